From an optimization exercise on the open Yosys and OpenROAD flow, aimed at small area, a short achievable clock period and few clock cycles; shortcuts taken in it are not production practice. Where RTL was checked, it was by simulation tests only, not by an equivalence proof against the original. Order is by start time. A run may have started before the one above it ended, and the first run may already hold edits. Not every run is shown, and edits may drop behaviour that the tests do not exercise. No functional check of the RTL was part of runs 1 and 2. Power and IR drop assume default switching activity.

===== design/flow/run.sh =====
#!/bin/bash
# synth_recipe.tcl (not shown) runs the flow's synth.tcl, then flattens the netlist and writes it again
# the make line also repeats each setting of config.mk as NAME=value (left out here)
make -C /OpenROAD-flow-scripts/flow DESIGN_CONFIG=/design/flow/config.mk WORK_HOME=/design/flow/orfs CLKGATE_MAP_FILE= SYNTH_SCRIPT=/design/flow/synth_recipe.tcl finish

===== design/flow/config.mk =====
export PLATFORM = sky130hd
export DESIGN_NAME = ryo_b64xor
export DESIGN_NICKNAME = ryo_b64xor
export VERILOG_FILES = /design/flow/design.v
export SDC_FILE = /design/flow/constraint.sdc
export NUM_CORES = 4
export LEC_CHECK = 0
export CAP_MARGIN = 20
export CORE_MARGIN = 2
export CORE_UTILIZATION = 40
export SLEW_MARGIN = 20

===== design/flow/design.v =====
module ryo_hexval (
    input  wire [7:0] c,
    output reg        ok,
    output reg  [3:0] v
);
    always @* begin
        ok = 1'b1;
        v  = 4'd0;
        if (c >= 8'h30 && c <= 8'h39)      v = c[3:0];
        else if (c >= 8'h41 && c <= 8'h46) v = c[3:0] + 4'd9;
        else if (c >= 8'h61 && c <= 8'h66) v = c[3:0] + 4'd9;
        else                               ok = 1'b0;
    end
endmodule
module ryo_b64char (
    input  wire [5:0] idx,
    output reg  [7:0] c
);
    always @* begin
        if (idx < 6'd26)       c = 8'h41 + {2'b00, idx};
        else if (idx < 6'd52)  c = 8'h61 + {2'b00, idx} - 8'd26;
        else if (idx < 6'd62)  c = 8'h30 + {2'b00, idx} - 8'd52;
        else if (idx == 6'd62) c = 8'h2B;
        else                   c = 8'h2F;
    end
endmodule
module ryo_hfmatch (
    input  wire [7:0] c,
    output wire       hit
);
    assign hit = (c == 8'h65) | (c == 8'h74) | (c == 8'h61) |
                 (c == 8'h69) | (c == 8'h6F) | (c == 8'h6E) |
                 (c == 8'h73) | (c == 8'h68) | (c == 8'h72);
endmodule
module ryo_b64xor (
    input  wire        clk,
    input  wire        rst,         
    input  wire        clr_a,
    input  wire        clr_b,
    input  wire        push_a,
    input  wire        push_b,
    input  wire [7:0]  push_data,
    input  wire        cmd_we,
    input  wire [15:0] cmd_wdata,
    input  wire [6:0]  out_idx,
    output wire [7:0]  out_data,
    output wire [7:0]  status,
    output wire [15:0] cmd,
    output wire [6:0]  len_a,
    output wire [6:0]  len_b,
    output wire [6:0]  len_out,
    output wire [7:0]  res
);
    localparam NMAX = 64;
    localparam OMAX = 88;
    localparam OP_HEXDEC  = 3'd1;
    localparam OP_B64ENC  = 3'd2;
    localparam OP_HEX2B64 = 3'd3;
    localparam OP_XORBUF  = 3'd4;
    localparam OP_XORKEY  = 3'd5;
    localparam OP_RECOVER = 3'd6;
    localparam S_IDLE  = 3'd0;
    localparam S_CHECK = 3'd1;
    localparam S_HEX   = 3'd2;
    localparam S_B64   = 3'd3;
    localparam S_XOR   = 3'd4;
    localparam S_REC   = 3'd5;
    reg [7:0]  buf_a [0:NMAX-1];
    reg [7:0]  buf_b [0:NMAX-1];
    reg [7:0]  buf_o [0:OMAX-1];
    reg [6:0]  len_a_q, len_b_q, len_out_q;
    reg [15:0] cmd_q;
    reg        busy, done, ovfa, ovfb;
    reg [2:0]  err;
    reg [7:0]  res_q;
    reg [2:0]  state;
    reg [6:0]  idx;         
    reg [4:0]  grp;         
    reg [1:0]  gpos;        
    reg [7:0]  g0, g1;      
    reg [7:0]  key;         
    reg [6:0]  cnt;         
    reg [6:0]  best_cnt;
    reg [7:0]  best_key;
    wire [2:0] op   = cmd_q[2:0];
    wire [4:0] rsv  = cmd_q[7:3];
    wire [7:0] imm8 = cmd_q[15:8];
    wire illegal = (rsv != 5'd0) || (op == 3'd0) || (op == 3'd7) ||
                   (op != OP_XORKEY && imm8 != 8'd0);
    wire        hex_mode = (op == OP_HEXDEC) || (op == OP_HEX2B64);
    wire [5:0]  ra0 = hex_mode ? {idx[4:0], 1'b0} : idx[5:0];
    wire [5:0]  ra1 = {idx[4:0], 1'b1};
    wire [7:0]  a0 = buf_a[ra0];
    wire [7:0]  a1 = buf_a[ra1];
    wire [7:0]  b0 = buf_b[idx[5:0]];
    wire       hv0_ok, hv1_ok;
    wire [3:0] hv0, hv1;
    ryo_hexval u_hv0 (.c(a0), .ok(hv0_ok), .v(hv0));
    ryo_hexval u_hv1 (.c(a1), .ok(hv1_ok), .v(hv1));
    wire       pair_ok = hv0_ok & hv1_ok;
    wire [7:0] pair    = {hv0, hv1};
    wire [7:0] src_byte = (op == OP_HEX2B64) ? pair : a0;
    wire [6:0] src_len  = (op == OP_HEX2B64) ? {1'b0, len_a_q[6:1]} : len_a_q;
    wire       src_last = (idx == src_len - 7'd1);
    reg  [7:0] ga, gb, gc;
    reg  [1:0] nv;
    always @* begin
        ga = g0; gb = g1; gc = 8'd0; nv = gpos + 2'd1;
        case (gpos)
            2'd0: begin ga = src_byte; gb = 8'd0; end
            2'd1: begin gb = src_byte; end
            default: begin gc = src_byte; end
        endcase
    end
    wire [7:0] ch0, ch1, ch2, ch3;
    ryo_b64char u_c0 (.idx(ga[7:2]),                .c(ch0));
    ryo_b64char u_c1 (.idx({ga[1:0], gb[7:4]}),     .c(ch1));
    ryo_b64char u_c2 (.idx({gb[3:0], gc[7:6]}),     .c(ch2));
    ryo_b64char u_c3 (.idx(gc[5:0]),                .c(ch3));
    wire [7:0] o2 = (nv >= 2'd2) ? ch2 : 8'h3D;
    wire [7:0] o3 = (nv == 2'd3) ? ch3 : 8'h3D;
    wire       grp_write = (state == S_B64) && ((gpos == 2'd2) || src_last) &&
                           ((op != OP_HEX2B64) || pair_ok);
    wire [7:0] xor_val = a0 ^ ((op == OP_XORBUF) ? b0 : imm8);
    wire hf_hit;
    ryo_hfmatch u_hf (.c(a0 ^ key), .hit(hf_hit));
    wire [6:0] cnt_next = cnt + {6'd0, hf_hit};
    wire       key_last = (idx == len_a_q - 7'd1);
    wire host_ok = !rst && !busy;
    always @(posedge clk) begin
        if (host_ok && push_a && len_a_q < NMAX) buf_a[len_a_q[5:0]] <= push_data;
        if (host_ok && push_b && len_b_q < NMAX) buf_b[len_b_q[5:0]] <= push_data;
    end
    always @(posedge clk) begin
        if (!rst) begin
            if ((state == S_HEX && pair_ok) || state == S_XOR)
                buf_o[idx] <= (state == S_HEX) ? pair : xor_val;
            if (grp_write) begin
                buf_o[{grp, 2'd0}] <= ch0;
                buf_o[{grp, 2'd1}] <= ch1;
                buf_o[{grp, 2'd2}] <= o2;
                buf_o[{grp, 2'd3}] <= o3;
            end
        end
    end
    task finish_ok(input [6:0] l, input [7:0] r);
        begin
            len_out_q <= l;
            res_q     <= r;
            err       <= 3'd0;
            busy      <= 1'b0;
            done      <= 1'b1;
            state     <= S_IDLE;
        end
    endtask
    task finish_err(input [2:0] code);
        begin
            len_out_q <= 7'd0;
            res_q     <= 8'd0;
            err       <= code;
            busy      <= 1'b0;
            done      <= 1'b1;
            state     <= S_IDLE;
        end
    endtask
    always @(posedge clk) begin
        if (rst) begin
            len_a_q   <= 7'd0;
            len_b_q   <= 7'd0;
            len_out_q <= 7'd0;
            cmd_q     <= 16'd0;
            busy      <= 1'b0;
            done      <= 1'b0;
            err       <= 3'd0;
            ovfa      <= 1'b0;
            ovfb      <= 1'b0;
            res_q     <= 8'd0;
            state     <= S_IDLE;
        end else if (!busy) begin
            if (clr_a) begin
                len_a_q <= 7'd0;
                ovfa    <= 1'b0;
            end
            if (clr_b) begin
                len_b_q <= 7'd0;
                ovfb    <= 1'b0;
            end
            if (push_a) begin
                if (len_a_q < NMAX) len_a_q <= len_a_q + 7'd1;
                else                ovfa    <= 1'b1;
            end
            if (push_b) begin
                if (len_b_q < NMAX) len_b_q <= len_b_q + 7'd1;
                else                ovfb    <= 1'b1;
            end
            if (cmd_we) begin
                cmd_q <= cmd_wdata;
                busy  <= 1'b1;
                done  <= 1'b0;
                err   <= 3'd0;
                state <= S_CHECK;
            end
        end else begin
            case (state)
                S_CHECK: begin
                    idx      <= 7'd0;
                    grp      <= 5'd0;
                    gpos     <= 2'd0;
                    key      <= 8'd0;
                    cnt      <= 7'd0;
                    best_cnt <= 7'd0;
                    best_key <= 8'd0;
                    if (illegal)
                        finish_err(3'd4);
                    else if (ovfa || (op == OP_XORBUF && ovfb))
                        finish_err(3'd5);
                    else begin
                        case (op)
                            OP_HEXDEC, OP_HEX2B64: begin
                                if (len_a_q[0])           finish_err(3'd1);
                                else if (len_a_q == 7'd0) finish_ok(7'd0, 8'd0);
                                else state <= (op == OP_HEXDEC) ? S_HEX : S_B64;
                            end
                            OP_B64ENC: begin
                                if (len_a_q == 7'd0) finish_ok(7'd0, 8'd0);
                                else                 state <= S_B64;
                            end
                            OP_XORBUF: begin
                                if (len_a_q != len_b_q)   finish_err(3'd3);
                                else if (len_a_q == 7'd0) finish_ok(7'd0, 8'd0);
                                else                      state <= S_XOR;
                            end
                            OP_XORKEY: begin
                                if (len_a_q == 7'd0) finish_ok(7'd0, 8'd0);
                                else                 state <= S_XOR;
                            end
                            OP_RECOVER: begin
                                if (len_a_q == 7'd0) finish_ok(7'd0, 8'd0);
                                else                 state <= S_REC;
                            end
                            default: finish_err(3'd4);
                        endcase
                    end
                end
                S_HEX: begin
                    if (!pair_ok)                            finish_err(3'd2);
                    else if (idx == {1'b0, len_a_q[6:1]} - 7'd1) finish_ok({1'b0, len_a_q[6:1]}, 8'd0);
                    else                                     idx <= idx + 7'd1;
                end
                S_B64: begin
                    if (op == OP_HEX2B64 && !pair_ok) begin
                        finish_err(3'd2);
                    end else begin
                        case (gpos)
                            2'd0: g0 <= src_byte;
                            2'd1: g1 <= src_byte;
                            default: ;
                        endcase
                        if (src_last) begin
                            finish_ok({grp + 5'd1, 2'd0}, 8'd0);
                        end else begin
                            idx <= idx + 7'd1;
                            if (gpos == 2'd2) begin
                                gpos <= 2'd0;
                                grp  <= grp + 5'd1;
                            end else begin
                                gpos <= gpos + 2'd1;
                            end
                        end
                    end
                end
                S_XOR: begin
                    if (idx == len_a_q - 7'd1) finish_ok(len_a_q, 8'd0);
                    else                       idx <= idx + 7'd1;
                end
                S_REC: begin
                    if (key_last) begin
                        if (key == 8'd0 || cnt_next > best_cnt) begin
                            best_cnt <= cnt_next;
                            best_key <= key;
                        end
                        cnt <= 7'd0;
                        idx <= 7'd0;
                        key <= key + 8'd1;
                        if (key == 8'd255)
                            finish_ok(7'd0, (cnt_next > best_cnt) ? key : best_key);
                    end else begin
                        cnt <= cnt_next;
                        idx <= idx + 7'd1;
                    end
                end
                default: state <= S_IDLE;
            endcase
        end
    end
    assign out_data = (out_idx < OMAX) ? buf_o[out_idx] : 8'd0;
    assign status   = {1'b0, ovfb, ovfa, err, done, busy};
    assign cmd      = cmd_q;
    assign len_a    = len_a_q;
    assign len_b    = len_b_q;
    assign len_out  = len_out_q;
    assign res      = res_q;
endmodule

===== design/flow/constraint.sdc =====
create_clock -name core_clock -period 10.0 [get_ports {clk}]
set_input_delay 2.0000 -clock core_clock [delete_from_list [all_inputs] [get_ports {clk}]]
set_output_delay 2.0000 -clock core_clock [all_outputs]
set_load 0.01 [all_outputs]

==> run_results.csv, run 1 <==
group,metric,value,unit
pwr,pwr-share-seq,0.498,
critical_path,worst_ep_arrival_time,9.46,ns
critical_path,cp_slowest_stage_delay,0.95,ns
floorplanning,coreArea,217000,sq um
worst_hold_path,worst_hold_path_type,"flop to flop",
floorplanning,dieHeight,470.9,um
placement,port_buffers,97,
pwr,power.internal,13.15,mW
critical_path,worstReg2RegEnd,"buf_o[37][3]",
synthesis,seq_area_frac_synth,0.6297,
critical_path,start_kind,"flop",
sta,slew_headroom,0.1605,
global_routing,grt_start_max_net_pins,128,
pwr,power_frac_comb,0.089,
placement,gp_congestion,0.9737,
sta,tightest_slew,1.255,ns
synthesis,async_reset_ff_frac,0,
cts,htree_levels,4,
worst_hold_path,whs_endpoint,"res_q[4]",
pwr,clkPwrFrac,0.412,
global_routing,grt.overflow.total,0,
sta,fmax,111.8,MHz
pwr,pwr_density_cell,176.9,nW/um^2
critical_path,path_max_fanout,38,
floorplanning,die_area,221800,sq um
cts,cts.sinks,1849,
cts,cts.path.max_buffers,3,
pwr,total_leakage_power,31.70,nW
critical_path,cp_top_family,"compound AO/OA/AOI/OAI gates",
synthesis,synth-seq-cells,1849,
routing,wirelength,290200,um
critical_path,r2r_start,"cmd_q[2]",
floorplanning,rows,171,
critical_path,crit_chain,"nand2b_4, nand2_1, nand2_1, a211oi_1, o311ai_1, and4_1, inv_1, ha_1, or2_2, a21o_1, a32o_2, o211a_1, a22oi_2, inv_1, ha_1, and2_1, a221oi_4, a21oi_1, a22o_1, a221oi_4, buf_4, o21ai_0",
sta,finalSetupViolCount,0,
worst_hold_path,min-delay-start,"res_q[4]",
sta,hold_viol,0,
critical_path,critPathSlowestCell,"o311ai_1",
routing,firstDrtPassIters,9,
pwr,power,17.37,mW
placement,post_dp_cell_area,91900,sq um
placement,place_hpwl,184900,um
pwr,ir_worst_vdd,0.0001879,V
synthesis,yosys_warnings,3,
critical_path,reg2reg_slack,1.05,ns
critical_path,required,10.51,ns
global_routing,grt_pass1_vias,55910,
floorplanning,num_io_pins,99,
cells_and_area,area_growth_syn_to_layout,12.58,%
pwr,p_sw_frac,0.2426,
floorplanning,fp.dieW,470.9,um
synthesis,synth_edf_count,1788,
cts,cts_resized,0,
synthesis,netlist_instances,6273,
routing,ant_nets,0,
synthesis,postSynthAreaPerCell,13.90,sq um
cells_and_area,drive_gt1_frac,0.1686,
routing,drt_iter0_markers,8285,
sta,grt_setup_unrepaired,"no",
routing,vias_per_cell,6.303,
critical_path,path_class,"flop to flop",
routing,wl_per_cell,31.24,um
cells_and_area,postLayoutCoreUtil,0.4525,
sta,finalClockSkew,0.07419,ns
critical_path,reg2regPathDepth,22,
global_routing,grt_pass1_wl,410600,um
cells_and_area,design_area,98170,sq um
cts,numCtsBuffers,192,
pwr,netSwitchingPower,4.213,mW
synthesis,yosys.cell_types.count,106,
cts,ctsRootBufferMaster,"clkbuf_16",
sta,finalSetupTns,0,ns
cts,ctsHoldBuffers,0,
floorplanning,start_util,0.4019,
critical_path,endpoint_kind,"flop",
synthesis,netlist_area,87200,sq um
status,status,"no timing/DRC/antenna violations",
sta,period_minus_slack,8.946,ns
worst_hold_path,min_delay_path_depth,2,
run,max_cap_violations,0,
cts,cts_tree,"built",
cells_and_area,layout.nets,6380,
sta,hold_slack,0.4612,ns
sta,final_max_slew_viol_count,0,
cts,clk_latency,0.87,ns
cts,post-cts-setup-buffer-count,0,
sta,fin_crit_sh,0.8946,
routing,via_count,58560,
synthesis,synthFlopType,"edfxtp_1",
global_routing,antenna_found_initial,12,
cts,cts.reportedPaths.clkPinSlew,0.06,ns
global_routing,grt_use_total,0.2560,
synthesis,syn-num-nets,6382,
critical_path,critPathBufInv,3,
routing,drc_errors,0,
worst max path at each step:
stage / startpoint / to / cells past startpoint
floorplan: cmd_q[2] / best_cnt[0] / 28
global placement: cmd_q[2] / buf_o[9][3] / 22
detailed placement: idx[1] / buf_o[37][3] / 22
CTS: idx[1] / buf_o[37][3] / 22
global route: cmd_q[2] / buf_o[37][3] / 22
finish: cmd_q[2] / buf_o[37][3] / 22
worst reg2reg max path: stages, from the launching register on:
cell,delay (ns)
dfxtp_1,0.56
nand2b_4,0.59
nand2_1,0.80
nand2_1,0.54
a211oi_1,0.11
o311ai_1,0.95
and4_1,0.47
inv_1,0.14
ha_1,0.21
or2_2,0.29
a21o_1,0.24
a32o_2,0.30
o211a_1,0.43
a22oi_2,0.52
inv_1,0.16
ha_1,0.24
and2_1,0.18
a221oi_4,0.45
a21oi_1,0.16
a22o_1,0.25
a221oi_4,0.23
buf_4,0.55
o21ai_0,0.21
power by group through the flow:
stage	logic (mW)	clock network, mW	registers, mW
2_1_floorplan	0.924	0	8.80
3_3_place_gp	1.47	0	8.82
3_5_place_dp	1.52	0	8.82
4_1_cts	1.52	7.23	8.66
5_1_grt	1.66	7.52	8.65
6_report	1.55	7.16	8.66
cell usage after synthesis (12+ instances only):
master     count  area share
a211oi_1      51      0.0044
a221oi_1      35      0.0035
a311oi_1      27      0.0027
a22oi_1       31      0.0027
nand2_1      321       0.014
xor2_1        30      0.0030
nand4_1       22      0.0016
o221ai_1      12      0.0012
a21o_1        22      0.0019
o21ai_1       19      0.0011
ha_1          71       0.010
a2111oi_0     19      0.0019
a221o_1       32      0.0037
a31oi_1       84      0.0060
clkbuf_1     317       0.014
a21oi_2       20      0.0020
o21ai_0      584       0.034
mux2_2        26      0.0034
buf_4         14      0.0012
o22ai_1       35      0.0025
a21oi_1      472       0.027
inv_1         82      0.0035
nand3_1      189       0.011
and3_1        58      0.0042
dfxtp_1       61       0.014
mux4_2       408        0.11
mux2i_1      154       0.018
buf_2        133      0.0076
nor4_1        19      0.0014
edfxtp_1    1788        0.62
xnor2_1       50      0.0050
buf_1         68      0.0029
o2111ai_1     18      0.0018
nor2_1       360       0.015
nor2b_1      100      0.0072
a222oi_1      12      0.0014
nor3_1        69      0.0040
a21boi_0      12      0.0010
o31ai_1       23      0.0020
nand2b_1     101      0.0072
o211ai_1      29      0.0025
and2_1        89      0.0064
nand3b_1      12      0.0010
cells by family after synthesis:
kind of cell / count (synthesis) / share of synthesized area
flops: 1849 / 0.6297
compound gates: 1640 / 0.1147
simple gates: 1417 / 0.08068
buf+inv: 626 / 0.03003
mux: 589 / 0.1266
xor+xnor: 80 / 0.008035
fa+ha+maj: 71 / 0.01019
other cells: 1 / 0.00004300
sequential cells by signal, indices dropped and copies added (netlist names), 2 cells and up, named ones only:
signal	cells
best_cnt	7
buf_o	704
err	3
cmd_q	16
res_q	8
g0	8
len_b_q	7
grp	5
state	3
best_key	8
len_out_q	7
buf_b	512
gpos	2
key	8
len_a_q	7
idx	7
cnt	7
buf_a	512
g1	8
stage by stage:
step | cells | setup slack (ns)
after floorplan | 6273 | 3.268
after global placement | 8929 | 1.300
after detailed placement | 8930 | 1.447
after CTS | 9284 | 1.391
after global routing | 9286 | 0.9277
final | 9291 | 1.054
final cells by class:
cell class / instances / area, sq um
fillers: 19170 / 118800
flip-flops and latches: 1849 / 54930
multi-input cells: 3798 / 30150
clock buffers: 239 / 4991
well taps: 2854 / 3571
repair buffers: 345 / 2972
clock inverters: 115 / 1227
inverters: 85 / 320.3
diodes: 6 / 15.01
layer usage:
| layer | up-vias | GRT usage | wire, um |
|---|---|---|---|
| li1 | 24730 | - | - |
| met1 | 29540 | 0.3464 | 111200 |
| met2 | 3629 | 0.3928 | 132200 |
| met3 | 662 | 0.06037 | 32400 |
| met4 | 4 | 0.1145 | 14440 |
| met5 | - | 0 | 24 |
cell usage in the layout (no fill, tap or decap), types with 26 or more instances in the layout:
cell type / instances
dfxtp_1: 56
xnor2_1: 50
clkinv_2: 33
a31oi_1: 79
o22ai_1: 35
nand2_1: 321
a221o_1: 32
mux4_2: 408
and2_1: 89
mux2i_1: 153
clkdlybuf4s50_1: 84
inv_1: 82
nand2b_1: 101
a22oi_1: 29
o21ai_0: 571
a21oi_1: 464
o21ai_1: 27
o211ai_1: 29
a311oi_1: 26
and3_1: 58
nor3_1: 69
clkinv_1: 39
clkbuf_1: 46
clkbuf_16: 192
nand3_1: 189
a211oi_1: 51
a221oi_1: 34
edfxtp_1: 1788
nor2b_1: 98
buf_4: 245
mux2_2: 26
ha_1: 71
nor2_1: 352
xor2_1: 30
==> inputs of run 2 (changes only) <==
==> design/flow/design.v (replaced) <==
module ryo_b64xor (
    input  wire        clk,
    input  wire        rst,         
    input  wire        clr_a,
    input  wire        clr_b,
    input  wire        push_a,
    input  wire        push_b,
    input  wire [7:0]  push_data,
    input  wire        cmd_we,
    input  wire [15:0] cmd_wdata,
    input  wire [6:0]  out_idx,
    output wire [7:0]  out_data,
    output wire [7:0]  status,
    output wire [15:0] cmd,
    output wire [6:0]  len_a,
    output wire [6:0]  len_b,
    output wire [6:0]  len_out,
    output wire [7:0]  res
);
    localparam NMAX = 64;
    localparam OP_HEXDEC  = 3'd1;
    localparam OP_B64ENC  = 3'd2;
    localparam OP_HEX2B64 = 3'd3;
    localparam OP_XORBUF  = 3'd4;
    localparam OP_XORKEY  = 3'd5;
    localparam OP_RECOVER = 3'd6;
    reg [7:0]  buf_a [0:NMAX-1];
    reg [7:0]  buf_b [0:NMAX-1];
    reg [7:0]  buf_o [0:NMAX-1];    
    reg [6:0]  len_a_q, len_b_q, len_out_q;
    reg [15:0] cmd_q;
    reg        busy, done, ovfa, ovfb;
    reg [2:0]  err;
    reg [7:0]  res_q;
    reg        o_b64;               
    reg [7:0]  o_key;               
    reg [6:0]  o_last;              
    reg [1:0]  o_tail;              
    reg        nonhex;              
    reg [6:0]  gcnt [0:7];          
    reg [4:0]  a_d3, h_d3;          
    reg [1:0]  a_m3, h_m3;          
    reg [2:0]  g_max;               
    reg [6:0]  g_maxc;              
    reg        r_iss;               
    reg [2:0]  r_cls;               
    reg [4:0]  r_kl;                
    reg [2:0]  r_first;             
    reg [3:0]  r_next;              
    reg        s1_v;                
    reg [31:0] s1_part;
    reg [7:0]  s1_key;
    reg        p_v;                 
    reg [6:0]  p_cnt;
    reg [7:0]  p_key;
    reg [6:0]  best_cnt;
    reg [7:0]  best_key;
    integer i;
    function is_hex(input [7:0] c);
        is_hex = (c[7:4] == 4'h3 && c[3:0] <= 4'h9) ||
                 ((c[7:4] == 4'h4 || c[7:4] == 4'h6) && c[3:0] >= 4'h1 && c[3:0] <= 4'h6);
    endfunction
    function [3:0] hexv(input [7:0] c);
        hexv = {c[6] | c[3], c[2] ^ (c[6] & c[1] & c[0]), c[1] ^ (c[6] & c[0]), c[0] ^ c[6]};
    endfunction
    function [7:0] b64c(input [5:0] v);
        case (v)
            6'd0: b64c = 8'h41; 6'd1: b64c = 8'h42; 6'd2: b64c = 8'h43; 6'd3: b64c = 8'h44;
            6'd4: b64c = 8'h45; 6'd5: b64c = 8'h46; 6'd6: b64c = 8'h47; 6'd7: b64c = 8'h48;
            6'd8: b64c = 8'h49; 6'd9: b64c = 8'h4A; 6'd10: b64c = 8'h4B; 6'd11: b64c = 8'h4C;
            6'd12: b64c = 8'h4D; 6'd13: b64c = 8'h4E; 6'd14: b64c = 8'h4F; 6'd15: b64c = 8'h50;
            6'd16: b64c = 8'h51; 6'd17: b64c = 8'h52; 6'd18: b64c = 8'h53; 6'd19: b64c = 8'h54;
            6'd20: b64c = 8'h55; 6'd21: b64c = 8'h56; 6'd22: b64c = 8'h57; 6'd23: b64c = 8'h58;
            6'd24: b64c = 8'h59; 6'd25: b64c = 8'h5A; 6'd26: b64c = 8'h61; 6'd27: b64c = 8'h62;
            6'd28: b64c = 8'h63; 6'd29: b64c = 8'h64; 6'd30: b64c = 8'h65; 6'd31: b64c = 8'h66;
            6'd32: b64c = 8'h67; 6'd33: b64c = 8'h68; 6'd34: b64c = 8'h69; 6'd35: b64c = 8'h6A;
            6'd36: b64c = 8'h6B; 6'd37: b64c = 8'h6C; 6'd38: b64c = 8'h6D; 6'd39: b64c = 8'h6E;
            6'd40: b64c = 8'h6F; 6'd41: b64c = 8'h70; 6'd42: b64c = 8'h71; 6'd43: b64c = 8'h72;
            6'd44: b64c = 8'h73; 6'd45: b64c = 8'h74; 6'd46: b64c = 8'h75; 6'd47: b64c = 8'h76;
            6'd48: b64c = 8'h77; 6'd49: b64c = 8'h78; 6'd50: b64c = 8'h79; 6'd51: b64c = 8'h7A;
            6'd52: b64c = 8'h30; 6'd53: b64c = 8'h31; 6'd54: b64c = 8'h32; 6'd55: b64c = 8'h33;
            6'd56: b64c = 8'h34; 6'd57: b64c = 8'h35; 6'd58: b64c = 8'h36; 6'd59: b64c = 8'h37;
            6'd60: b64c = 8'h38; 6'd61: b64c = 8'h39; 6'd62: b64c = 8'h2B; 6'd63: b64c = 8'h2F;
            default: b64c = 8'h2F;
        endcase
    endfunction
    function s5(input [4:0] y);
        case (y)
            5'h01, 5'h05, 5'h08, 5'h09, 5'h0E, 5'h0F, 5'h12, 5'h13, 5'h14: s5 = 1'b1;
            default: s5 = 1'b0;
        endcase
    endfunction
    wire [2:0] w_op   = cmd_wdata[2:0];
    wire       w_ill  = (cmd_wdata[7:3] != 5'd0) || (w_op == 3'd0) || (w_op == 3'd7) ||
                        (w_op != OP_XORKEY && cmd_wdata[15:8] != 8'd0);
    wire       w_hex  = (w_op == OP_HEXDEC) || (w_op == OP_HEX2B64);
    wire       w_xb   = (w_op == OP_XORBUF);
    wire [2:0] w_err  = w_ill                  ? 3'd4 :
                        (ovfa || (w_xb && ovfb)) ? 3'd5 :
                        (w_hex && len_a_q[0])  ? 3'd1 :
                        (w_hex && nonhex)      ? 3'd2 :
                        (w_xb && len_a_q != len_b_q) ? 3'd3 : 3'd0;
    wire [5:0] half_a = len_a_q[6:1];
    wire       w_h2b    = (w_op == OP_HEX2B64);
    wire [4:0] m_div3   = w_h2b ? h_d3 : a_d3;
    wire [1:0] m_mod3   = w_h2b ? h_m3 : a_m3;
    wire [6:0] a_b64len = {a_d3 + (a_m3 != 2'd0), 2'b00};
    wire [6:0] h_b64len = {h_d3 + (h_m3 != 2'd0), 2'b00};
    wire [6:0] b64_len  = w_h2b ? h_b64len : a_b64len;
    function [6:0] lastsx(input [4:0] g, input [1:0] r);
        lastsx = {g, 2'b00} + ((r == 2'd0) ? 7'h7F : (r == 2'd1) ? 7'd1 : 7'd2);
    endfunction
    wire [6:0] a_last   = lastsx(a_d3, a_m3);
    wire [6:0] h_last   = lastsx(h_d3, h_m3);
    wire [6:0] b64_last = w_h2b ? h_last : a_last;
    reg [6:0] w_len;
    always @* begin
        case (w_op)
            OP_HEXDEC:             w_len = {1'b0, half_a};
            OP_B64ENC, OP_HEX2B64: w_len = b64_len;
            OP_XORBUF, OP_XORKEY:  w_len = len_a_q;
            default:               w_len = 7'd0;
        endcase
    end
    wire host_ok = !rst && !busy;
    wire accept  = host_ok && cmd_we;
    wire rec_go  = (w_err == 3'd0) && (w_op == OP_RECOVER) && (len_a_q != 7'd0);
    wire a_wr = host_ok && push_a && len_a_q < NMAX;
    wire b_wr = host_ok && push_b && len_b_q < NMAX;
    always @(posedge clk) begin
        if (a_wr) buf_a[len_a_q[5:0]] <= push_data;
        if (b_wr) buf_b[len_b_q[5:0]] <= push_data;
    end
    always @(posedge clk) begin
        if (!busy && cmd_we) begin
            for (i = 0; i < NMAX; i = i + 1) begin
                if (w_hex && i < NMAX / 2)
                    buf_o[i] <= {hexv(buf_a[2*i]), hexv(buf_a[2*i+1])};
                else
                    buf_o[i] <= buf_a[i] ^ (buf_b[i] & {8{w_xb}});
            end
        end
    end
    reg [63:0] hit;
    always @* begin
        for (i = 0; i < NMAX; i = i + 1)
            hit[i] = (i < len_a_q) && (buf_a[i][7:5] == r_cls) &&
                     s5(buf_a[i][4:0] ^ r_kl);
    end
    wire [31:0] part;
    genvar gp;
    generate
        for (gp = 0; gp < 8; gp = gp + 1) begin : g_pop
            ryo_pop8 u_pop (.x(hit[8*gp +: 8]), .y(part[4*gp +: 4]));
        end
    endgenerate
    wire [6:0] score;
    ryo_sum8x4 u_sum (.x(s1_part), .y(score));
    wire p_win = p_v && (p_cnt > best_cnt || (p_cnt == best_cnt && p_key < best_key));
    reg       nx_ok;
    reg [2:0] nx_cls;
    reg [7:0] g_min_key;
    always @* begin
        nx_ok  = 1'b0;
        nx_cls = 3'd0;
        for (i = 7; i >= 0; i = i - 1) begin
            g_min_key = {i[2:0] ^ 3'b011, 5'd0};
            if (i >= r_next && i != r_first &&
                (gcnt[i] > best_cnt || (gcnt[i] == best_cnt && g_min_key < best_key))) begin
                nx_ok  = 1'b1;
                nx_cls = i;
            end
        end
    end
    reg [7:0] g_eq;
    always @* begin
        for (i = 0; i < 8; i = i + 1) g_eq[i] = (gcnt[i] == g_maxc);
    end
    always @(posedge clk) begin
        if (rst) begin
            len_a_q   <= 7'd0;
            len_b_q   <= 7'd0;
            len_out_q <= 7'd0;
            cmd_q     <= 16'd0;
            busy      <= 1'b0;
            done      <= 1'b0;
            err       <= 3'd0;
            ovfa      <= 1'b0;
            ovfb      <= 1'b0;
            res_q     <= 8'd0;
            nonhex    <= 1'b0;
            g_max     <= 3'd0;
            g_maxc    <= 7'd0;
            a_d3      <= 5'd0;
            a_m3      <= 2'd0;
            h_d3      <= 5'd0;
            h_m3      <= 2'd0;
            for (i = 0; i < 8; i = i + 1) gcnt[i] <= 7'd0;
        end else if (!busy) begin
            if (clr_a) begin
                len_a_q <= 7'd0;
                ovfa    <= 1'b0;
                nonhex  <= 1'b0;
                g_max   <= 3'd0;
                g_maxc  <= 7'd0;
                a_d3    <= 5'd0;
                a_m3    <= 2'd0;
                h_d3    <= 5'd0;
                h_m3    <= 2'd0;
                for (i = 0; i < 8; i = i + 1) gcnt[i] <= 7'd0;
            end
            if (clr_b) begin
                len_b_q <= 7'd0;
                ovfb    <= 1'b0;
            end
            if (push_a) begin
                if (len_a_q < NMAX) begin
                    len_a_q <= len_a_q + 7'd1;
                    a_m3    <= (a_m3 == 2'd2) ? 2'd0 : a_m3 + 2'd1;
                    if (a_m3 == 2'd2) a_d3 <= a_d3 + 5'd1;
                    if (len_a_q[0]) begin
                        h_m3 <= (h_m3 == 2'd2) ? 2'd0 : h_m3 + 2'd1;
                        if (h_m3 == 2'd2) h_d3 <= h_d3 + 5'd1;
                    end
                    if (!is_hex(push_data)) nonhex <= 1'b1;
                    gcnt[push_data[7:5]] <= gcnt[push_data[7:5]] + 7'd1;
                    if (g_eq[push_data[7:5]]) begin
                        g_max  <= push_data[7:5];
                        g_maxc <= g_maxc + 7'd1;
                    end
                end else begin
                    ovfa <= 1'b1;
                end
            end
            if (push_b) begin
                if (len_b_q < NMAX) len_b_q <= len_b_q + 7'd1;
                else                ovfb    <= 1'b1;
            end
            if (cmd_we) begin
                cmd_q  <= cmd_wdata;
                o_b64  <= (w_op == OP_B64ENC) || (w_op == OP_HEX2B64);
                o_key  <= cmd_wdata[15:8];
                o_last <= b64_last;
                o_tail <= m_mod3;
                err    <= w_err;
                res_q  <= 8'd0;
                if (rec_go) begin
                    busy      <= 1'b1;
                    done      <= 1'b0;
                    len_out_q <= 7'd0;
                end else begin
                    done      <= 1'b1;
                    len_out_q <= (w_err == 3'd0) ? w_len : 7'd0;
                end
            end
        end else begin
            if (!r_iss && !s1_v) begin
                busy  <= 1'b0;
                done  <= 1'b1;
                res_q <= p_win ? p_key : best_key;
            end
        end
    end
    always @(posedge clk) begin
        s1_part <= part;
        s1_key  <= {r_cls ^ 3'b011, r_kl};
        p_cnt   <= score;
        p_key   <= s1_key;
    end
    always @(posedge clk) begin
        if (!busy) begin
            r_iss    <= 1'b1;
            r_cls    <= g_max;
            r_first  <= g_max;
            r_kl     <= 5'd0;
            r_next   <= 4'd0;
            s1_v     <= 1'b0;
            p_v      <= 1'b0;
            best_cnt <= 7'd0;
            best_key <= 8'd0;
        end else begin
            s1_v   <= r_iss;
            p_v    <= s1_v;
            if (p_win) begin
                best_cnt <= p_cnt;
                best_key <= p_key;
            end
            r_kl <= r_kl + 5'd1;
            if (r_kl == 5'd31) begin
                if (nx_ok) begin
                    r_cls  <= nx_cls;
                    r_next <= {1'b0, nx_cls} + 4'd1;
                end else begin
                    r_iss  <= 1'b0;
                end
            end
        end
    end
    reg [527:0] strm;
    always @* begin
        strm = 528'd0;
        for (i = 0; i < NMAX; i = i + 1)
            strm[527 - 8*i -: 8] = buf_o[i];
    end
    wire [5:0] sext_w [0:127];
    genvar q;
    generate
        for (q = 0; q < 128; q = q + 1) begin : g_sx
            if (q < 88) begin : g_in
                assign sext_w[q] = strm[527 - 6*q -: 6];
            end else begin : g_out
                assign sext_w[q] = 6'd0;
            end
        end
    endgenerate
    wire [5:0] sx   = sext_w[out_idx];
    wire       last = (out_idx == o_last);
    wire [5:0] sxm  = {sx[5:4],
                       sx[3:2] & {2{!(last && o_tail == 2'd1)}},
                       sx[1:0] & {2{!(last && o_tail != 2'd0)}}};
    wire       pad  = (out_idx > o_last);
    assign out_data = o_b64 ? (pad ? 8'h3D : b64c(sxm)) : (buf_o[out_idx[5:0]] ^ o_key);
    assign status   = {1'b0, ovfb, ovfa, err, done, busy};
    assign cmd      = cmd_q;
    assign len_a    = len_a_q;
    assign len_b    = len_b_q;
    assign len_out  = len_out_q;
    assign res      = res_q;
endmodule
module ryo_pop8 (
    input  wire [7:0] x,
    output wire [3:0] y
);
    wire t1, t2, t3, t4, t5, t6, t7, t8;
    assign t1 = x[0] ^ x[1] ^ x[2];
    assign t2 = (x[0] & x[1]) | (x[0] & x[2]) | (x[1] & x[2]);
    assign t3 = x[3] ^ x[4] ^ x[5];
    assign t4 = (x[3] & x[4]) | (x[3] & x[5]) | (x[4] & x[5]);
    assign t5 = x[6] ^ x[7] ^ t1;
    assign t6 = (x[6] & x[7]) | (x[6] & t1) | (x[7] & t1);
    assign t7 = t2 ^ t4 ^ t6;
    assign t8 = (t2 & t4) | (t2 & t6) | (t4 & t6);
    wire [3:0] r0 = {1'b0, t8, t7, t3};
    wire [3:0] r1 = {1'b0, 1'b0, 1'b0, t5};
    assign y = r0 + r1;
endmodule
module ryo_sum8x4 (
    input  wire [31:0] x,
    output wire [6:0] y
);
    wire t1, t2, t3, t4, t5, t6, t7, t8, t9, t10, t11, t12, t13, t14, t15, t16, t17, t18, t19, t20, t21, t22, t23, t24, t25, t26, t27, t28, t29, t30, t31, t32, t33, t34, t35, t36, t37, t38, t39, t40, t41, t42, t43, t44;
    assign t1 = x[0] ^ x[4] ^ x[8];
    assign t2 = (x[0] & x[4]) | (x[0] & x[8]) | (x[4] & x[8]);
    assign t3 = x[12] ^ x[16] ^ x[20];
    assign t4 = (x[12] & x[16]) | (x[12] & x[20]) | (x[16] & x[20]);
    assign t5 = x[24] ^ x[28] ^ t1;
    assign t6 = (x[24] & x[28]) | (x[24] & t1) | (x[28] & t1);
    assign t7 = x[1] ^ x[5] ^ x[9];
    assign t8 = (x[1] & x[5]) | (x[1] & x[9]) | (x[5] & x[9]);
    assign t9 = x[13] ^ x[17] ^ x[21];
    assign t10 = (x[13] & x[17]) | (x[13] & x[21]) | (x[17] & x[21]);
    assign t11 = x[25] ^ x[29] ^ t2;
    assign t12 = (x[25] & x[29]) | (x[25] & t2) | (x[29] & t2);
    assign t13 = t4 ^ t6 ^ t7;
    assign t14 = (t4 & t6) | (t4 & t7) | (t6 & t7);
    assign t15 = t9 ^ t11 ^ t13;
    assign t16 = (t9 & t11) | (t9 & t13) | (t11 & t13);
    assign t17 = x[2] ^ x[6] ^ x[10];
    assign t18 = (x[2] & x[6]) | (x[2] & x[10]) | (x[6] & x[10]);
    assign t19 = x[14] ^ x[18] ^ x[22];
    assign t20 = (x[14] & x[18]) | (x[14] & x[22]) | (x[18] & x[22]);
    assign t21 = x[26] ^ x[30] ^ t8;
    assign t22 = (x[26] & x[30]) | (x[26] & t8) | (x[30] & t8);
    assign t23 = t10 ^ t12 ^ t14;
    assign t24 = (t10 & t12) | (t10 & t14) | (t12 & t14);
    assign t25 = t16 ^ t17 ^ t19;
    assign t26 = (t16 & t17) | (t16 & t19) | (t17 & t19);
    assign t27 = t21 ^ t23 ^ t25;
    assign t28 = (t21 & t23) | (t21 & t25) | (t23 & t25);
    assign t29 = x[3] ^ x[7] ^ x[11];
    assign t30 = (x[3] & x[7]) | (x[3] & x[11]) | (x[7] & x[11]);
    assign t31 = x[15] ^ x[19] ^ x[23];
    assign t32 = (x[15] & x[19]) | (x[15] & x[23]) | (x[19] & x[23]);
    assign t33 = x[27] ^ x[31] ^ t18;
    assign t34 = (x[27] & x[31]) | (x[27] & t18) | (x[31] & t18);
    assign t35 = t20 ^ t22 ^ t24;
    assign t36 = (t20 & t22) | (t20 & t24) | (t22 & t24);
    assign t37 = t26 ^ t28 ^ t29;
    assign t38 = (t26 & t28) | (t26 & t29) | (t28 & t29);
    assign t39 = t31 ^ t33 ^ t35;
    assign t40 = (t31 & t33) | (t31 & t35) | (t33 & t35);
    assign t41 = t30 ^ t32 ^ t34;
    assign t42 = (t30 & t32) | (t30 & t34) | (t32 & t34);
    assign t43 = t36 ^ t38 ^ t40;
    assign t44 = (t36 & t38) | (t36 & t40) | (t38 & t40);
    wire [6:0] r0 = {1'b0, t42, t41, t37, t27, t15, t3};
    wire [6:0] r1 = {1'b0, t44, t43, t39, 1'b0, 1'b0, t5};
    assign y = r0 + r1;
endmodule
--- a/design/flow/config.mk
+++ b/design/flow/config.mk
@@ -8,4 +8,5 @@
 export CAP_MARGIN = 20
 export CORE_MARGIN = 2
 export CORE_UTILIZATION = 40
+export SETUP_SLACK_MARGIN = 3.0
 export SLEW_MARGIN = 20
==> run_results.csv, run 2 <==
group,metric,value,unit
critical_path,path_class,"input port to output pin",
routing,wirelength,524900,um
routing,vias_per_cell,6.356,
placement,gp_congestion,1.136,
cts,ctsRootBufferMaster,"clkbuf_16",
sta,slew_headroom,-0.005283,
status,status,"complete, but fails checks",
sta,finalClockSkew,0.1081,ns
synthesis,synth-seq-cells,1775,
sta,fin_crit_sh,0.7836,
global_routing,grt.overflow.total,0,
floorplanning,coreArea,225100,sq um
cells_and_area,layout.nets,8362,
cells_and_area,design_area,106200,sq um
synthesis,yosys_warnings,2,
cells_and_area,nFillCells,20280,
cts,cts_tree,"built",
sta,tightest_slew,1.503,ns
status,violations,"capacitance limit, slew limit",
sta,fmax,127.6,MHz
sta,grt_setup_unrepaired,"yes",
floorplanning,start_util,0.4027,
critical_path,start_kind,"input port",
sta,final_max_slew_viol_count,2,
synthesis,yosysMostFrequentCell,"edfxtp_1",
global_routing,grt_pass1_wl,668100,um
global_routing,grt_start_max_net_pins,148,
critical_path,worstSetupStartpoint,"out_idx[3]",
global_routing,antenna_found_initial,126,
floorplanning,fp.dieW,480.0,um
synthesis,synth_top_cell_by_area,"edfxtp_1",
critical_path,path_max_fanout,10,
pwr,power.internal,12.78,mW
cts,cts.reportedPaths.clkPinSlew,0.07,ns
cts,htree_levels,4,
sta,finalSetupViolCount,0,
floorplanning,num_io_pins,99,
critical_path,setup.worst_path.end,"out_data[3]",
cells_and_area,final_common_cell,"edfxtp_1",
synthesis,netlist_area,90650,sq um
synthesis,seq_area_frac_synth,0.5704,
routing,ant_nets,0,
routing,via_count,71900,
pwr,ir_worst_vdd,0.0001637,V
synthesis,synth_edf_count,1616,
sta,finalSetupTns,0,ns
pwr,p_sw_frac,0.2568,
floorplanning,rows,174,
critical_path,worstReg2RegEnd,"s1_part[22]",
run,max_cap_violations,1,
sta,period_minus_slack,7.836,ns
cells_and_area,area_growth_syn_to_layout,17.17,%
pwr,clkPwrFrac,0.429,
cells_and_area,seq_area,51730,sq um
sta,hold_viol,0,
critical_path,endpoint_kind,"output pin",
global_routing,grt_pass1_vias,66060,
routing,drt_iter0_markers,11670,
pwr,total_leakage_power,36.70,nW
synthesis,synthFlopType,"edfxtp_1",
cts,clk_latency,0.92,ns
floorplanning,dieHeight,480.0,um
placement,port_buffers,97,
synthesis,yosys.area.top_type_share,0.5353,
synthesis,netlist_instances,7732,
floorplanning,die_area,230400,sq um
cells_and_area,multi_input_area,37810,sq um
critical_path,r2r_start,"len_a_q[6]",
synthesis,async_reset_ff_frac,0,
pwr,pwr_density_cell,161.9,nW/um^2
synthesis,synthTopCellsByCount,"1616 x edfxtp_1, 949 x nand2_1, 682 x xor2_1",
synthesis,synthTopCellsByArea,"edfxtp_1 54%, xor2_1 6.6%, xnor2_1 6.5%",
critical_path,required,8.00,ns
synthesis,syn-num-nets,8015,
pwr,netSwitchingPower,4.415,mW
cells_and_area,final_cell_mix,"1616 x edfxtp_1, 943 x nand2_1, 678 x xor2_1, 673 x xnor2_1, 420 x nor2_1",
routing,firstDrtPassIters,9,
critical_path,reg2regPathDepth,11,
critical_path,worst_ep_arrival_time,5.84,ns
cts,numCtsBuffers,189,
cts,ctsHoldBuffers,0,
synthesis,yosys.cell_types.count,116,
synthesis,postSynthAreaPerCell,11.72,sq um
placement,place_hpwl,408400,um
worst_hold_path,worst_hold_path_type,"flop to flop",
cts,cts.path.max_buffers,3,
cells_and_area,drive_gt1_frac,0.1388,
global_routing,grt_use_total,0.4462,
pwr,power_frac_comb,0.078,
routing,wl_per_cell,46.40,um
placement,post_dp_cell_area,97150,sq um
critical_path,reg2reg_slack,3.88,ns
routing,drc_errors,0,
pwr,pwr-share-seq,0.494,
cts,cts.sinks,1775,
run 2: logic make-up after synthesis:
| family | Yosys count | synth area share |
|---|---|---|
| AND/OR/NAND/NOR | 2377 | 0.1249 |
| flip-flops | 1775 | 0.5704 |
| XOR/XNOR | 1356 | 0.1310 |
| AO/OA/AOI/OAI | 1306 | 0.09644 |
| buffers and inverters | 585 | 0.02727 |
| adder cells (fa/ha/maj) | 245 | 0.03845 |
| multiplexers | 87 | 0.01147 |
| other | 1 | 0.00004137 |
run 2: how the worst min path moves through the flow:
| stage | startpoint | endpoint | slack, ns | depth (start not counted) |
|---|---|---|---|---|
| after global routing | s1_key[7] | p_key[7] | 0.33 | 0 |
| after global placement | s1_key[6] | p_key[6] | 0.31 | 0 |
| after detailed placement | s1_key[0] | p_key[0] | 0.32 | 0 |
| after floorplan | s1_key[0] | p_key[0] | 0.31 | 0 |
| after CTS | s1_key[7] | p_key[7] | 0.33 | 0 |
| final | s1_key[7] | p_key[7] | 0.33 | 0 |
run 2: worst max-delay path, cell delays in order:
cell	delay [ns]
buf_16	0.14
buf_6	0.16
nor4_4	0.70
and3_1	0.46
nor4_2	0.09
nand4_1	0.23
o311a_4	0.28
buf_6	0.13
a221oi_4	0.04
buf_6	0.15
buf_4	0.13
buf_6	0.13
or4_4	0.42
or3_4	0.37
nand3_2	0.09
a31oi_1	0.09
buf_2	0.18
run 2: layout make-up:
class / instances / share of cell area
antenna: 73 / 0.001720
clock buffer: 239 / 0.04755
clock inverter: 121 / 0.01369
inverter: 134 / 0.004841
multi-input combinational: 5374 / 0.3560
sequential: 1775 / 0.4870
tap: 2992 / 0.03525
timing repair buffer: 605 / 0.05392
run 2: power groups by stage:
stage	Clock [mW]	Combinational, mW	Sequential, mW
6_report	7.37	1.34	8.49
5_1_grt	7.66	1.37	8.46
4_1_cts	7.38	1.24	8.46
3_5_place_dp	0	1.18	8.61
3_3_place_gp	0	1.18	8.62
2_1_floorplan	0	0.560	8.40
run 2: metal layers:
| layer | wire [um] | GRT usage | vias up |
|---|---|---|---|
| li1 | - | - | 28870 |
| met1 | 207300 | 0.5880 | 36700 |
| met2 | 216600 | 0.6283 | 5100 |
| met3 | 59680 | 0.1442 | 1185 |
| met4 | 40770 | 0.2894 | 52 |
| met5 | 510 | 0 | - |
run 2: per-stage QoR:
| step | total power, mW | utilization | setup slack (ns) | hold WS, ns | std cells |
|---|---|---|---|---|---|
| floorplan | 8.965 | - | 3.002 | 0.3096 | 7732 |
| global placement | 9.803 | 0.4313 | 0.8259 | 0.3113 | 10780 |
| detailed placement | 9.795 | 0.4316 | 0.9541 | 0.3167 | 10780 |
| CTS | 17.07 | 0.4656 | 2.165 | 0.3315 | 11190 |
| global route | 17.48 | 0.4713 | 2.166 | 0.3328 | 11270 |
| finish | 17.19 | 0.4718 | 2.164 | 0.3269 | 11310 |
run 2: repair_timing:
item / in CTS / in global routing
setup buffers: 45 / 49
pin swaps: 38 / 66
gates resized for setup: 205 / 153
cloned: 3 / 5
endpoints found under the setup margin: 8 / 8
==> inputs of run 3 (changes only) <==
--- a/design/flow/design.v
+++ b/design/flow/design.v
@@ -47,11 +47,8 @@
     reg [4:0]  r_kl;                
     reg [2:0]  r_first;             
     reg [3:0]  r_next;              
-    reg        s1_v;                
-    reg [31:0] s1_part;
-    reg [7:0]  s1_key;
     reg        p_v;                 
-    reg [6:0]  p_cnt;
+    reg [6:0]  p_cnt0, p_cnt1;
     reg [7:0]  p_key;
     reg [6:0]  best_cnt;
     reg [7:0]  best_key;
@@ -141,22 +138,32 @@
             end
         end
     end
-    reg [63:0] hit;
+    reg [63:0] hit0, hit1;
+    reg [4:0]  y;
+    reg        cm;
     always @* begin
-        for (i = 0; i < NMAX; i = i + 1)
-            hit[i] = (i < len_a_q) && (buf_a[i][7:5] == r_cls) &&
-                     s5(buf_a[i][4:0] ^ r_kl);
+        for (i = 0; i < NMAX; i = i + 1) begin
+            cm = (i < len_a_q) && (buf_a[i][7:5] == r_cls);
+            y  = buf_a[i][4:0] ^ r_kl;
+            hit0[i] = cm && s5(y);
+            hit1[i] = cm && s5(y ^ 5'd1);
+        end
     end
-    wire [31:0] part;
+    wire [31:0] part0, part1;
     genvar gp;
     generate
         for (gp = 0; gp < 8; gp = gp + 1) begin : g_pop
-            ryo_pop8 u_pop (.x(hit[8*gp +: 8]), .y(part[4*gp +: 4]));
+            ryo_pop8 u_pop0 (.x(hit0[8*gp +: 8]), .y(part0[4*gp +: 4]));
+            ryo_pop8 u_pop1 (.x(hit1[8*gp +: 8]), .y(part1[4*gp +: 4]));
         end
     endgenerate
-    wire [6:0] score;
-    ryo_sum8x4 u_sum (.x(s1_part), .y(score));
-    wire p_win = p_v && (p_cnt > best_cnt || (p_cnt == best_cnt && p_key < best_key));
+    wire [6:0] score0, score1;
+    ryo_sum8x4 u_sum0 (.x(part0), .y(score0));
+    ryo_sum8x4 u_sum1 (.x(part1), .y(score1));
+    wire       p_odd = (p_cnt1 > p_cnt0);
+    wire [6:0] p_cnt = p_odd ? p_cnt1 : p_cnt0;
+    wire [7:0] p_k   = {p_key[7:1], p_odd};
+    wire p_win = p_v && (p_cnt > best_cnt || (p_cnt == best_cnt && p_k < best_key));
     reg       nx_ok;
     reg [2:0] nx_cls;
     reg [7:0] g_min_key;
@@ -254,18 +261,17 @@
                 end
             end
         end else begin
-            if (!r_iss && !s1_v) begin
+            if (!r_iss) begin
                 busy  <= 1'b0;
                 done  <= 1'b1;
-                res_q <= p_win ? p_key : best_key;
+                res_q <= p_win ? p_k : best_key;
             end
         end
     end
     always @(posedge clk) begin
-        s1_part <= part;
-        s1_key  <= {r_cls ^ 3'b011, r_kl};
-        p_cnt   <= score;
-        p_key   <= s1_key;
+        p_cnt0   <= score0;
+        p_cnt1   <= score1;
+        p_key    <= {r_cls ^ 3'b011, r_kl};
     end
     always @(posedge clk) begin
         if (!busy) begin
@@ -274,19 +280,17 @@
             r_first  <= g_max;
             r_kl     <= 5'd0;
             r_next   <= 4'd0;
-            s1_v     <= 1'b0;
             p_v      <= 1'b0;
             best_cnt <= 7'd0;
             best_key <= 8'd0;
         end else begin
-            s1_v   <= r_iss;
-            p_v    <= s1_v;
+            p_v    <= r_iss;
             if (p_win) begin
                 best_cnt <= p_cnt;
-                best_key <= p_key;
+                best_key <= p_k;
             end
-            r_kl <= r_kl + 5'd1;
-            if (r_kl == 5'd31) begin
+            r_kl <= r_kl + 5'd2;
+            if (r_kl == 5'd30) begin
                 if (nx_ok) begin
                     r_cls  <= nx_cls;
                     r_next <= {1'b0, nx_cls} + 4'd1;
@@ -302,18 +306,27 @@
         for (i = 0; i < NMAX; i = i + 1)
             strm[527 - 8*i -: 8] = buf_o[i];
     end
-    wire [5:0] sext_w [0:127];
+    wire [23:0] grp_w [0:31];
     genvar q;
     generate
-        for (q = 0; q < 128; q = q + 1) begin : g_sx
-            if (q < 88) begin : g_in
-                assign sext_w[q] = strm[527 - 6*q -: 6];
+        for (q = 0; q < 32; q = q + 1) begin : g_gr
+            if (q < 22) begin : g_in
+                assign grp_w[q] = strm[527 - 24*q -: 24];
             end else begin : g_out
-                assign sext_w[q] = 6'd0;
+                assign grp_w[q] = 24'd0;
             end
         end
     endgenerate
-    wire [5:0] sx   = sext_w[out_idx];
+    wire [23:0] grp = grp_w[out_idx[6:2]];
+    reg  [5:0]  sx;
+    always @* begin
+        case (out_idx[1:0])
+            2'd0: sx = grp[23:18];
+            2'd1: sx = grp[17:12];
+            2'd2: sx = grp[11:6];
+            default: sx = grp[5:0];
+        endcase
+    end
     wire       last = (out_idx == o_last);
     wire [5:0] sxm  = {sx[5:4],
                        sx[3:2] & {2{!(last && o_tail == 2'd1)}},
==> design/flow/config.mk (replaced) <==
export PLATFORM = sky130hd
export DESIGN_NAME = ryo_b64xor
export DESIGN_NICKNAME = ryo_b64xor
export VERILOG_FILES = /design/flow/design.v
export SDC_FILE = /design/flow/constraint.sdc
export NUM_CORES = 4
export LEC_CHECK = 0
export CAP_MARGIN = 30
export CORE_MARGIN = 2
export CORE_UTILIZATION = 42
export SETUP_SLACK_MARGIN = 2.3
export SLEW_MARGIN = 30
==> run_results.csv, run 3 <==
group,metric,value,unit
cells_and_area,postLayoutCoreUtil,0.5014,
status,status,"no timing/DRC/antenna violations",
synthesis,synth-seq-cells,1739,
synthesis,synth_top_cell_by_area,"edfxtp_1",
cts,ctsRootBufferMaster,"clkbuf_16",
worst_hold_path,worst_hold_path_type,"flop to flop",
cells_and_area,seq_area,51020,sq um
routing,vias_per_cell,6.658,
sta,period_minus_slack,7.761,ns
synthesis,seq_area_frac_synth,0.5615,
routing,firstDrtPassIters,9,
synthesis,postSynthAreaPerCell,11.45,sq um
synthesis,yosys_warnings,2,
global_routing,grt.overflow.total,0,
routing,wirelength,544400,um
cells_and_area,final_cell_mix,"1616 x edfxtp_1, 982 x nand2_1, 660 x xnor2_1, 593 x xor2_1, 499 x buf_4",
cts,ctsHoldBuffers,0,
synthesis,async_reset_ff_frac,0,
global_routing,grt_start_max_net_pins,168,
global_routing,grt_pass1_vias,68910,
critical_path,worst_ep_arrival_time,5.76,ns
synthesis,syn-num-nets,8296,
cts,htree_levels,4,
floorplanning,coreArea,214800,sq um
pwr,pwr_density_cell,156.0,nW/um^2
global_routing,grt_use_total,0.4847,
placement,port_buffers,97,
sta,tightest_slew,1.147,ns
sta,grt_setup_unrepaired,"yes",
placement,post_dp_cell_area,98400,sq um
routing,via_count,76610,
synthesis,yosysMostFrequentCell,"edfxtp_1",
synthesis,synth_edf_count,1616,
pwr,ir_worst_vdd,0.0001912,V
cts,cts.reportedPaths.clkPinSlew,0.07,ns
critical_path,path_max_fanout,7,
cells_and_area,layout.nets,8792,
synthesis,netlist_instances,7931,
synthesis,netlist_area,90810,sq um
cells_and_area,final_common_cell,"edfxtp_1",
global_routing,grt_pass1_wl,688200,um
synthesis,yosys.cell_types.count,95,
global_routing,antenna_found_initial,117,
cells_and_area,design_area,107700,sq um
cts,cts_tree,"built",
sta,slew_headroom,0.2326,
routing,ant_nets,0,
pwr,total_leakage_power,37.38,nW
critical_path,start_kind,"input port",
synthesis,synthFlopType,"edfxtp_1",
routing,wl_per_cell,47.31,um
cts,clk_latency,0.92,ns
floorplanning,num_io_pins,99,
floorplanning,start_util,0.4227,
cells_and_area,multi_input_area,38730,sq um
routing,drc_errors,0,
sta,fin_crit_sh,0.7761,
cts,numCtsBuffers,182,
sta,finalClockSkew,0.07856,ns
critical_path,required,8.00,ns
cells_and_area,nFillCells,18440,
critical_path,endpoint_kind,"output pin",
sta,hold_slack,0.4242,ns
sta,fmax,128.9,MHz
cells_and_area,area_growth_syn_to_layout,18.61,%
placement,gp_congestion,1.159,
floorplanning,dieHeight,469.0,um
synthesis,synthTopCellsByCount,"1616 x edfxtp_1, 995 x nand2_1, 669 x xnor2_1",
critical_path,path_class,"input port to output pin",
run,max_cap_violations,0,
placement,place_hpwl,426500,um
synthesis,yosys.area.top_type_share,0.5344,
floorplanning,fp.dieW,469.0,um
cts,cts.path.max_buffers,3,
synthesis,synthTopCellsByArea,"edfxtp_1 53%, xnor2_1 6.5%, xor2_1 5.8%",
cells_and_area,drive_gt1_frac,0.1438,
floorplanning,die_area,220000,sq um
sta,finalSetupTns,0,ns
cts,cts.sinks,1739,
sta,hold_viol,0,
sta,final_max_slew_viol_count,0,
floorplanning,rows,170,
routing,drt_iter0_markers,13820,
sta,finalSetupViolCount,0,
-- run 3: critical path: stages --
cell,delay (ns)
clkdlybuf4s50_1,0.50
buf_12,0.18
nand2b_4,0.11
buf_6,0.18
nor3_2,0.45
buf_4,0.35
a22oi_1,0.21
nand4_1,0.19
buf_4,0.22
nor4_1,0.08
nand3_1,0.07
buf_4,0.23
o21ai_0,0.14
buf_4,0.19
xnor2_1,0.12
o22a_1,0.18
dlygate4sd2_1,0.28
-- run 3: metal layers --
metal	up-vias	routed length [um]	GRT usage	part of all wire
li1	29830	-	-	-
met1	38400	206400	0.6307	0.38
met2	6677	216300	0.6572	0.40
met3	1643	71670	0.1773	0.13
met4	52	49530	0.3564	0.091
met5	-	588	0.004978	0.0011
-- run 3: what timing repair did --
action / 4_1_cts / 5_1_grt
setup endpoints to repair: 16 / 14
setup buffers: 86 / 41
resized for setup: 259 / 123
pin swaps: 35 / 32
gates cloned: 3 / 1
-- run 3: path summary, 6_finish.rpt --
| check | slack, ns | from | endpoint | cells after the start |
|---|---|---|---|---|
| worst max register to register | 2.39 | len_a_q[6] | p_cnt1[6] | 31 |
| worst max-delay path | 2.24 | out_idx[1] | out_data[5] | 17 |
| worst min register to register | 0.42 | r_kl[2] | p_key[2] | 0 |
| worst min-delay path | 0.42 | r_kl[2] | p_key[2] | 0 |
-- run 3: logic make-up (layout without fill, tap and decap cells) --
| family | after synthesis | count (layout) | share of synthesized area |
|---|---|---|---|
| AO/OA/AOI/OAI | 1464 | 1464 | 0.1029 |
| adder cells (fa/ha/maj) | 328 | 328 | 0.05427 |
| buffers and inverters | 660 | 1313 | 0.02875 |
| flip-flops | 1739 | 1739 | 0.5615 |
| AND/OR/NAND/NOR | 2415 | 2415 | 0.1229 |
| XOR/XNOR | 1272 | 1272 | 0.1227 |
| multiplexers | 52 | 52 | 0.007027 |
| other | 1 | 86 | 0.00004129 |
-- run 3: power by group --
group          switching (mW)  internal, mW
combinational           0.849         0.380
clock                    3.16          4.04
sequential              0.317          8.06
total                    4.32          12.5
-- run 3: metrics by stage --
step / std cells / worst slack (ns) / power (mW)
after floorplan: 7931 / 2.310 / 8.765
final: 11510 / 2.239 / 16.81
after detailed placement: 10950 / 0.6447 / 9.609
after global routing: 11430 / 2.177 / 17.02
after CTS: 11380 / 2.248 / 16.68
after global placement: 10950 / 0.3767 / 9.608
-- run 3: area by class of cell --
cell class | instances | share of cell area
flip-flops and latches | 1739 | 0.4737
clock buffers | 219 | 0.04433
well taps | 2838 | 0.03297
diodes | 85 | 0.001975
repair buffers | 721 | 0.06487
inverters | 251 | 0.008828
multi-input cells | 5532 | 0.3595
clock inverters | 122 | 0.01382
Testbench counts for the RTL of run 3, summed over its fixed seeds: cycles 16,620.
==> inputs of run 4 (changes only) <==
--- a/design/flow/design.v
+++ b/design/flow/design.v
@@ -328,11 +328,14 @@
         endcase
     end
     wire       last = (out_idx == o_last);
-    wire [5:0] sxm  = {sx[5:4],
-                       sx[3:2] & {2{!(last && o_tail == 2'd1)}},
-                       sx[1:0] & {2{!(last && o_tail != 2'd0)}}};
     wire       pad  = (out_idx > o_last);
-    assign out_data = o_b64 ? (pad ? 8'h3D : b64c(sxm)) : (buf_o[out_idx[5:0]] ^ o_key);
+    wire [7:0] ch_full = b64c(sx);
+    wire [7:0] ch_t1   = b64c({sx[5:4], 4'd0});
+    wire [7:0] ch_t2   = b64c({sx[5:2], 2'd0});
+    wire [7:0] ch      = !last            ? ch_full :
+                         (o_tail == 2'd1) ? ch_t1   :
+                         (o_tail == 2'd2) ? ch_t2   : ch_full;
+    assign out_data = o_b64 ? (pad ? 8'h3D : ch) : (buf_o[out_idx[5:0]] ^ o_key);
     assign status   = {1'b0, ovfb, ovfa, err, done, busy};
     assign cmd      = cmd_q;
     assign len_a    = len_a_q;
--- a/design/flow/config.mk
+++ b/design/flow/config.mk
@@ -8,5 +8,5 @@
 export CAP_MARGIN = 30
 export CORE_MARGIN = 2
 export CORE_UTILIZATION = 42
-export SETUP_SLACK_MARGIN = 2.3
+export SETUP_SLACK_MARGIN = 2.2
 export SLEW_MARGIN = 30
==> run_results.csv, run 4 <==
group,metric,value,unit
cts,cts_tree,"built",
routing,firstDrtPassIters,7,
worst_hold_path,min-delay-start,"len_out_q[4]",
global_routing,grt_use_total,0.4829,
critical_path,setup.worst_path.end,"out_data[7]",
floorplanning,fp.dieW,470.6,um
cells_and_area,area_growth_syn_to_layout,17.80,%
cells_and_area,final_cell_mix,"1616 x edfxtp_1, 1020 x nand2_1, 645 x xnor2_1, 596 x xor2_1, 450 x buf_4",
pwr,pwr_density_cell,156.4,nW/um^2
synthesis,yosys.cell_types.count,97,
floorplanning,die_area,221400,sq um
critical_path,reg2regPathDepth,26,
floorplanning,start_util,0.4219,
sta,setup_ws,2.094,ns
cts,clk_latency,0.90,ns
cells_and_area,drive_gt1_frac,0.1417,
sta,finalClockSkew,0.08633,ns
cells_and_area,nFillCells,18930,
cts,numCtsBuffers,184,
routing,via_count,76790,
critical_path,path_class,"input port to output pin",
synthesis,synth_edf_count,1616,
global_routing,antenna_found_initial,115,
placement,port_buffers,97,
sta,hold_slack,0.4510,ns
pwr,p_sw_frac,0.2597,
sta,hold_viol,0,
cts,cts.sinks,1739,
critical_path,worstReg2RegEnd,"p_cnt1[6]",
critical_path,worst_ep_arrival_time,5.91,ns
synthesis,seq_area_frac_synth,0.5577,
critical_path,worstSetupStartpoint,"out_idx[0]",
synthesis,netlist_instances,7982,
routing,vias_per_cell,6.676,
synthesis,synthTopCellsByCount,"1616 x edfxtp_1, 1026 x nand2_1, 670 x xnor2_1",
cells_and_area,seq_area,51010,sq um
pwr,power.internal,12.47,mW
placement,place_ws,0.6000,ns
synthesis,synthFlopType,"edfxtp_1",
sta,tightest_slew,1.146,ns
sta,fin_crit_sh,0.7906,
critical_path,path_max_fanout,16,
status,status,"no timing/DRC/antenna violations",
routing,ant_nets,0,
global_routing,grt.overflow.total,0,
cts,htree_levels,4,
cts,cts.reportedPaths.clkPinSlew,0.06,ns
pwr,ir_worst_vdd,0.0001735,V
floorplanning,coreArea,216700,sq um
synthesis,synthTopCellsByArea,"edfxtp_1 53%, xnor2_1 6.4%, xor2_1 5.8%",
global_routing,grt_pass1_vias,69590,
sta,final_max_slew_viol_count,0,
pwr,power,16.84,mW
synthesis,async_reset_ff_frac,0,
cells_and_area,postLayoutCoreUtil,0.4969,
cells_and_area,multi_input_area,39530,sq um
routing,drt_iter0_markers,13290,
synthesis,synth-seq-cells,1739,
sta,period_minus_slack,7.906,ns
placement,gp_congestion,1.195,
sta,fmax,126.5,MHz
pwr,power_frac_comb,0.077,
sta,finalSetupTns,0,ns
cts,ctsHoldBuffers,0,
critical_path,required,8.00,ns
placement,place_hpwl,426300,um
synthesis,synth_top_cell_by_area,"edfxtp_1",
critical_path,reg2reg_slack,2.26,ns
critical_path,endpoint_kind,"output pin",
routing,wl_per_cell,47.62,um
floorplanning,dieHeight,470.6,um
synthesis,postSynthAreaPerCell,11.45,sq um
synthesis,yosys.area.top_type_share,0.5307,
cts,cts.path.max_buffers,3,
cells_and_area,final_common_cell,"edfxtp_1",
critical_path,start_kind,"input port",
floorplanning,rows,171,
synthesis,netlist_area,91430,sq um
worst_hold_path,worst_hold_path_type,"flop to flop",
global_routing,grt_pass1_wl,697000,um
global_routing,grt_start_max_net_pins,151,
sta,grt_setup_unrepaired,"yes",
sta,slew_headroom,0.2332,
routing,drc_errors,0,
sta,finalSetupViolCount,0,
synthesis,yosysMostFrequentCell,"edfxtp_1",
run,max_cap_violations,0,
synthesis,yosys_warnings,2,
routing,wirelength,547800,um
synthesis,syn-num-nets,8348,
cells_and_area,layout.nets,8777,
pwr,clkPwrFrac,0.426,
floorplanning,num_io_pins,99,
pwr,pwr-share-seq,0.496,
critical_path,r2r_start,"len_a_q[2]",
pwr,netSwitchingPower,4.375,mW
pwr,total_leakage_power,37.22,nW
cts,ctsRootBufferMaster,"clkbuf_16",
-- run 4: cell types whose count changed after synthesis, moves of 18 or more --
cell      before   now
a31oi_1       34    53
a22o_1        29    51
nand2_1      995  1026
o21a_1        41    61
nand2b_1      67    88
nor2_1       457   439
a22oi_1      405   348
nor3_1       240   211
a21oi_1      350   314
a221oi_1      20    48
-- run 4: repair_timing --
action / 4_1_cts / 5_1_grt
resized for setup: 242 / 160
gates cloned: 4 / 4
setup buffers: 92 / 44
setup endpoints to repair: 16 / 14
pin swaps: 44 / 47
-- run 4: through the flow --
stage          std cells  cell area [sq um]
3_5_place_dp       10940              98110
5_1_grt            11440             107500
3_3_place_gp       10930              97940
2_1_floorplan       7982              91440
6_report           11500             107700
4_1_cts            11370             106200
-- run 4: worst min path at each step --
| stage | slack, ns | endpoint | depth (start not counted) |
|---|---|---|---|
| after floorplan | 0.33 | p_key[3] | 0 |
| after global placement | 0.44 | cmd_q[4] | 2 |
| after detailed placement | 0.45 | len_out_q[4] | 2 |
| after CTS | 0.45 | len_out_q[4] | 2 |
| after global routing | 0.48 | cmd_q[11] | 2 |
| final | 0.45 | len_out_q[4] | 2 |
-- run 4: area by class of cell --
| class | instances | share of cell area |
|---|---|---|
| sequential | 1739 | 0.4737 |
| clock buffer | 228 | 0.04561 |
| tap | 2854 | 0.03316 |
| timing repair buffer | 649 | 0.05730 |
| antenna | 80 | 0.001859 |
| clock inverter | 115 | 0.01283 |
| inverter | 241 | 0.008550 |
| multi-input combinational | 5596 | 0.3671 |
-- run 4: kinds of logic (layout without fill, tap and decap cells) --
kind of cell | count (synthesis) | count (layout) | share of synthesized area
compound gates | 1484 | 1484 | 0.1059
xor+xnor | 1274 | 1274 | 0.1220
fa+ha+maj | 328 | 328 | 0.05392
buf+inv | 650 | 1233 | 0.02853
flops | 1739 | 1739 | 0.5577
mux | 57 | 57 | 0.007718
other cells | 1 | 81 | 0.00004101
simple gates | 2449 | 2452 | 0.1241
-- run 4: worst max-delay path, stage by stage --
cell and delay, ns:
clkdlybuf4s15_2 0.27, buf_6 0.21, nand2b_1 0.12, buf_8 0.22, nor3_1 0.09, buf_4 0.16, buf_4 0.20, a22oi_1 0.62
nand4_1 0.23, nor4_2 0.37, buf_4 0.17, nand2_1 0.15, o21ai_2 0.16, xor2_1 0.10, buf_4 0.16, nor2_1 0.08
clkdlybuf4s50_1 0.55
-- run 4: power by group through the flow --
stage	registers, mW	clock network [mW]	logic, mW
after floorplan	8.26	0	0.522
after global placement	8.49	0	1.14
after detailed placement	8.48	0	1.14
after CTS	8.33	7.17	1.20
after global routing	8.32	7.43	1.31
final	8.36	7.18	1.30
-- run 4: layer usage --
layer,vias to the layer above,routed length (um),global-route usage,part of all wire
li1,29950,-,-,-
met1,38560,203500,0.6221,0.37
met2,6672,221000,0.6690,0.40
met3,1576,68190,0.1488,0.12
met4,30,54850,0.3870,0.10
met5,-,260,0,0.00047
Testbench counts for the RTL of run 4, summed over its fixed seeds: cycles 16,620.
==> inputs of run 5 (changes only) <==
--- a/design/flow/design.v
+++ b/design/flow/design.v
@@ -32,8 +32,6 @@
     reg        busy, done, ovfa, ovfb;
     reg [2:0]  err;
     reg [7:0]  res_q;
-    reg        o_b64;               
-    reg [7:0]  o_key;               
     reg [6:0]  o_last;              
     reg [1:0]  o_tail;              
     reg        nonhex;              
@@ -245,8 +243,6 @@
             end
             if (cmd_we) begin
                 cmd_q  <= cmd_wdata;
-                o_b64  <= (w_op == OP_B64ENC) || (w_op == OP_HEX2B64);
-                o_key  <= cmd_wdata[15:8];
                 o_last <= b64_last;
                 o_tail <= m_mod3;
                 err    <= w_err;
@@ -328,14 +324,12 @@
         endcase
     end
     wire       last = (out_idx == o_last);
+    wire [5:0] sxm  = {sx[5:4],
+                       sx[3:2] & {2{!(last && o_tail == 2'd1)}},
+                       sx[1:0] & {2{!(last && o_tail != 2'd0)}}};
     wire       pad  = (out_idx > o_last);
-    wire [7:0] ch_full = b64c(sx);
-    wire [7:0] ch_t1   = b64c({sx[5:4], 4'd0});
-    wire [7:0] ch_t2   = b64c({sx[5:2], 2'd0});
-    wire [7:0] ch      = !last            ? ch_full :
-                         (o_tail == 2'd1) ? ch_t1   :
-                         (o_tail == 2'd2) ? ch_t2   : ch_full;
-    assign out_data = o_b64 ? (pad ? 8'h3D : ch) : (buf_o[out_idx[5:0]] ^ o_key);
+    wire o_b64 = (cmd_q[2:1] == 2'b01);
+    assign out_data = o_b64 ? (pad ? 8'h3D : b64c(sxm)) : (buf_o[out_idx[5:0]] ^ cmd_q[15:8]);
     assign status   = {1'b0, ovfb, ovfa, err, done, busy};
     assign cmd      = cmd_q;
     assign len_a    = len_a_q;
--- a/design/flow/config.mk
+++ b/design/flow/config.mk
@@ -8,5 +8,8 @@
 export CAP_MARGIN = 30
 export CORE_MARGIN = 2
 export CORE_UTILIZATION = 42
-export SETUP_SLACK_MARGIN = 2.2
+export CTS_BUF_LIST = sky130_fd_sc_hd__clkbuf_8 sky130_fd_sc_hd__clkbuf_16
+export CTS_CLUSTER_DIAMETER = 60
+export CTS_CLUSTER_SIZE = 30
+export SETUP_SLACK_MARGIN = 2.3
 export SLEW_MARGIN = 30
==> run_results.csv, run 5 <==
group,metric,value,unit
cts,numCtsBuffers,134,
routing,drc_errors,0,
critical_path,reg2reg_slack,2.29,ns
placement,port_buffers,97,
critical_path,r2r_start,"len_a_q[5]",
synthesis,yosys.area.top_type_share,0.5325,
synthesis,yosys.cell_types.count,94,
sta,slew_headroom,0.2095,
cells_and_area,layout.nets,8600,
routing,via_count,75760,
cells_and_area,postLayoutCoreUtil,0.4902,
placement,place_hpwl,430800,um
synthesis,netlist_area,90620,sq um
floorplanning,coreArea,214600,sq um
pwr,pwr_density_cell,149.3,nW/um^2
sta,grt_setup_unrepaired,"yes",
critical_path,cp_slowest_stage_delay,0.80,ns
cts,ctsHoldBuffers,0,
sta,hold_viol,0,
critical_path,cp_top_family,"simple AND/OR/NAND/NOR gates",
synthesis,seq_area_frac_synth,0.5597,
sta,finalClockSkew,0.05904,ns
synthesis,synthFlopType,"edfxtp_1",
floorplanning,start_util,0.4223,
synthesis,yosys_warnings,2,
cells_and_area,design_area,105200,sq um
cts,cts_tree,"built",
cts,ctsRootBufferMaster,"clkbuf_16",
run,max_cap_violations,0,
routing,wirelength,554900,um
critical_path,crit_chain,"buf_4, bufbuf_16, or4b_2, nor2_2, buf_4, a22oi_1, nand4_1, nor4_2, a31oi_1, xor2_1, nor2_1, a311oi_2, clkdlybuf4s15_2",
critical_path,required,8.00,ns
floorplanning,rows,170,
sta,fin_crit_sh,0.7888,
critical_path,cp_common_cell,"buf_4",
cts,cts.sinks,1730,
sta,final_max_slew_viol_count,0,
synthesis,postSynthAreaPerCell,11.43,sq um
routing,drt_iter0_markers,12880,
worst_hold_path,min-delay-start,"len_out_q[5]",
critical_path,endpoint_kind,"output pin",
placement,post_dp_cell_area,97020,sq um
cells_and_area,final_common_cell,"edfxtp_1",
cells_and_area,layoutNonFillerInstCount,11270,
synthesis,syn-num-nets,8295,
routing,vias_per_cell,6.722,
pwr,total_leakage_power,36.38,nW
synthesis,yosysMostFrequentCell,"edfxtp_1",
global_routing,grt_pass1_vias,67630,
sta,tightest_slew,1.186,ns
synthesis,synthTopCellsByCount,"1607 x edfxtp_1, 995 x nand2_1, 663 x xnor2_1",
floorplanning,dieHeight,468.5,um
floorplanning,fp.dieW,468.5,um
critical_path,start_kind,"input port",
cts,cts.reportedPaths.clkPinSlew,0.07,ns
global_routing,antenna_found_initial,137,
cts,htree_levels,4,
critical_path,path_max_fanout,9,
global_routing,grt.overflow.total,0,
synthesis,synth-seq-cells,1730,
sta,fmax,126.8,MHz
sta,finalSetupTns,0,ns
floorplanning,num_io_pins,99,
cells_and_area,final_cell_mix,"1607 x edfxtp_1, 985 x nand2_1, 650 x xnor2_1, 599 x xor2_1, 425 x nor2_1",
critical_path,worst_ep_arrival_time,5.89,ns
cells_and_area,drive_gt1_frac,0.1320,
cts,clk_latency,0.86,ns
synthesis,netlist_instances,7930,
status,status,"no timing/DRC/antenna violations",
synthesis,synth_top_cell_by_area,"edfxtp_1",
worst_hold_path,worst_hold_path_type,"flop to flop",
critical_path,worstReg2RegEnd,"p_cnt1[6]",
sta,finalSetupViolCount,0,
cells_and_area,area_growth_syn_to_layout,16.09,%
synthesis,synthTopCellsByArea,"edfxtp_1 53%, xnor2_1 6.4%, xor2_1 5.9%",
global_routing,grt_pass1_wl,698200,um
critical_path,critPathBufInv,4,
cts,cts.path.max_buffers,3,
routing,wl_per_cell,49.24,um
synthesis,synth_edf_count,1607,
sta,period_minus_slack,7.888,ns
floorplanning,die_area,219500,sq um
placement,dp_cells,10810,
critical_path,worstSetupPathDepth,13,
pwr,ir_worst_vdd,0.0001847,V
global_routing,grt_use_total,0.4960,
synthesis,async_reset_ff_frac,0,
routing,firstDrtPassIters,9,
critical_path,critPathSlowestCell,"or4b_2",
critical_path,path_class,"input port to output pin",
worst_hold_path,min_delay_path_depth,2,
critical_path,worstSetupStartpoint,"out_idx[5]",
routing,ant_nets,0,
placement,gp_congestion,1.265,
global_routing,grt_start_max_net_pins,155,
critical_path,setup.worst_path.end,"out_data[3]",
critical_path,reg2regPathDepth,27,
## run 5: cell count changes after synthesis, sizes merged, moves of 23 or more
cell,before,now
nor3,211,173
nand4,159,136
nor2,455,492
nand2b,88,63
and3,64,103
a31oi,53,29
nand2,1028,995
## run 5: cell families after synthesis
family,share of synthesized area
DFF,0.5597
other,0.00004138
and+or+nand+nor,0.1260
xor gates and xnor gates,0.1230
muxes,0.005744
buffers and inverters,0.02834
adders and majority gates,0.05438
AOI/OAI and AO/OA,0.1028
## run 5: area by class of cell
type,count,area [sq um]
diodes,89,222.7
clock inverters,104,1326
multi-input cells,5544,39220
repair buffers,579,5700
inverters,246,933.4
fillers,18920,109400
flip-flops and latches,1730,50750
clock buffers,141,3506
well taps,2838,3551
## run 5: power by group
group | total [mW] | switching, mW | internal [mW]
Sequential | 8.47 | 0.439 | 8.04
Combinational | 1.23 | 0.874 | 0.359
Clock | 6.00 | 3.06 | 2.93
## run 5: routing by layer
| metal | wire length (um) | global-route usage | vias up |
|---|---|---|---|
| met5 | 580 | 0 | - |
| met2 | 219800 | 0.6672 | 6672 |
| met4 | 52040 | 0.3872 | 66 |
| li1 | - | - | 29380 |
| met1 | 202800 | 0.6290 | 38150 |
| met3 | 79690 | 0.2010 | 1498 |
## run 5: what timing repair did
| item | 4_1_cts | 5_1_grt |
|---|---|---|
| resized for setup | 273 | 144 |
| pin swaps | 44 | 60 |
| cloned | 7 | 4 |
| endpoints found under the setup margin | 16 | 13 |
| setup buffers | 84 | 34 |
## run 5: worst min-delay path by stage
stage / to / slack [ns]
after global placement: res_q[7] / 0.44
after global routing: p_key[2] / 0.45
final: len_out_q[5] / 0.45
after detailed placement: res_q[6] / 0.44
after CTS: len_out_q[5] / 0.45
after floorplan: p_key[3] / 0.33
## run 5: stage by stage
step	power, mW	setup slack (ns)	hold slack [ns]
4_1_cts	15.56	2.225	0.4547
6_report	15.71	2.112	0.4524
5_1_grt	15.89	2.083	0.4454
2_1_floorplan	8.760	2.326	0.3290
3_3_place_gp	9.678	0.2787	0.4408
3_5_place_dp	9.677	0.6557	0.4421
## run 5: worst min-delay path, cell delays in order, from the launching register on
cell and delay, ns:
dfxtp_1 0.31, nand2_1 0.05, a21oi_1 0.05
Testbench counts for the RTL of run 5, summed over its fixed seeds: cycles 16,620.
==> inputs of run 6 (changes only) <==
--- a/design/flow/config.mk
+++ b/design/flow/config.mk
@@ -8,8 +8,5 @@
 export CAP_MARGIN = 30
 export CORE_MARGIN = 2
 export CORE_UTILIZATION = 42
-export CTS_BUF_LIST = sky130_fd_sc_hd__clkbuf_8 sky130_fd_sc_hd__clkbuf_16
-export CTS_CLUSTER_DIAMETER = 60
-export CTS_CLUSTER_SIZE = 30
 export SETUP_SLACK_MARGIN = 2.3
 export SLEW_MARGIN = 30
==> run_results.csv, run 6 <==
group,metric,value,unit
critical_path,reg2regPathDepth,27,
pwr,p_sw_frac,0.2601,
routing,firstDrtPassIters,10,
synthesis,postSynthAreaPerCell,11.43,sq um
placement,post_dp_cell_area,97020,sq um
global_routing,grt_start_max_net_pins,155,
cells_and_area,design_area,106600,sq um
synthesis,synthFlopType,"edfxtp_1",
cells_and_area,area_growth_syn_to_layout,17.61,%
sta,setup_ws,2.087,ns
routing,wl_per_cell,48.92,um
critical_path,required,8.00,ns
routing,drt_iter0_markers,12600,
routing,ant_nets,0,
cts,cts.sinks,1730,
critical_path,start_kind,"input port",
synthesis,netlist_area,90620,sq um
global_routing,grt_pass1_vias,68220,
pwr,power_frac_comb,0.072,
cells_and_area,layout.nets,8656,
cts,ctsHoldBuffers,0,
pwr,pwr_density_cell,159.2,nW/um^2
synthesis,post_synth_mux_area_share,0.005744,
sta,tightest_slew,1.234,ns
pwr,netSwitchingPower,4.412,mW
sta,fin_crit_sh,0.7913,
placement,place_hpwl,430800,um
cts,ctsRootBufferMaster,"clkbuf_16",
routing,via_count,75780,
cells_and_area,final_cell_mix,"1607 x edfxtp_1, 985 x nand2_1, 647 x xnor2_1, 604 x xor2_1, 427 x nor2_1",
sta,finalClockSkew,0.09331,ns
critical_path,cp_slowest_stage_delay,0.64,ns
synthesis,syn-num-nets,8295,
critical_path,critPathSlowestCell,"a22oi_2",
synthesis,yosys.area.top_type_share,0.5325,
floorplanning,rows,170,
sta,period_minus_slack,7.913,ns
synthesis,synth_top_cell_by_area,"edfxtp_1",
cells_and_area,final_common_cell,"edfxtp_1",
sta,hold_slack,0.4513,ns
synthesis,synth_edf_count,1607,
cts,cts.reportedPaths.clkPinSlew,0.06,ns
run,max_cap_violations,0,
pwr,ir_worst_vdd,0.0002404,V
synthesis,yosysMostFrequentCell,"edfxtp_1",
sta,fmax,126.4,MHz
worst_hold_path,min_delay_path_depth,2,
synthesis,netlist_instances,7930,
synthesis,yosys.cell_types.count,94,
pwr,total_leakage_power,37.09,nW
pwr,pwr-share-seq,0.500,
sta,finalSetupTns,0,ns
floorplanning,num_io_pins,99,
synthesis,synthAdderAreaFrac,0.05438,
synthesis,seq_area_frac_synth,0.5597,
synthesis,synth-simple-area-share,0.1260,
global_routing,grt_use_total,0.4972,
placement,port_buffers,97,
floorplanning,die_area,219500,sq um
routing,drc_errors,0,
critical_path,r2r_start,"len_a_q[6]",
floorplanning,fp.dieW,468.5,um
synthesis,synth_comb_area_leader,"simple AND/OR/NAND/NOR gates",
cts,clk_latency,0.93,ns
sta,slew_headroom,0.1774,
critical_path,worstSetupStartpoint,"out_idx[2]",
synthesis,synthTopCellsByArea,"edfxtp_1 53%, xnor2_1 6.4%, xor2_1 5.9%",
synthesis,synthTopCellsByCount,"1607 x edfxtp_1, 995 x nand2_1, 663 x xnor2_1",
synthesis,yosys.area_share.xor_xnor,0.1230,
cts,cts_tree,"built",
sta,hold_viol,0,
synthesis,async_reset_ff_frac,0,
cells_and_area,drive_gt1_frac,0.1375,
cts,cts.path.max_buffers,3,
critical_path,endpoint_kind,"output pin",
floorplanning,start_util,0.4223,
critical_path,crit_chain,"buf_8, nand2_1, nor3_2, buf_4, a22oi_2, nand4_1, nor4_1, a31oi_1, xor2_1, nor2_1, a311oi_2, clkdlybuf4s15_2",
global_routing,grt.overflow.total,0,
sta,grt_setup_unrepaired,"yes",
synthesis,synth_compound_area_frac,0.1028,
cts,numCtsBuffers,185,
placement,place_ws,0.6557,ns
floorplanning,coreArea,214600,sq um
sta,final_max_slew_viol_count,0,
status,status,"no timing/DRC/antenna violations",
pwr,power,16.96,mW
routing,vias_per_cell,6.676,
pwr,power.internal,12.55,mW
synthesis,yosys_warnings,2,
pwr,clkPwrFrac,0.427,
critical_path,worst_ep_arrival_time,5.91,ns
worst_hold_path,worst_hold_path_type,"flop to flop",
global_routing,antenna_found_initial,124,
cts,htree_levels,4,
critical_path,path_max_fanout,29,
placement,gp_congestion,1.265,
routing,wirelength,555300,um
worst_hold_path,min-delay-start,"len_out_q[5]",
synthesis,synth-seq-cells,1730,
sta,finalSetupViolCount,0,
floorplanning,dieHeight,468.5,um
global_routing,grt_pass1_wl,701400,um
critical_path,path_class,"input port to output pin",
==> run 6: path summary, 6_finish.rpt <==
kind                                endpoint  slack (ns)
worst max-delay path             out_data[3]        2.09
worst min-delay path            len_out_q[5]        0.45
worst max register to register     p_cnt1[6]        2.17
worst min register to register  len_out_q[5]        0.45
==> run 6: layout make-up <==
cell class                      instances  area (sq um)
Antenna cell                           66         165.2
Clock buffer                          238          4992
Clock inverter                        104          1333
Fill cell                           18770        108000
Inverter                              246         934.6
Multi-Input combinational cell       5544         39170
Sequential cell                      1730         50750
Tap cell                             2838          3551
Timing Repair Buffer                  584          5689
==> run 6: per-layer routing <==
layer | share of wire | global-route usage | up-vias
met5 | 0.00080 | 0.003247 | -
met4 | 0.096 | 0.3962 | 52
met3 | 0.14 | 0.2011 | 1471
met2 | 0.39 | 0.6664 | 6547
met1 | 0.37 | 0.6291 | 38180
li1 | - | - | 29530
==> run 6: repair_timing <==
action                                  CTS  global route
gates cloned                              7             1
pin swaps                                44            51
endpoints found under the setup margin   16            13
resized for setup                       276           138
setup buffers                            86            40
==> run 6: critical path: cells and delay by family <==
kind                   cells  cell delay, ns
AO/OA/AOI/OAI              3            1.11
XOR/XNOR                   1            0.18
buffers and inverters      3            0.72
AND/OR/NAND/NOR            5            1.84
==> run 6: logic make-up after synthesis <==
kind of cell	Yosys count
fa+ha+maj	328
compound gates	1436
flops	1730
other cells	1
buf+inv	657
xor+xnor	1273
simple gates	2460
mux	45
==> run 6: power by group through the flow <==
stage	Sequential (mW)	Combinational [mW]	Clock, mW
floorplan	8.26	0.499	0
global placement	8.60	1.08	0
detailed placement	8.59	1.09	0
CTS	8.44	1.15	7.23
global route	8.43	1.24	7.50
finish	8.48	1.23	7.25
==> run 6: through the flow <==
stage	cells	utilization
3_5_place_dp	10810	0.4521
5_1_grt	11300	0.4960
4_1_cts	11240	0.4910
2_1_floorplan	7930	-
3_3_place_gp	10800	0.4511
6_report	11350	0.4966

separate check: timing with driven ports:
Ports are ideal in the flow. The routed layouts listed here were re-timed in OpenROAD. Step 1 assumes that a clkbuf_16 drives the clock port and a buf_2 every other input. Step 2, shift: input delay + t, output delay - t, t = (earliest + latest rising clock arrival at the registers) / 2. This alone moves slack from input paths to output paths. Slacks: ideal ports / drivers / drivers and shift; pairs: ideal ports / drivers.
run	shift t [ns]	slack for setup (ns)	latest minus earliest clock arrival (ns)
run 1	0.926	1.054 / 1.054 / 1.054	0.075 / 0.075
run 2	0.963	2.164 / 1.957 / 1.957	0.113 / 0.114
run 3	0.989	2.239 / 2.212 / 2.212	0.091 / 0.091
run 4	0.970	2.094 / 2.065 / 2.065	0.094 / 0.094
run 5	0.940	2.112 / 2.082 / 2.082	0.061 / 0.061
run 6	0.965	2.087 / 1.936 / 1.936	0.094 / 0.095
For run 2, which loses most, drivers alone change the setup slack by -0.207 ns; drivers and shift together by -0.207 ns.
